This is an optimization exercise on Yosys and OpenROAD, whose aim is small area, not a production implementation.
At most, simulation tests tie the RTL to the original design; equivalence was not proved.
Order is by start time. A run may have started before the one above it ended, and the first run may already hold edits.
The series may have gaps, and a smaller design here may also do less where the tests do not look.
No functional check of the RTL was part of runs 2 and 3.
No activity file was given, so power comes from the tool's default toggle rates. No driver is modelled on the clock port, so clocking that relies on it looks cheaper here than on a real chip.

==> design/flow/design.v <==
`default_nettype none
module dmxte (
    input  wire         clk,
    input  wire         rst,           
    input  wire         rx_valid,
    input  wire [7:0]   rx_byte,
    output reg          resp_valid,
    output wire [111:0] resp_packet,   
    output reg          line
);
    localparam N = 128;
    localparam [2:0] R_IDLE = 3'd0, R_CMD = 3'd1, R_LEN_LO = 3'd2,
                     R_LEN_HI = 3'd3, R_DATA = 3'd4, R_CHECKSUM = 3'd5;
    localparam [2:0] S_IDLE = 3'd0, S_BREAK = 3'd1, S_MAB = 3'd2,
                     S_DATA = 3'd3, S_DRAIN = 3'd4;
    localparam [2:0] C_OK = 3'd0, C_CSUM = 3'd1, C_CMD = 3'd2, C_LEN = 3'd3,
                     C_ERR = 3'd4, C_STATUS = 3'd5, C_TIMING = 3'd6;
    localparam [24:0] FPS_UNIT = 25'd100000;
    reg [5:0]   refresh_hz;
    reg [9:0]   break_us;
    reg [6:0]   mab_us;
    reg         enabled;
    reg [31:0]  fc_l;
    reg [13:0]  fps_l;
    reg         c_d, e_d, s_d;
    reg [2:0]   rstate;
    reg [2:0]   rx_cmd;          
    reg [7:0]   rx_xor;
    reg [10:0]  rx_rem;          
    reg [2:0]   rx_idx;          
    reg         len_lt2, len_ne6;
    reg [7:0]   p0;              
    reg [9:0]   p_brk;
    reg [6:0]   p_mab;
    reg         p_bad;           
    reg         range_err;       
    reg [7:0]   wp;              
    reg [2:0]   rcode;
    reg         commit_d, clr_d, fs_d, fs_d2;
    reg [2:0]   estate;
    reg [9:0]   phase_cnt;
    reg [7:0]   slot;            
    reg [3:0]   bitp;            
    reg [1:0]   sub;
    reg [19:0]  since;           
    reg [9:0]   win_us;
    reg [10:0]  win_ms;
    reg         ms_pend;         
    reg [24:0]  z;               
    function [19:0] interval_us;     
        input [5:0] r;
        begin
            case (r)
        6'd1: interval_us = 20'd1000000;
        6'd2: interval_us = 20'd500000;
        6'd3: interval_us = 20'd333333;
        6'd4: interval_us = 20'd250000;
        6'd5: interval_us = 20'd200000;
        6'd6: interval_us = 20'd166666;
        6'd7: interval_us = 20'd142857;
        6'd8: interval_us = 20'd125000;
        6'd9: interval_us = 20'd111111;
        6'd10: interval_us = 20'd100000;
        6'd11: interval_us = 20'd90909;
        6'd12: interval_us = 20'd83333;
        6'd13: interval_us = 20'd76923;
        6'd14: interval_us = 20'd71428;
        6'd15: interval_us = 20'd66666;
        6'd16: interval_us = 20'd62500;
        6'd17: interval_us = 20'd58823;
        6'd18: interval_us = 20'd55555;
        6'd19: interval_us = 20'd52631;
        6'd20: interval_us = 20'd50000;
        6'd21: interval_us = 20'd47619;
        6'd22: interval_us = 20'd45454;
        6'd23: interval_us = 20'd43478;
        6'd24: interval_us = 20'd41666;
        6'd25: interval_us = 20'd40000;
        6'd26: interval_us = 20'd38461;
        6'd27: interval_us = 20'd37037;
        6'd28: interval_us = 20'd35714;
        6'd29: interval_us = 20'd34482;
        6'd30: interval_us = 20'd33333;
        6'd31: interval_us = 20'd32258;
        6'd32: interval_us = 20'd31250;
        6'd33: interval_us = 20'd30303;
        6'd34: interval_us = 20'd29411;
        6'd35: interval_us = 20'd28571;
        6'd36: interval_us = 20'd27777;
        6'd37: interval_us = 20'd27027;
        6'd38: interval_us = 20'd26315;
        6'd39: interval_us = 20'd25641;
        6'd40: interval_us = 20'd25000;
        6'd41: interval_us = 20'd24390;
        6'd42: interval_us = 20'd23809;
        6'd43: interval_us = 20'd23255;
                default: interval_us = 20'd22727;
            endcase
        end
    endfunction
    wire [15:0] len16    = {rx_byte, rx_rem[7:0]};
    wire        in_data  = rx_valid && (rstate == R_DATA);
    wire        pkt_done = rx_valid && (rstate == R_CHECKSUM);
    wire        csum_ok  = (rx_byte == rx_xor);
    reg        do_enable, do_disable, do_blackout, do_commit, do_timing;
    reg [2:0]  code;
    always @* begin
        do_enable   = 1'b0;
        do_disable  = 1'b0;
        do_blackout = 1'b0;
        do_commit   = 1'b0;
        do_timing   = 1'b0;
        code        = C_OK;
        if (!csum_ok) begin
            code = C_CSUM;
        end else begin
            case (rx_cmd)
                3'd1: begin     
                    if (len_lt2)        code = C_LEN;
                    else if (range_err) code = C_ERR;
                    else                do_commit = pkt_done;
                end
                3'd2: code = C_STATUS;
                3'd3: do_enable   = pkt_done;
                3'd4: do_disable  = pkt_done;
                3'd5: do_blackout = pkt_done;
                3'd6: begin     
                    if (len_ne6)    code = C_LEN;
                    else if (p_bad) code = C_ERR;
                    else            do_timing = pkt_done;
                end
                3'd7: code = C_TIMING;
                default: code = C_CMD;
            endcase
        end
    end
    wire       enabled_p1 = do_enable ? 1'b1 : do_disable ? 1'b0 : enabled;
    wire       frame_start;
    wire [5:0] refresh_p1 = (do_timing && p0[5:0] != 6'd0) ? p0[5:0] : refresh_hz;
    wire [9:0] break_p1   = (do_timing && p_brk != 10'd0) ? p_brk : break_us;
    wire [6:0] mab_p1     = (do_timing && p_mab != 7'd0) ? p_mab : mab_us;
    always @(posedge clk) begin
        if (rst) begin
            rstate <= R_IDLE;
        end else if (rx_valid) begin
            case (rstate)
                R_IDLE:
                    if (rx_byte == 8'hAA) rstate <= R_CMD;
                R_CMD:    rstate <= R_LEN_LO;
                R_LEN_LO: rstate <= R_LEN_HI;
                R_LEN_HI:
                    if (len16 > 16'd1024)    rstate <= R_IDLE;
                    else if (len16 == 16'd0) rstate <= R_CHECKSUM;
                    else                     rstate <= R_DATA;
                R_DATA:
                    if (rx_rem == 11'd1) rstate <= R_CHECKSUM;
                default:
                    rstate <= R_IDLE;
            endcase
        end
    end
    always @(posedge clk) begin
        if (rx_valid) begin
            rx_xor <= (rstate == R_IDLE) ? 8'hAA : rx_xor ^ rx_byte;
            case (rstate)
                R_CMD:
                    rx_cmd <= (rx_byte[7:3] == 5'd0) ? rx_byte[2:0] : 3'd0;
                R_LEN_LO:
                    rx_rem[7:0] <= rx_byte;
                R_LEN_HI: begin
                    rx_rem  <= len16[10:0];
                    rx_idx  <= 3'd0;
                    len_lt2 <= (len16 < 16'd2);
                    len_ne6 <= (len16 != 16'd6);
                    p_bad   <= 1'b0;
                end
                R_DATA: begin
                    rx_rem <= rx_rem - 11'd1;
                    if (rx_idx != 3'd7) rx_idx <= rx_idx + 3'd1;
                    case (rx_idx)
                        3'd0: begin
                            p0 <= rx_byte;
                            if (rx_byte > 8'd44) p_bad <= 1'b1;
                        end
                        3'd1: begin
                            if (rx_byte != 8'd0) p_bad <= 1'b1;
                            range_err <= (rx_byte != 8'd0) ||
                                         ({3'd0, p0} + rx_rem > 11'd129);
                            wp <= p0;
                        end
                        3'd2: p_brk[7:0] <= rx_byte;
                        3'd3: begin
                            p_brk[9:8] <= rx_byte[1:0];
                            if (rx_byte[7:2] != 6'd0 ||
                                ({rx_byte[1:0], p_brk[7:0]} != 10'd0 &&
                                 ({rx_byte[1:0], p_brk[7:0]} < 10'd88 ||
                                  {rx_byte[1:0], p_brk[7:0]} > 10'd1000)))
                                p_bad <= 1'b1;
                        end
                        3'd4: begin
                            p_mab <= rx_byte[6:0];
                            if (rx_byte != 8'd0 && (rx_byte < 8'd8 || rx_byte > 8'd100))
                                p_bad <= 1'b1;
                        end
                        3'd5:
                            if (rx_byte != 8'd0) p_bad <= 1'b1;
                        default: ;
                    endcase
                    if (rx_idx >= 3'd2) wp <= wp + 8'd1;
                end
                default: ;
            endcase
        end
    end
    wire       stage_we = in_data && (rx_idx >= 3'd2);
    wire       clr      = rst || do_blackout;
    wire [7:0] stage_d  = clr ? 8'd0 : rx_byte;
    wire [7:0] start    = p0;
    wire [8*N-1:0] frame;
    genvar g;
    generate
        for (g = 0; g < N; g = g + 1) begin : ch
            reg  [7:0] stage_b;
            reg  [7:0] univ_b;
            reg  [7:0] frame_b;
            wire       s_en = clr || (stage_we && wp[6:0] == g);
            wire       u_en = clr_d || (commit_d && (start <= g) && (wp > g));
            always @(posedge clk)
                if (s_en) stage_b <= stage_d;
            always @(posedge clk)
                if (u_en) univ_b <= stage_b;
            always @(posedge clk)
                if (fs_d2) frame_b <= univ_b;
            assign frame[8*g +: 8] = frame_b;
        end
    endgenerate
    always @(posedge clk) begin
        if (rst) begin
            commit_d <= 1'b0;
            clr_d    <= 1'b1;
            fs_d     <= 1'b0;
            fs_d2    <= 1'b0;
        end else begin
            commit_d <= do_commit;
            clr_d    <= do_blackout;
            fs_d     <= frame_start;
            fs_d2    <= fs_d;
        end
    end
    assign frame_start = enabled_p1 && (estate == S_IDLE) &&
                         (since >= interval_us(refresh_p1));
    wire slot_end  = (bitp == 4'd9) && (sub == 2'd3);
    wire complete  = (estate == S_DATA) && (slot == 8'd111) &&
                     (bitp == 4'd15) && (sub == 2'd1);
    wire last_tick = (estate == S_DRAIN) && (slot == 8'd127) && slot_end;
    wire [7:0] cur_byte = frame[8*slot[6:0] +: 8];
    wire       data_bit = slot[7] ? 1'b0 : cur_byte[bitp[2:0]];
    wire       ser_bit  = (bitp == 4'd15) ? 1'b0 : bitp[3] ? 1'b1 : data_bit;
    always @(posedge clk) begin
        if (rst) begin
            estate    <= S_IDLE;
            phase_cnt <= 10'd0;
            slot      <= 8'd0;
            bitp      <= 4'd0;
            sub       <= 2'd0;
            since     <= 20'hFFFFF;
            line      <= 1'b1;
        end else begin
            since <= frame_start ? 20'd1 : (since == 20'hFFFFF) ? since : since + 20'd1;
            case (estate)
                S_IDLE: begin
                    line <= !frame_start;
                    if (frame_start) begin
                        estate    <= S_BREAK;
                        phase_cnt <= break_p1;
                        slot      <= {1'b0, mab_p1};
                    end
                end
                S_BREAK: begin
                    if (phase_cnt > 10'd1) begin
                        phase_cnt <= phase_cnt - 10'd1;
                        line      <= 1'b0;
                    end else begin
                        phase_cnt <= {3'd0, slot[6:0]};
                        estate    <= S_MAB;
                        line      <= 1'b1;
                    end
                end
                S_MAB: begin
                    if (phase_cnt > 10'd1) begin
                        phase_cnt <= phase_cnt - 10'd1;
                        line      <= 1'b1;
                    end else begin
                        estate <= S_DATA;
                        slot   <= 8'hFF;
                        bitp   <= 4'd15;
                        sub    <= 2'd1;
                        line   <= 1'b0;      
                    end
                end
                default: begin   
                    line <= ser_bit;
                    sub  <= sub + 2'd1;
                    if (sub == 2'd3) begin
                        if (slot_end) begin
                            bitp <= 4'd15;
                            slot <= slot + 8'd1;
                        end else begin
                            bitp <= bitp + 4'd1;
                        end
                    end
                    if (complete)  estate <= S_DRAIN;
                    if (last_tick) estate <= S_IDLE;
                end
            endcase
        end
    end
    wire        div_slot = (estate == S_DATA) && (slot == 8'd110);
    wire        pend_set = div_slot && (bitp == 4'd15) && (sub == 2'd0);
    wire        ms_tick  = (win_us == 10'd999);
    wire        pend_now = pend_set ? (win_us >= 10'd955) : ms_pend;
    wire        div_big  = (win_ms >= 11'd1000) || (win_ms == 11'd999 && pend_now);
    wire        div_step = div_slot && !bitp[3] && !bitp[2] &&
                           ({bitp[1:0], sub} < 4'd14) && div_big;
    wire [11:0] div_t    = z[24:13];
    wire [12:0] div_sub  = {1'b0, div_t} - {2'b0, win_ms} - {12'd0, pend_now};
    wire        div_ge   = !div_sub[12];
    wire sample = complete && !do_enable && (win_ms >= 11'd1000);
    always @(posedge clk) begin
        if (rst) begin
            win_us   <= 10'd0;
            win_ms   <= 11'd0;
            ms_pend  <= 1'b0;
            z        <= FPS_UNIT;
            enabled  <= 1'b0;
            refresh_hz <= 6'd44;
            break_us <= 10'd150;
            mab_us   <= 7'd12;
            fc_l     <= 32'd0;
            fps_l    <= 14'd0;
            c_d      <= 1'b0;
            e_d      <= 1'b0;
            s_d      <= 1'b0;
        end else begin
            enabled    <= enabled_p1;
            refresh_hz <= refresh_p1;
            break_us   <= break_p1;
            mab_us     <= mab_p1;
            if (do_enable || sample) begin
                win_ms <= 11'd0;
                win_us <= 10'd1;
            end else if (ms_tick) begin
                win_ms <= win_ms + 11'd1;
                win_us <= 10'd0;
            end else begin
                win_us <= win_us + 10'd1;
            end
            ms_pend <= pend_now && !ms_tick;
            if (complete && !sample)
                z <= (do_enable ? FPS_UNIT : z) + FPS_UNIT;
            else if (do_enable || s_d)
                z <= FPS_UNIT;
            else if (div_step)
                z <= {div_ge ? div_sub[10:0] : div_t[10:0], z[12:0], div_ge};
            c_d  <= complete;
            e_d  <= do_enable;
            s_d  <= sample;
            fc_l <= (e_d ? 32'd0 : fc_l) + {31'd0, c_d};
            fps_l <= e_d ? 14'd0 : s_d ? z[13:0] : fps_l;
        end
    end
    always @(posedge clk) begin
        if (rst) resp_valid <= 1'b0;
        else     resp_valid <= pkt_done;
        if (pkt_done) rcode <= code;
    end
    reg [111:0] pkt;
    reg [7:0]   st, px;
    reg [71:0]  pl;
    integer     k;
    always @* begin
        case (rcode)
            C_CSUM:  st = 8'h02;
            C_CMD:   st = 8'h03;
            C_LEN:   st = 8'h04;
            C_ERR:   st = 8'hFF;
            default: st = 8'h00;
        endcase
        pl  = 72'd0;
        pkt = 112'd0;
        pkt[7:0]   = 8'hBB;
        pkt[15:8]  = st;
        if (rcode == C_STATUS) begin
            pl = {18'd0, fps_l, fc_l, 7'd0, enabled};
            px = 8'hBB ^ 8'h09;
            for (k = 0; k < 9; k = k + 1) px = px ^ pl[8*k +: 8];
            pkt[23:16]  = 8'h09;
            pkt[103:32] = pl;
            pkt[111:104] = px;
        end else if (rcode == C_TIMING) begin
            pl = {24'd0, 9'd0, mab_us, 6'd0, break_us, 10'd0, refresh_hz};
            px = 8'hBB ^ 8'h06;
            for (k = 0; k < 6; k = k + 1) px = px ^ pl[8*k +: 8];
            pkt[23:16]  = 8'h06;
            pkt[79:32]  = pl[47:0];
            pkt[87:80]  = px;
        end else begin
            px = 8'hBB ^ st;
            pkt[39:32] = px;
        end
    end
    assign resp_packet = pkt;
endmodule
`default_nettype wire
==> design/flow/run.sh <==
#!/bin/bash
# synth_recipe.tcl (not shown) runs the flow's synth.tcl, then flattens the netlist and writes it again
# the make line also repeats each setting of config.mk as NAME=value (left out here)
make -C /OpenROAD-flow-scripts/flow DESIGN_CONFIG=/design/flow/config.mk WORK_HOME=/design/flow/orfs CLKGATE_MAP_FILE= SYNTH_SCRIPT=/design/flow/synth_recipe.tcl finish
==> design/flow/config.mk <==
export PLATFORM = sky130hd
export DESIGN_NAME = dmxte
export DESIGN_NICKNAME = dmxte
export VERILOG_FILES = /design/flow/design.v
export SDC_FILE = /design/flow/constraint.sdc
export NUM_CORES = 4
export LEC_CHECK = 0
export CAP_MARGIN = 20
export CORE_MARGIN = 2
export CORE_UTILIZATION = 40
export SLEW_MARGIN = 20
==> design/flow/constraint.sdc <==
create_clock -name core_clock -period 1000.0 [get_ports {clk}]
set_input_delay 200.0000 -clock core_clock [delete_from_list [all_inputs] [get_ports {clk}]]
set_output_delay 200.0000 -clock core_clock [all_outputs]
set_load 0.01 [all_outputs]
==> qor.txt, run 1 <==
Status = timing/DRC/antenna clean
Starting DRT DRC Count = 7,902
H-tree depth = 5
Crit start category = primary input
GP Congestion = 0.979
Synthesized area = 121,000 µm²
Post-synth top area share = 78.0%
IO Port Bufs = 88
CTS Hold Bufs = 0
Fin util = 46.1%
Synthesized netlist cell count = 6,502
Period utilisation layout = 20.6%
Initial core utilization = 40.3%
Post-synth cell types = 91
Slew headroom = 23.0%
Clock Pin Slew Worst Setup and Hold Paths = 0.06 ns
Final setup skew = 0.0555 ns
Row count = 201
Crit Path Class = primary input to flop
Most frequent cells in the layout = edfxtp_1, nand2_1, clkbuf_16
GR Overflow Total = 0
Nets = 6,966
Resized Gates After CTS = 0
Die X-Extent = 553 µm
DRC viols = 0
Wire length per cell = 28.4 µm
Worst setup EP type = flop
Final Hold Viols = 0
Tmin final = 205.93 ns
Post-DP HPWL = 203,000 µm
Max Slew Vio Count = 0
DRT Pass-1 Iters = 6
Hold slack final = 0.386 ns
Area leader, netlist = edfxtp_1
Share of the yosys chip area belonging to registers = 80.9%
Drt via density = 5.53
Worst-margin pin slew = 1.14 ns
Final antenna-violating net count = 0
Clock root buffer = clkbuf_16
Worst skew pair latency = 0.90 ns
Setup tns final = 0 ns
Max Cap Viol = 0
Total Wirelength = 315,000 µm
Power per cell area = 2.14 nW/µm²
CTS Buf Count = 334
Global Route Usage Sum = 20.3%
Placed Instance Area = 127,000 µm²
Via Count = 61.3k
Number of global-route vias before repair = 60.4k
Antenna violations before repair = 24
Syn avg cell area = 18.6 µm²
Layout cell share with drive strength beyond 1 = 15.3%
Critical path required time = 1000.79 ns
Die Height = 553 µm
Leak = 46.5 nW
Critical path arrival = 206.72 ns
Post-synth EDFFs = 3,137
Synth Flop Type = edfxtp_1
RSZ-0062 raised after global routing = false
Fmax achieved = 0.00486 GHz
Yosys reg bits = 3,313
CTS tree = done
Worst vdd ir = 1.25 µV
HP Class = flop to flop
First-pass GRT wire length = 448,000 µm
Critical-path maximum fanout = 14
Asr flop ratio synth = 0%
Synth-to-layout area growth = 14.5%
Pin count of the biggest net entering global routing = 165
Final Instance Area = 138,000 µm²
Clock sinks = 3,313
CORE AREA = 300,000 µm²
# setup viols final = 0
Largest cells by area after synthesis = edfxtp_1, mux4_2, dfxtp_1, o21ai_0, nand2_1
Clk buf depth = 4
Commonest non-fill, non-tap cell in the layout = edfxtp_1
Ys Warns = 1
I/O pin count = 125
Post-CTS setup buffers = 0
Die footprint = 306,000 µm²
-- registers in the layout (all words and copies together), names as in the netlist, 4 cells and up --
name and count:
slot 8, bitp 4, break_us 10, wp 8, ch.frame_b 1024, win_ms 11
mab_us 7, since 20, ch.stage_b 1024, fc_l 32, rx_xor 8, z 25
fps_l 14, p_brk 10, p_mab 7, rx_rem 11, refresh_hz 6, win_us 10
phase_cnt 10, ch.univ_b 1024, p0 8
-- power breakdown --
part	leakage (nW)	internal, W	switching [W]
logic	9.04	0.00000268	0.00000770
registers	32.1	0.000158	0.00000191
clock network	5.36	0.0000735	0.0000521
total	46.5	0.000234	0.0000617
-- routing by layer --
metal	track usage (%)	wire length (µm)	vias to the layer above
met3	3.76	27000	525
met1	28.0	129000	31700
li1	-	-	26200
met2	32.1	147000	2860
met5	0	12	-
met4	7.21	11700	2
-- final timing paths --
path	start	to	slack, ns	cells after the start
setup / recovery	rx_valid	slot[2]	794.07	24
hold / removal	ch[99].univ_b[1]	ch[99].frame_b[1]	0.39	0
setup reg to reg	rx_cmd[0]	slot[2]	993.58	22
hold reg to reg	ch[99].univ_b[1]	ch[99].frame_b[1]	0.39	0
-- worst max-delay path: stages --
cell	delay [ns]
clkdlybuf4s50_1	0.88
nor2b_1	0.27
nand3_1	0.18
inv_1	0.21
nand4_1	0.34
a31oi_4	0.40
mux2_2	0.53
inv_1	0.30
ha_1	0.43
nand2_1	0.12
a21boi_0	0.16
o31ai_1	0.24
o22ai_1	0.13
ha_1	0.30
nand2b_1	0.10
a21o_1	0.15
a21oi_1	0.08
o211ai_1	0.19
a211oi_1	0.13
o211a_1	0.33
o221ai_1	0.45
buf_2	0.31
o21ai_0	0.12
a221oi_1	0.33
-- synthesized netlist by cell type, drive strengths merged, types with 19 or more instances --
library cell,instances
a22o,31
mux4,260
inv,92
a21o,31
and2,36
o211ai,31
xnor2,110
xor2,51
buf,130
a211oi,27
a31oi,27
mux2i,96
or2,19
dfxtp,176
a22oi,33
edfxtp,3137
nand2b,32
nor2b,36
or3,20
o22ai,27
nand4,26
ha,89
nand2,392
nor3,73
nor4,25
a221oi,29
o21ai,363
and3,54
clkbuf,219
nor2,297
a21oi,182
nand3,103
o31ai,25
-- cells by family after synthesis --
logic type	after synthesis	synth area share, %
DFF	3313	80.9
and+or+nand+nor	1168	4.54
AOI/OAI and AO/OA	958	5.03
buffers and inverters	445	1.65
muxes	363	5.71
xor gates and xnor gates	161	1.17
adders and majority gates	92	0.972
other	2	0.00622
-- per-stage QoR --
step                std cells  setup slack, ns  total power (W)
global route            11100           793.71         0.000305
floorplan                6536           795.22         0.000168
detailed placement      10500           792.96         0.000173
CTS                     11100           793.87         0.000298
global placement        10500           793.10         0.000173
finish                  11100           794.07         0.000296
-- layout make-up --
cell class              count  area [µm²]
fillers                 25100      162000
flip-flops and latches   3313       97700
multi-input cells        2778       21400
clock buffers             396        8670
well taps                3958        4950
repair buffers            340        2810
clock inverters           203        2330
inverters                  96         365
diodes                      6        15.0
==> run 2, diff against run 1 <==
--- a/design/flow/design.v
+++ b/design/flow/design.v
@@ -218,2 +218,26 @@
     wire [7:0] start    = p0;
+    wire [7:0]  s_grp;
+    wire [15:0] s_lin;
+    wire [7:0]  u_all, u_end, u_beg, u_bth;
+    wire [15:0] l_lt, l_ge, l_in;
+    genvar h;
+    generate
+        for (h = 0; h < 8; h = h + 1) begin : grp
+            wire ah = !start[7] && (start[6:4] < h);     
+            wire bh = !start[7] && (start[6:4] == h);    
+            wire ch = wp[7] || (wp[6:4] > h);            
+            wire dh = !wp[7] && (wp[6:4] == h);          
+            assign s_grp[h] = stage_we && (wp[6:4] == h);
+            assign u_all[h] = clr_d || (commit_d && ah && ch);
+            assign u_end[h] = commit_d && ah && dh;
+            assign u_beg[h] = commit_d && bh && ch;
+            assign u_bth[h] = commit_d && bh && dh;
+        end
+        for (h = 0; h < 16; h = h + 1) begin : lin
+            assign s_lin[h] = (wp[3:0] == h);
+            assign l_lt[h]  = (h < wp[3:0]);
+            assign l_ge[h]  = (h >= start[3:0]);
+            assign l_in[h]  = l_lt[h] && l_ge[h];
+        end
+    endgenerate
     wire [8*N-1:0] frame;
@@ -225,4 +249,5 @@
             reg  [7:0] frame_b;
-            wire       s_en = clr || (stage_we && wp[6:0] == g);
-            wire       u_en = clr_d || (commit_d && (start <= g) && (wp > g));
+            wire       s_en = clr || (s_grp[g/16] && s_lin[g%16]);
+            wire       u_en = u_all[g/16] || (u_end[g/16] && l_lt[g%16]) ||
+                              (u_beg[g/16] && l_ge[g%16]) || (u_bth[g/16] && l_in[g%16]);
             always @(posedge clk)
--- a/design/flow/config.mk
+++ b/design/flow/config.mk
@@ -9,3 +9,5 @@
 export CORE_MARGIN = 2
-export CORE_UTILIZATION = 40
+export CORE_UTILIZATION = 70
+export CTS_BUF_LIST = sky130_fd_sc_hd__clkbuf_8
+export PLACE_DENSITY = 0.8
 export SLEW_MARGIN = 20
==> run 2 against run 1 <==
Core utilization increased by 32 points. First-iteration DRC count increased by 33%. Via count increased by 2.4%. Die area decreased by 43%. Sequential power increased by 2%. Power decreased by 7.6%. Count of clock-buffer cells in the layout increased by 97. Combinational power decreased by 4%.
==> qor.txt, run 2 <==
Status = timing/DRC/antenna clean
Critical path arrival = 207.19 ns (+0.47 ns)
DR top layer = met5
Pint = 0.000214 W (-8.7%)
Slew headroom = 15.8% (-7.2 points)
Fill cells = 8,220 (-67%)
Worst reg2reg startpoint = p0[1]
Final setup skew = 0.112 ns (+0.0561 ns)
Post-synth EDFFs = 3,137 (unchanged)
Crit Path Class = primary input to flop
Combinational family with the most area after synthesis = multiplexers
Worst setup EP type = flop
CP delay by family, top = simple AND/OR/NAND/NOR gates
Initial core utilization = 70.6% (+30 points)
Most common cell in the netlist = edfxtp_1
RSZ-0062 raised after global routing = false
Resized Gates After CTS = 0 (unchanged)
Crit path top cell by count = a21oi_1
Synth Flop Type = edfxtp_1
Area leader, netlist = edfxtp_1
Nets = 6,892 (-1.1%)
CORE AREA = 170,000 µm² (-43%)
Reg-to-Reg End = slot[1]
Antenna violations before repair = 24 (unchanged)
CP Launch Point = rx_byte[1]
Synthesized area = 120,000 µm² (-0.77%)
Largest cells by area after synthesis = edfxtp_1, mux4_2, dfxtp_1, a21oi_1, o21ai_0
Met3 WL = 40,900 µm (+52%)
Combinational share of power = 3.7% (+0.2 points)
Complex-gate fraction of the synthesized area = 5.35% (+0.33 points)
Global Route Usage Sum = 35.0% (+15 points)
Max Slew Vio Count = 0 (unchanged)
Syn avg cell area = 19.1 µm² (+2.6%)
Final Hold Viols = 0 (unchanged)
Wire length per cell = 32.5 µm (+14%)
Post-CTS setup buffers = 0 (unchanged)
CTS Buf Count = 480 (+44%)
R2R Setup Slk = 992.39 ns (-1.19 ns)
Post-place setup slack = 792.87 ns (-0.0940 ns)
Setup tns final = 0 ns (unchanged)
Clock power frac = 36.4% (-6.1 points)
Switching Fraction = 21.8% (+0.94 points)
Synth top cells by count = edfxtp_1, nor2_1, a21oi_1
Sequential Power Share = 59.9% (+5.9 points)
Final antenna-violating net count = 0 (unchanged)
Starting DRT DRC Count = 10.5k (+33%)
H-tree depth = 5 (unchanged)
Metal2 WL = 142,000 µm (-3.9%)
# setup viols final = 0 (unchanged)
Via Count = 62.8k (+2.4%)
Simple-Gate Fraction of Synth Area = 3.83% (-0.71 points)
CP Buf/Inv Count = 3 (-1)
Die footprint = 175,000 µm² (-43%)
HP Class = flop to flop
Net Switching = 0.0000595 W (-3.5%)
Post-DP HPWL = 189,000 µm (-6.7%)
Number of global-route vias before repair = 61.7k (+2.2%)
GP Congestion = 0.990 (+1.1%)
Critical-path maximum fanout = 26 (+12)
Slowest cell on the critical path = o311ai_1
Period utilisation layout = 20.6% (+0.028 points)
Post-synth top area share = 78.6% (+0.60 points)
Cell depth of the worst flop-to-flop path = 19 (-14%)
Tmin final = 206.21 ns (+0.279 ns)
First-pass GRT wire length = 428,000 µm (-4.5%)
Layout cell share with drive strength beyond 1 = 16.1% (+0.83 points)
Synth-to-layout area growth = 10.9%
Worst Setup EP = slot[1]
CP Cell Sequence = clkdlybuf4s50_1 -> xnor2_1 -> nand4_1 -> nor4_4 -> o31ai_2 -> mux2_4 -> clkinv_1 -> buf_4 -> nor2_1 -> a21oi_1 -> a21oi_1 -> o32ai_1 -> ha_1 -> and3_1 -> and3_1 -> a21oi_1 -> o2111ai_1 -> nand3_1 -> o311ai_1 -> nor2_1 -> a211oi_1
Mux share of post-synthesis cell area = 5.56% (-0.15 points)
Max Cap Viol = 0 (unchanged)
CTS Hold Bufs = 0 (unchanged)
I/O pin count = 125 (unchanged)
Asr flop ratio synth = 0% (unchanged)
Clock root buffer = clkbuf_8
Die X-Extent = 418 µm (-25%)
GR Overflow Total = 0 (unchanged)
IO Port Bufs = 88 (unchanged)
Worst vdd ir = 1.95 µV (+56%)
Share of the yosys chip area belonging to registers = 81.5% (+0.62 points)
Row count = 151 (-25%)
Yosys reg bits = 3,313 (unchanged)
Total Wirelength = 305,000 µm (-3.3%)
Fmax achieved = 0.00485 GHz (-0.13%)
Ys Warns = 1 (unchanged)
DRT Pass-1 Iters = 14 (+8)
Die Height = 418 µm (-25%)
Adder-Cell Fraction of Synth Area = 0.969% (-0.0029 points)
Leak = 44.2 nW (-5.1%)
DRC viols = 0 (unchanged)
Pin count of the biggest net entering global routing = 196 (+19%)
Crit start category = primary input
Worst-margin pin slew = 1.26 ns (+0.117 ns)
XOR/XNOR Fraction of Synth Area = 1.15% (-0.020 points)
Power per cell area = 2.06 nW/µm² (-3.9%)
Clk buf depth = 4 (unchanged)
Clock sinks = 3,313 (unchanged)
Most frequent cells in the layout = edfxtp_1, clkbuf_8, nor2_1
Stages on the worst setup path = 21 (-13%)
Synthesized netlist cell count = 6,286 (-3.3%)
Max incr delay on CP = 0.82 ns (-0.06 ns)
Drt via density = 6.69 (+21%)
Setup ws final = 793.79 ns (-0.279 ns)
Worst skew pair latency = 1.16 ns (+0.26 ns)
CTS tree = done
Largest regs = ch.frame_b (1024), ch.stage_b (1024), ch.univ_b (1024)
Post-synth cell types = 88 (-3.3%)
Clock Pin Slew Worst Setup and Hold Paths = 0.06 ns (about the same)
Critical path required time = 1000.98 ns (+0.19 ns)
Commonest non-fill, non-tap cell in the layout = edfxtp_1
Met1 Wirelength = 107,000 µm (-17%)
[run 2: worst min path at each step]
stage	start	to	slack, ns	cells after the start
finish	ch[7].stage_b[4]	ch[7].univ_b[4]	0.34	0
global route	ch[7].stage_b[4]	ch[7].univ_b[4]	0.33	0
CTS	ch[7].stage_b[4]	ch[7].univ_b[4]	0.31	0
detailed placement	ch[100].stage_b[6]	ch[100].univ_b[6]	0.40	0
global placement	ch[72].stage_b[2]	ch[72].univ_b[2]	0.40	0
floorplan	ch[0].univ_b[0]	ch[0].frame_b[0]	0.40	0
[run 2: cell families (layout without fill, tap and decap cells)]
kind of cell,count (synthesis),count (layout)
AOI/OAI and AO/OA,997,997
DFF,3313,3313
buffers and inverters,414,1245
adders and majority gates,91,91
and+or+nand+nor,950,950
muxes,362,362
other,2,54
xor gates and xnor gates,157,157
[run 2: area by class of cell]
cell class / count / area [µm²] / area share, %
flip-flops and latches: 3313 / 97700 / 73.5
multi-input cells: 2593 / 20700 / 15.6
clock buffers: 493 / 6790 / 5.11
well taps: 2218 / 2780 / 2.09
repair buffers: 319 / 2690 / 2.03
clock inverters: 350 / 1880 / 1.42
inverters: 83 / 312 / 0.234
diodes: 18 / 45.0 / 0.0339
[run 2: power groups by stage]
stage / Sequential, W / Clock (W) / Combinational [W]
after floorplan: 0.000165 / 0 / 0.00000564
after global placement: 0.000166 / 0 / 0.00000938
after detailed placement: 0.000166 / 0 / 0.00000968
after CTS: 0.000164 / 0.0000996 / 0.00000978
after global routing: 0.000164 / 0.000105 / 0.0000104
final: 0.000164 / 0.0000995 / 0.0000100
[run 2: routing by layer]
layer / vias up / track usage [%]
li1: 25900 / -
met1: 31200 / 47.3
met2: 4740 / 53.4
met3: 916 / 10.8
met4: 16 / 15.6
met5: - / 0
[run 2: metrics by stage]
stage | area (µm²) | hold WS, ns | utilization, % | std cells | total power [W]
floorplan | 120000 | 0.400 | - | 6320 | 0.000171
global placement | 124000 | 0.400 | 73.1 | 8513 | 0.000175
detailed placement | 124000 | 0.405 | 73.1 | 8518 | 0.000176
CTS | 133000 | 0.311 | 78.2 | 9361 | 0.000273
global route | 133000 | 0.333 | 78.3 | 9373 | 0.000280
finish | 133000 | 0.335 | 78.3 | 9387 | 0.000273
==> run 3, diff against run 2 <==
--- a/design/flow/config.mk
+++ b/design/flow/config.mk
@@ -9,5 +9,7 @@
 export CORE_MARGIN = 2
-export CORE_UTILIZATION = 70
-export CTS_BUF_LIST = sky130_fd_sc_hd__clkbuf_8
-export PLACE_DENSITY = 0.8
+export CORE_UTILIZATION = 80
+export CTS_BUF_LIST = sky130_fd_sc_hd__clkbuf_16
+export CTS_CLUSTER_DIAMETER = 100
+export CTS_CLUSTER_SIZE = 30
+export PLACE_DENSITY = 0.9
 export SLEW_MARGIN = 20
==> run 3 against run 2 <==
The flow now stops in 5_1_grt. Area after synthesis did not move. Synthesized cell count did not move.
==> qor.txt, run 3 <==
Post-CTS setup buffers = 0 (unchanged)
Post-place setup slack = 792.86 ns (-0.0120 ns)
IO Port Bufs = 88 (unchanged)
Syn avg cell area = 19.1 µm² (unchanged)
Synthesized netlist cell count = 6,286 (unchanged)
Synth Flop Type = edfxtp_1
Die X-Extent = 391 µm (-6.4%)
CTS Hold Bufs = 0 (unchanged)
Clock root buffer = clkbuf_16
Initial core utilization = 80.3% (+9.7 points)
Status = stopped before the end
CTS Buf Count = 121 (-75%)
Post-synth cell types = 88 (unchanged)
Placed Instance Area = 123,000 µm² (-0.46%)
H-tree depth = 3 (-2)
Row count = 142 (-6.0%)
Synthesized area = 120,000 µm² (unchanged)
Ys Warns = 1 (unchanged)
Yosys reg bits = 3,313 (unchanged)
Post-synth top area share = 78.6% (unchanged)
Antenna violations before repair = 119
Area leader, netlist = edfxtp_1
Most common cell in the netlist = edfxtp_1
GP Congestion = 0.981 (-0.86%)
Pin count of the biggest net entering global routing = 180
Share of the yosys chip area belonging to registers = 81.5% (unchanged)
Synth top cells by count = edfxtp_1, nor2_1, a21oi_1
Resized Gates After CTS = 0 (unchanged)
Post-synth EDFFs = 3,137 (unchanged)
Die Height = 391 µm (-6.4%)
Clk buf depth = 3 (-1)
Clock sinks = 3,313 (unchanged)
Asr flop ratio synth = 0% (unchanged)
Largest cells by area after synthesis = edfxtp_1, mux4_2, dfxtp_1, a21oi_1, o21ai_0
Stop Error = [ERROR GRT-0228] Horizontal edge usage exceeds the maximum allowed. (26, 22) usage=65535 limit=3200
Halt Stage = 5_1_grt
I/O pin count = 125 (unchanged)
Post-DP HPWL = 232,000 µm (+23%)
## run 3: cell counts after synthesis
Identical to the previous run, type by type.
## run 3: how the worst max path moves through the flow
stage,end,slack (ns),startpoint
2_1_floorplan,since[16],795.13,rx_byte[0]
3_3_place_gp,slot[3],793.03,rx_valid
3_5_place_dp,slot[6],792.86,rx_valid
4_1_cts,slot[3],793.43,rx_byte[2]
## run 3: metrics by stage
step | total power (W) | cells
CTS | 0.000240 | 8384
detailed placement | 0.000177 | 8209
global placement | 0.000175 | 8208
floorplan | 0.000171 | 6320
## run 3: cell families after synthesis
logic type | synth area share, %
buffers and inverters | 1.59
other | 0.00627
adder cells (fa/ha/maj) | 0.969
flip-flops | 81.5
XOR/XNOR | 1.15
multiplexers | 5.56
AO/OA/AOI/OAI | 5.35
AND/OR/NAND/NOR | 3.83
## run 3: power groups by stage
stage	logic, W	clock network [W]	registers (W)
2_1_floorplan	0.00000564	0	0.000165
3_3_place_gp	0.00000903	0	0.000166
3_5_place_dp	0.00000997	0	0.000167
4_1_cts	0.0000106	0.0000643	0.000165
==> run 4, diff against run 3 <==
--- a/design/flow/design.v
+++ b/design/flow/design.v
@@ -186,4 +186,3 @@
                             if (rx_byte != 8'd0) p_bad <= 1'b1;
-                            range_err <= (rx_byte != 8'd0) ||
-                                         ({3'd0, p0} + rx_rem > 11'd129);
+                            range_err <= (rx_byte != 8'd0) || (p0 > N);
                             wp <= p0;
@@ -208,3 +207,6 @@
                     endcase
-                    if (rx_idx >= 3'd2) wp <= wp + 8'd1;
+                    if (rx_idx >= 3'd2) begin
+                        wp <= wp + 8'd1;
+                        if (wp[7]) range_err <= 1'b1;
+                    end
                 end
--- a/design/flow/config.mk
+++ b/design/flow/config.mk
@@ -9,3 +9,3 @@
 export CORE_MARGIN = 2
-export CORE_UTILIZATION = 80
+export CORE_UTILIZATION = 65
 export CTS_BUF_LIST = sky130_fd_sc_hd__clkbuf_16
@@ -13,3 +13,3 @@
 export CTS_CLUSTER_SIZE = 30
-export PLACE_DENSITY = 0.9
+export PLACE_DENSITY = 0.75
 export SLEW_MARGIN = 20
==> run 4 against run 3 <==
The run now finishes clean. Synthesized cell count rose by 0.24%. Area after synthesis barely moved.
==> qor.txt, run 4 <==
H-tree depth = 4 (+1)
Period utilisation layout = 20.7%
CTS tree = done
Drt via density = 6.64
Area leader, netlist = edfxtp_1
Critical path required time = 1000.75 ns
Synthesized netlist cell count = 6,301 (+0.24%)
Slew headroom = 18.0%
Critical-path maximum fanout = 21
Clk buf depth = 3 (unchanged)
Setup tns final = 0 ns
DRT Pass-1 Iters = 8
Most common cell in the netlist = edfxtp_1
CTS Hold Bufs = 0 (unchanged)
Asr flop ratio synth = 0% (unchanged)
Final setup skew = 0.0374 ns
Final antenna-violating net count = 0
Power per cell area = 1.87 nW/µm²
Synthesized area = 120,000 µm² (about the same)
Layout cell share with drive strength beyond 1 = 11.5%
RSZ-0062 raised after global routing = false
Post-CTS setup buffers = 0 (unchanged)
HP Class = flop to flop
Commonest non-fill, non-tap cell in the layout = edfxtp_1
Wire length per cell = 32.8 µm
Worst setup EP type = flop
# setup viols final = 0
Global Route Usage Sum = 31.7%
Post-synth cell types = 93 (+5.7%)
Leak = 41.0 nW
DRC viols = 0
Number of global-route vias before repair = 57.3k
Clock root buffer = clkbuf_16
Clock Pin Slew Worst Setup and Hold Paths = 0.11 ns
CORE AREA = 183,000 µm²
Pin count of the biggest net entering global routing = 198
Die Height = 433 µm (+11%)
Max Cap Viol = 0
Hold slack final = 0.401 ns
Final Hold Viols = 0
Placed cells = 8,790 (+7.1%)
Clock sinks = 3,313 (unchanged)
Post-DP HPWL = 188,000 µm (-19%)
Yosys reg bits = 3,313 (unchanged)
Via Count = 59.7k
Syn avg cell area = 19.0 µm² (-0.29%)
Post-synth EDFFs = 3,137 (unchanged)
Resized Gates After CTS = 0 (unchanged)
Post-synth top area share = 78.6% (about the same)
Critical path arrival = 207.58 ns
Share of the yosys chip area belonging to registers = 81.6% (about the same)
Row count = 157 (+11%)
CTS Buf Count = 131 (+8.3%)
Nets = 6,556
Die footprint = 188,000 µm²
Worst-margin pin slew = 1.22 ns
Tmin final = 206.83 ns
Final Non-Filler Cells = 8,981
Fmax achieved = 0.00483 GHz
Total Wirelength = 294,000 µm
Initial core utilization = 65.4% (-15 points)
Crit start category = primary input
Antenna violations before repair = 24
Most frequent cells in the layout = edfxtp_1, nor2_1, nand2_1
GR Overflow Total = 0
IO Port Bufs = 88 (unchanged)
Synth Flop Type = edfxtp_1
First-pass GRT wire length = 415,000 µm
Max Slew Vio Count = 0
Starting DRT DRC Count = 9,243
Largest regs = ch.frame_b (1024), ch.stage_b (1024), ch.univ_b (1024)
Ys Warns = 1 (unchanged)
Worst skew pair latency = 0.85 ns
Worst vdd ir = 2.24 µV
I/O pin count = 125 (unchanged)
Crit Path Class = primary input to flop
Synth-to-layout area growth = 7.03%
Synth top cells by count = edfxtp_1, nor2_1, nand2_1
Status = timing/DRC/antenna clean
GP Congestion = 0.993 (+1.1%)
Die X-Extent = 433 µm (+11%)
Largest cells by area after synthesis = edfxtp_1, mux4_2, dfxtp_1, o21ai_0, a21oi_1
-- run 4: changes by cell type after synthesis, sizes merged, moves of 9 or more --
cell,delta
nand2,+47
a21o,-30
a21oi,-18
buf,-13
a31o,+12
o22ai,-12
a31oi,+11
mux2,-11
and3,+10
nor3,+10
o21bai,-10
clkbuf,+9
mux2i,-9
-- run 4: per-stage QoR --
| stage | power [W] | instance area, µm² | setup slack, ns | util, % |
|---|---|---|---|---|
| after CTS | 0.000240 | 128000 | 793.41 | 69.9 |
| after global placement | 0.000177 | 124000 | 792.70 | 67.9 |
| after detailed placement | 0.000178 | 124000 | 792.48 | 67.9 |
| after floorplan | 0.000172 | 120000 | 795.35 | - |
| final | 0.000240 | 128000 | 793.17 | 70.0 |
| after global routing | 0.000245 | 128000 | 792.74 | 70.0 |
-- run 4: layout make-up --
cell class / count / area, µm²
flip-flops and latches: 3313 / 97700
inverters: 79 / 297
diodes: 18 / 45.0
fillers: 11200 / 54900
clock buffers: 136 / 3400
clock inverters: 33 / 337
well taps: 2464 / 3080
repair buffers: 322 / 2710
multi-input cells: 2616 / 20600
-- run 4: final timing paths --
path,from,end,slack (ns),depth (start not counted)
max,rx_valid,slot[6],793.17,22
min,ch[77].univ_b[4],ch[77].frame_b[4],0.40,0
max reg2reg,p0[1],slot[6],992.06,22
min reg2reg,ch[77].univ_b[4],ch[77].frame_b[4],0.40,0
-- run 4: power breakdown --
group	internal [W]	switching (W)	total, W	leakage [nW]
Sequential	0.000161	0.00000279	0.000164	31.1
Clock	0.0000256	0.0000392	0.0000648	1.89
Combinational	0.00000326	0.00000803	0.0000113	7.97
-- run 4: cell families after synthesis --
kind of cell | count (synthesis) | share of synthesized area (%)
mux | 348 | 5.47
simple gates | 1034 | 4.18
compound gates | 964 | 5.21
flops | 3313 | 81.6
xor+xnor | 152 | 1.11
buf+inv | 406 | 1.57
other cells | 2 | 0.00627
fa+ha+maj | 82 | 0.869
-- run 4: layer usage --
layer / vias up / global-route usage, % / wire length, µm
met3: 660 / 6.31 / 32400
met4: 24 / 13.4 / 13400
met1: 30200 / 44.5 / 110000
li1: 25000 / - / -
met5: - / 0.338 / 262
met2: 3788 / 49.3 / 139000
-- run 4: critical path, stage by stage --
cell and delay [ns]:
clkdlybuf4s50_1 0.89, and4b_1 0.51, and2_1 0.22, and4_1 0.54, nand2_1 0.23, mux2_1 0.53
clkinv_1 0.60, ha_1 0.60, nand2_1 0.21, a211oi_1 0.11, a211oi_1 0.23, ha_1 0.26
nand2b_1 0.16, a21o_1 0.18, a21o_1 0.20, a21oi_1 0.25, o211ai_1 0.17, a31oi_1 0.49
nor4_2 0.06, buf_4 0.24, or4_1 0.58, a221oi_1 0.30
==> run 5, diff against run 4 <==
==> design/flow/flow/run.sh (new file) <==
#!/bin/bash
# The standard layout (standard.sh, standard synthesis unchanged), with two changes:
#  - clock tree synthesis adds no dummy loads (same clustering as config.mk);
#  - the port buffers are sky130_fd_sc_hd__buf_1 (the resizer may still upsize them).
# ORFS writes each step's full log under orfs/logs/; standard.log has make's own output.
set -euo pipefail
export CTS_ARGS="-sink_clustering_enable -repair_clock_nets -dont_use_dummy_load -buf_list sky130_fd_sc_hd__clkbuf_16 -sink_clustering_size 30 -sink_clustering_max_diameter 100"
export BUFFER_PORTS_ARGS="-buffer_cell sky130_fd_sc_hd__buf_1"
bash standard.sh > standard.log 2>&1
==> design/flow/standard.sh (new file) <==
#!/bin/bash
# synth_recipe.tcl (not shown) runs the flow's synth.tcl, then flattens the netlist and writes it again
# the make line also repeats each setting of config.mk as NAME=value (left out here)
make -C /OpenROAD-flow-scripts/flow DESIGN_CONFIG=/design/flow/config.mk WORK_HOME=/design/flow/orfs CLKGATE_MAP_FILE= SYNTH_SCRIPT=/design/flow/synth_recipe.tcl "${@:-finish}"
removed: design/flow/run.sh
==> run 5 against run 4 <==
Clock skew rose by 0.042 ns. Flip-flop and latch count unchanged. Largest power group unchanged. Core utilization down 0.57 points. Combinational power is essentially flat. Power decreased by 1.7%. Die area is the same. Sequential share of layout area grew 0.63 points. Fmax rose by 0.18%. Final area shrank 0.82%. Largest cell class unchanged.
==> qor.txt, run 5 <==
Status = timing/DRC/antenna clean
Total Wirelength = 292,000 µm (-0.89%)
Fmax achieved = 0.00484 GHz (+0.18%)
Synth Flop Type = edfxtp_1
Clock Pin Slew Worst Setup and Hold Paths = 0.11 ns (about the same)
Yosys reg bits = 3,313 (unchanged)
Clock power frac = 25.8% (-1.2 points)
Leak = 40.5 nW (-1.2%)
Synthesized netlist cell count = 6,301 (unchanged)
Worst skew pair latency = 0.86 ns (about the same)
CTS Hold Bufs = 0 (unchanged)
Most common cell in the netlist = edfxtp_1
Slowest cell on the critical path = clkinv_1
Syn avg cell area = 19.0 µm² (unchanged)
Crit Path Class = primary input to flop
Critical-path maximum fanout = 16 (-24%)
Design Power = 0.000236 W (-1.7%)
HP Class = flop to flop
Tmin final = 206.46 ns (-0.371 ns)
Wire length per cell = 32.7 µm (-0.37%)
Commonest non-fill, non-tap cell in the layout = edfxtp_1
I/O pin count = 125 (unchanged)
Max incr delay on CP = 0.63 ns (-0.26 ns)
Hold slack final = 0.364 ns (-0.0375 ns)
Synth top cells by count = edfxtp_1, nor2_1, nand2_1
Clock root buffer = clkbuf_16
Layout cell share with drive strength beyond 1 = 11.1% (-0.38 points)
CP Cell Sequence = buf_1 -> and4b_1 -> and2_1 -> and4_1 -> nand2_1 -> mux2_1 -> clkinv_1 -> ha_1 -> nand2_1 -> a211oi_1 -> a211oi_1 -> ha_1 -> nand2b_1 -> a21o_1 -> a21o_1 -> a21oi_1 -> o211ai_1 -> a31oi_1 -> nor4_2 -> or4_1 -> a221oi_1
Metal2 WL = 138,000 µm (-0.16%)
Final antenna-violating net count = 0 (unchanged)
Post-synth EDFFs = 3,137 (unchanged)
IO Port Bufs = 88 (unchanged)
First-pass GRT wire length = 414,000 µm (-0.29%)
Period utilisation layout = 20.6% (-0.037 points)
Critical path required time = 1000.70 ns (-0.05 ns)
Max Cap Viol = 0 (unchanged)
DR top layer = met5
Most frequent cells in the layout = edfxtp_1, nor2_1, nand2_1
Asr flop ratio synth = 0% (unchanged)
Met1 Wirelength = 108,000 µm (-1.8%)
Post-synth top area share = 78.6% (unchanged)
Starting DRT DRC Count = 8,538 (-7.6%)
Largest cells by area after synthesis = edfxtp_1, mux4_2, dfxtp_1, o21ai_0, a21oi_1
GR Overflow Total = 0 (unchanged)
Share of the yosys chip area belonging to registers = 81.6% (unchanged)
Via Count = 59.2k (-0.69%)
Pin count of the biggest net entering global routing = 168 (-15%)
Combinational share of power = 4.8% (about the same)
Area leader, netlist = edfxtp_1
Global Route Usage Sum = 31.5% (-0.16 points)
Number of global-route vias before repair = 57.1k (-0.31%)
Setup ws final = 793.54 ns (+0.371 ns)
Die Height = 433 µm (unchanged)
Worst-margin pin slew = 1.25 ns (+0.0333 ns)
Final Hold Viols = 0 (unchanged)
RSZ-0062 raised after global routing = false
Clk buf depth = 3 (unchanged)
DRC viols = 0 (unchanged)
Max Slew Vio Count = 0 (unchanged)
Resized Gates After CTS = 0 (unchanged)
Final setup skew = 0.0798 ns (+0.0423 ns)
Largest regs = ch.frame_b (1024), ch.stage_b (1024), ch.univ_b (1024)
CTS tree = done
Synth-to-layout area growth = 6.16%
Antenna violations before repair = 20 (-17%)
Post-CTS setup buffers = 0 (unchanged)
Sequential Power Share = 69.4% (+1.1 points)
Crit start category = primary input
Ys Warns = 1 (unchanged)
CTS Buf Count = 130 (-0.76%)
# setup viols final = 0 (unchanged)
Setup tns final = 0 ns (unchanged)
Die footprint = 188,000 µm² (unchanged)
Worst vdd ir = 2.03 µV (-9.5%)
DRT Pass-1 Iters = 8 (unchanged)
Synthesized area = 120,000 µm² (unchanged)
Met3 WL = 32,400 µm (about the same)
Clock sinks = 3,313 (unchanged)
Initial core utilization = 65.4% (unchanged)
Drt via density = 6.63 (-0.17%)
Post-place setup slack = 792.80 ns (+0.323 ns)
CORE AREA = 183,000 µm² (unchanged)
Power per cell area = 1.85 nW/µm² (-0.88%)
Die X-Extent = 433 µm (unchanged)
Nets = 6,557 (+0.015%)
Slew headroom = 16.7% (-1.4 points)
Post-synth cell types = 93 (unchanged)
H-tree depth = 4 (unchanged)
Pint = 0.000188 W (-1.1%)
Post-DP HPWL = 186,000 µm (-1.1%)
GP Congestion = 1.03 (+4.1%)
Critical path arrival = 207.16 ns (-0.42 ns)
Worst setup EP type = flop
Net Switching = 0.0000481 W (-3.9%)
Row count = 157 (unchanged)
Switching Fraction = 20.4% (-0.48 points)
## run 5: cell counts after synthesis
Identical to the previous run, type by type.
## run 5: logic make-up (layout without fill, tap and decap cells)
logic type	count (synthesis)	in the layout	synth area share [%]
compound gates	964	964	5.21
mux	348	348	5.47
fa+ha+maj	82	82	0.869
flops	3313	3313	81.6
other cells	2	44	0.00627
xor+xnor	152	152	1.11
buf+inv	406	533	1.57
simple gates	1034	1034	4.18
## run 5: critical path: cells and delay by family
family          cells  cell delay (ns)
simple gates        8             2.56
compound gates      8             1.86
buf+inv             2             1.22
fa+ha+maj           2             0.88
mux                 1             0.59
## run 5: worst paths after layout
kind,from,end,slack (ns),depth (start not counted)
hold reg to reg,ch[100].univ_b[7],ch[100].frame_b[7],0.36,0
setup / recovery,rx_valid,slot[6],793.54,21
hold / removal,ch[100].univ_b[7],ch[100].frame_b[7],0.36,0
setup reg to reg,p0[1],slot[6],992.18,21
## run 5: cell type report
| cell class | count | area [µm²] |
|---|---|---|
| inverter | 79 | 297 |
| antenna | 8 | 20.0 |
| clock buffer | 130 | 3250 |
| fill | 11200 | 55900 |
| timing repair buffer | 324 | 2200 |
| tap | 2464 | 3080 |
| sequential | 3313 | 97700 |
| multi-input combinational | 2616 | 20600 |
## run 5: per-layer routing
metal,vias to the layer above,GRT usage (%)
li1,24900,-
met4,22,12.3
met1,30000,43.5
met3,644,7.00
met5,-,0.390
met2,3665,49.8
## run 5: power by group through the flow
| stage | Sequential [W] | Combinational (W) | Clock (W) |
|---|---|---|---|
| finish | 0.000164 | 0.0000113 | 0.0000608 |
| global route | 0.000164 | 0.0000120 | 0.0000652 |
| CTS | 0.000164 | 0.0000111 | 0.0000615 |
| detailed placement | 0.000167 | 0.0000110 | 0 |
| global placement | 0.000166 | 0.0000108 | 0 |
| floorplan | 0.000165 | 0.00000650 | 0 |
## run 5: metrics by stage
stage               cell area (µm²)  cells  util (%)
global placement             124000   8786      67.6
CTS                          127000   8918      69.4
detailed placement           124000   8788      67.6
floorplan                    120000   6335         -
global route                 127000   8927      69.4
finish                       127000   8934      69.5
==> run 6, diff against run 5 <==
==> design/flow/run.sh (new file) <==
#!/bin/bash
# synth_recipe.tcl (not shown) runs the flow's synth.tcl, then flattens the netlist and writes it again
# the make line also repeats each setting of config.mk as NAME=value (left out here)
make -C /OpenROAD-flow-scripts/flow DESIGN_CONFIG=/design/flow/config.mk WORK_HOME=/design/flow/orfs CLKGATE_MAP_FILE= SYNTH_SCRIPT=/design/flow/synth_recipe.tcl finish
--- a/design/flow/config.mk
+++ b/design/flow/config.mk
@@ -11,4 +11,4 @@
 export CTS_BUF_LIST = sky130_fd_sc_hd__clkbuf_16
-export CTS_CLUSTER_DIAMETER = 100
-export CTS_CLUSTER_SIZE = 30
+export CTS_CLUSTER_DIAMETER = 80
+export CTS_CLUSTER_SIZE = 24
 export PLACE_DENSITY = 0.75
removed: design/flow/flow/run.sh
removed: design/flow/standard.sh
==> run 6 against run 5 <==
Still clean on timing, DRC and antenna. Non-clock buffer count down 1. Sequential share of layout area down 1.3 points. Area after synthesis unchanged. Cell count up 1.4%. Routed wire length up 2.2%. Hold slack better by 0.035 ns. First-iteration DRC count up 6.3%. Combinational power about the same. Sequential power about the same. Final area up 1.7%. Critical path type unchanged.
==> qor.txt, run 6 <==
Status = timing/DRC/antenna clean
Syn avg cell area = 19.0 µm² (unchanged)
Resized Gates After CTS = 0 (unchanged)
Crit Path Class = primary input to flop
First-pass GRT wire length = 421,000 µm (+1.7%)
Post-synth cell types = 93 (unchanged)
Synthesized netlist cell count = 6,301 (unchanged)
Register area = 97,700 µm² (unchanged)
Die footprint = 188,000 µm² (unchanged)
Placed Instance Area = 124,000 µm² (+0.46%)
CP delay by family, top = simple AND/OR/NAND/NOR gates
IO Port Bufs = 88 (unchanged)
CTS Buf Count = 165 (+27%)
Yosys reg bits = 3,313 (unchanged)
Asr flop ratio synth = 0% (unchanged)
Layout cell share with drive strength beyond 1 = 12.1% (+0.99 points)
Critical path required time = 1000.76 ns (+0.06 ns)
Pin count of the biggest net entering global routing = 198 (+18%)
Number of global-route vias before repair = 58.3k (+2.0%)
Synth-to-layout area growth = 7.99%
Wire length per cell = 32.9 µm (+0.80%)
Post-CTS setup buffers = 0 (unchanged)
Final Instance Area = 129,000 µm² (+1.7%)
Commonest non-fill, non-tap cell in the layout = edfxtp_1
RSZ-0062 raised after global routing = false
Worst vdd ir = 1.93 µV (-4.6%)
Ys Warns = 1 (unchanged)
Global Route Usage Sum = 32.1% (+0.59 points)
Synth Flop Type = edfxtp_1
Max incr delay on CP = 0.90 ns (+0.27 ns)
Drt via density = 6.65 (+0.33%)
Post-synth EDFFs = 3,137 (unchanged)
Design Power = 0.000249 W (+5.6%)
Share of the yosys chip area belonging to registers = 81.6% (unchanged)
Multi-input gate area = 20,600 µm² (+0.13%)
I/O pin count = 125 (unchanged)
Final setup skew = 0.0677 ns (-0.0121 ns)
Post-synth top area share = 78.6% (unchanged)
Most frequent cells in the layout = edfxtp_1, nor2_1, nand2_1
Most common cell in the netlist = edfxtp_1
Fill cells = 10.9k (-2.2%)
Tmin final = 206.75 ns (+0.288 ns)
Clock root buffer = clkbuf_16
Power per cell area = 1.92 nW/µm² (+3.8%)
Slowest cell on the critical path = clkdlybuf4s50_1
Final antenna-violating net count = 0 (unchanged)
Fin util = 70.7% (+1.2 points)
# setup viols final = 0 (unchanged)
Initial core utilization = 65.4% (unchanged)
Row count = 157 (unchanged)
Antenna violations before repair = 26 (+30%)
CTS Hold Bufs = 0 (unchanged)
Area leader, netlist = edfxtp_1
CP Buf/Inv Count = 3 (+1)
CP Cell Sequence = clkdlybuf4s50_1 -> and4b_1 -> and2_1 -> and4_1 -> nand2_1 -> mux2_1 -> clkinv_1 -> ha_1 -> nand2_1 -> a211oi_1 -> a211oi_1 -> ha_1 -> nand2b_1 -> a21o_1 -> a21o_1 -> a21oi_1 -> o211ai_1 -> a31oi_1 -> nor4_2 -> buf_4 -> or4_1 -> a221oi_1
Largest regs = ch.frame_b (1024), ch.stage_b (1024), ch.univ_b (1024)
HP Class = flop to flop
Clock sinks = 3,313 (unchanged)
DRC viols = 0 (unchanged)
Max Slew Vio Count = 0 (unchanged)
Clk buf depth = 3 (unchanged)
Largest cells by area after synthesis = edfxtp_1, mux4_2, dfxtp_1, o21ai_0, a21oi_1
Starting DRT DRC Count = 9,073 (+6.3%)
Worst skew pair latency = 0.89 ns (+0.03 ns)
Crit start category = primary input
Critical path arrival = 207.51 ns (+0.35 ns)
Setup tns final = 0 ns (unchanged)
Die X-Extent = 433 µm (unchanged)
GP Congestion = 0.993 (-3.9%)
Post-DP HPWL = 188,000 µm (+1.2%)
Total Wirelength = 298,000 µm (+2.2%)
DRT Pass-1 Iters = 9 (+1)
CORE AREA = 183,000 µm² (unchanged)
Via Count = 60.2k (+1.7%)
Slew headroom = 18.2% (+1.6 points)
Max Cap Viol = 0 (unchanged)
Die Height = 433 µm (unchanged)
Leak = 41.6 nW (+2.7%)
Worst setup EP type = flop
CTS tree = done
Final Hold Viols = 0 (unchanged)
Critical-path maximum fanout = 21 (+5)
Synth top cells by count = edfxtp_1, nor2_1, nand2_1
Period utilisation layout = 20.7% (+0.029 points)
H-tree depth = 4 (unchanged)
Fmax achieved = 0.00484 GHz (-0.14%)
Synthesized area = 120,000 µm² (unchanged)
GR Overflow Total = 0 (unchanged)
Worst-margin pin slew = 1.23 ns (-0.0238 ns)
Nets = 6,591 (+0.52%)
Clock Pin Slew Worst Setup and Hold Paths = 0.09 ns (-0.02 ns)
## run 6: routing by layer
| metal | up-vias | share of wire (%) | track usage [%] | routed length, µm |
|---|---|---|---|---|
| met2 | 3915 | 47 | 50.3 | 141000 |
| met3 | 774 | 11 | 6.85 | 33200 |
| met1 | 30400 | 37 | 44.6 | 109000 |
| li1 | 25100 | - | - | - |
| met4 | 12 | 4.7 | 13.6 | 14000 |
| met5 | - | 0.028 | 0 | 84 |
## run 6: worst paths after layout
path,slack (ns),endpoint,cells past startpoint,from
worst min register to register,0.40,ch[18].univ_b[2],0,ch[18].stage_b[2]
worst max register to register,992.08,slot[6],22,p0[1]
worst min-delay path,0.40,ch[18].univ_b[2],0,ch[18].stage_b[2]
worst max-delay path,793.25,slot[6],22,rx_valid
## run 6: logic make-up after synthesis
group	after synthesis	share of synthesized area, %
AO/OA/AOI/OAI	964	5.21
XOR/XNOR	152	1.11
adder cells (fa/ha/maj)	82	0.869
buffers and inverters	406	1.57
flip-flops	3313	81.6
multiplexers	348	5.47
other	2	0.00627
AND/OR/NAND/NOR	1034	4.18
## run 6: worst reg2reg max path, cell delays in order, from the launching register on
cell	delay, ns
edfxtp_1	0.75
or3_1	0.51
buf_4	0.25
nor2_1	0.46
nand2_1	0.50
nand2_1	0.33
mux2_1	0.44
clkinv_1	0.59
ha_1	0.61
nand2_1	0.23
a211oi_1	0.12
a211oi_1	0.24
ha_1	0.26
nand2b_1	0.16
a21o_1	0.18
a21o_1	0.20
a21oi_1	0.23
o211ai_1	0.16
a31oi_1	0.47
nor4_2	0.07
buf_4	0.24
or4_1	0.57
a221oi_1	0.29
## run 6: final cells by class
| cell class | instances | area share, % |
|---|---|---|
| flip-flops and latches | 3313 | 75.6 |
| clock inverters | 64 | 0.501 |
| multi-input cells | 2616 | 15.9 |
| inverters | 79 | 0.229 |
| diodes | 28 | 0.0542 |
| well taps | 2464 | 2.38 |
| repair buffers | 323 | 2.10 |
| clock buffers | 168 | 3.25 |
## run 6: power breakdown
| part | internal (W) | switching, W | total [W] | leakage, nW |
|---|---|---|---|---|
| clock network | 0.0000317 | 0.0000421 | 0.0000738 | 2.47 |
| logic | 0.00000327 | 0.00000806 | 0.0000113 | 7.98 |
| registers | 0.000161 | 0.00000284 | 0.000164 | 31.1 |
## run 6: per-stage QoR
step | setup slack (ns) | instances | hold WS (ns)
finish | 793.25 | 9055 | 0.399
global route | 792.72 | 9035 | 0.408
CTS | 793.41 | 9022 | 0.407
detailed placement | 792.48 | 8790 | 0.405
global placement | 792.70 | 8786 | 0.400
floorplan | 795.35 | 6335 | 0.400
==> run 7, diff against run 6 <==
==> design/flow/flow/run.sh (new file) <==
#!/bin/bash
# The standard layout (standard.sh, standard synthesis unchanged), with three changes:
#  - clock tree synthesis adds no dummy loads (same clustering as config.mk);
#  - the port buffers are sky130_fd_sc_hd__buf_1 (the resizer may still upsize them);
#  - the resizer may resize a cell to one of another footprint (MATCH_CELL_FOOTPRINT=0), so it
#    can upsize a weak gate instead of adding a buffer after it.
# ORFS writes each step's full log under orfs/logs/; standard.log has make's own output.
set -euo pipefail
export CTS_ARGS="-sink_clustering_enable -repair_clock_nets -dont_use_dummy_load -buf_list sky130_fd_sc_hd__clkbuf_16 -sink_clustering_size 30 -sink_clustering_max_diameter 100"
export BUFFER_PORTS_ARGS="-buffer_cell sky130_fd_sc_hd__buf_1"
bash standard.sh MATCH_CELL_FOOTPRINT=0 finish > standard.log 2>&1
==> design/flow/standard.sh (new file) <==
#!/bin/bash
# synth_recipe.tcl (not shown) runs the flow's synth.tcl, then flattens the netlist and writes it again
# the make line also repeats each setting of config.mk as NAME=value (left out here)
make -C /OpenROAD-flow-scripts/flow DESIGN_CONFIG=/design/flow/config.mk WORK_HOME=/design/flow/orfs CLKGATE_MAP_FILE= SYNTH_SCRIPT=/design/flow/synth_recipe.tcl "${@:-finish}"
--- a/design/flow/config.mk
+++ b/design/flow/config.mk
@@ -11,4 +11,4 @@
 export CTS_BUF_LIST = sky130_fd_sc_hd__clkbuf_16
-export CTS_CLUSTER_DIAMETER = 80
-export CTS_CLUSTER_SIZE = 24
+export CTS_CLUSTER_DIAMETER = 100
+export CTS_CLUSTER_SIZE = 30
 export PLACE_DENSITY = 0.75
removed: design/flow/run.sh
==> run 7 against run 6 <==
Clock power is 18% lower. Still clean. Cell count is 1.3% lower. Count of clock-buffer cells in the layout is 38 lower. Synthesized cell count stayed put. Final area is 1.7% lower. Largest power group unchanged. Hold slack worse by 0.035 ns. Highest routed layer unchanged. Flip-flop and latch count stayed put. Fmax is 0.14% higher.
==> qor.txt, run 7 <==
Crit Path Class = primary input to flop
Antenna violations before repair = 20 (-23%)
Largest cells by area after synthesis = edfxtp_1, mux4_2, dfxtp_1, o21ai_0, a21oi_1
Period utilisation layout = 20.6% (-0.029 points)
Synthesized area = 120,000 µm² (unchanged)
Multi-input gate area = 20,600 µm² (-0.13%)
Initial core utilization = 65.4% (unchanged)
Resized Gates After CTS = 0 (unchanged)
Syn avg cell area = 19.0 µm² (unchanged)
GP Congestion = 1.03 (+4.1%)
Final Hold Viols = 0 (unchanged)
Die Height = 433 µm (unchanged)
Critical path arrival = 207.16 ns (-0.35 ns)
Row count = 157 (unchanged)
Tmin final = 206.46 ns (-0.288 ns)
Leak = 40.5 nW (-2.6%)
Synthesized netlist cell count = 6,301 (unchanged)
Die X-Extent = 433 µm (unchanged)
Post-DP HPWL = 186,000 µm (-1.1%)
Nets = 6,557 (-0.52%)
Largest regs = ch.frame_b (1024), ch.stage_b (1024), ch.univ_b (1024)
DRT Pass-1 Iters = 8 (-1)
GR Overflow Total = 0 (unchanged)
Synth Flop Type = edfxtp_1
Synth top cells by count = edfxtp_1, nor2_1, nand2_1
Via Count = 59.2k (-1.7%)
First-pass GRT wire length = 414,000 µm (-1.7%)
HP Class = flop to flop
I/O pin count = 125 (unchanged)
Critical path required time = 1000.70 ns (-0.06 ns)
CORE AREA = 183,000 µm² (unchanged)
Register area = 97,700 µm² (unchanged)
Drt via density = 6.63 (-0.33%)
Worst setup EP type = flop
Post-synth cell types = 93 (unchanged)
Yosys reg bits = 3,313 (unchanged)
Power per cell area = 1.85 nW/µm² (-3.6%)
Fill cells = 11.2k (+2.3%)
Die footprint = 188,000 µm² (unchanged)
Starting DRT DRC Count = 8,538 (-5.9%)
IO Port Bufs = 88 (unchanged)
Clock sinks = 3,313 (unchanged)
DRC viols = 0 (unchanged)
Clk buf depth = 3 (unchanged)
# setup viols final = 0 (unchanged)
Setup tns final = 0 ns (unchanged)
Post-CTS setup buffers = 0 (unchanged)
Final antenna-violating net count = 0 (unchanged)
Final setup skew = 0.0798 ns (+0.0121 ns)
Number of global-route vias before repair = 57.1k (-1.9%)
Post-synth EDFFs = 3,137 (unchanged)
Status = timing/DRC/antenna clean
H-tree depth = 4 (unchanged)
Worst skew pair latency = 0.86 ns (-0.03 ns)
Critical-path maximum fanout = 16 (-24%)
Global Route Usage Sum = 31.5% (-0.59 points)
CTS Buf Count = 130 (-21%)
Ys Warns = 1 (unchanged)
CTS Hold Bufs = 0 (unchanged)
Fin util = 69.5% (-1.2 points)
Worst vdd ir = 2.03 µV (+4.8%)
Most frequent cells in the layout = edfxtp_1, nor2_1, nand2_1
Total Wirelength = 292,000 µm (-2.1%)
Synth-to-layout area growth = 6.16%
Layout cell share with drive strength beyond 1 = 11.1% (-0.99 points)
Asr flop ratio synth = 0% (unchanged)
Share of the yosys chip area belonging to registers = 81.6% (unchanged)
Pin count of the biggest net entering global routing = 168 (-15%)
Max Slew Vio Count = 0 (unchanged)
Area leader, netlist = edfxtp_1
RSZ-0062 raised after global routing = false
Crit start category = primary input
Wire length per cell = 32.7 µm (-0.79%)
Most common cell in the netlist = edfxtp_1
CTS tree = done
Slew headroom = 16.7% (-1.6 points)
Clock Pin Slew Worst Setup and Hold Paths = 0.11 ns (+0.02 ns)
Clock root buffer = clkbuf_16
Post-synth top area share = 78.6% (unchanged)
Max Cap Viol = 0 (unchanged)
Worst-margin pin slew = 1.25 ns (+0.0238 ns)
Fmax achieved = 0.00484 GHz (+0.14%)
Commonest non-fill, non-tap cell in the layout = edfxtp_1
[run 7: cell counts after synthesis]
No cell type changed its count.
[run 7: cells by family after synthesis]
family          synth area share (%)
xor+xnor                        1.11
mux                             5.47
other cells                  0.00627
flops                           81.6
compound gates                  5.21
simple gates                    4.18
fa+ha+maj                      0.869
buf+inv                         1.57
[run 7: through the flow]
step                      cells  cell area [µm²]  hold WS [ns]  total power, W  setup WS, ns
after floorplan            6335           120000         0.400        0.000172        795.35
after global placement     8786           124000         0.400        0.000177        793.01
after detailed placement   8788           124000         0.405        0.000178        792.80
after CTS                  8918           127000         0.361        0.000236        793.65
after global routing       8927           127000         0.375        0.000241        793.20
final                      8934           127000         0.364        0.000236        793.54
[run 7: report_power, final]
| part | total, W | internal (W) | switching (W) | leakage, nW |
|---|---|---|---|---|
| registers | 0.000164 | 0.000161 | 0.00000274 | 31.1 |
| logic | 0.0000113 | 0.00000324 | 0.00000806 | 7.77 |
| clock network | 0.0000608 | 0.0000235 | 0.0000373 | 1.60 |
[run 7: final timing paths]
kind / from / end / slack [ns] / cells after the start
min reg2reg: ch[100].univ_b[7] / ch[100].frame_b[7] / 0.36 / 0
min: ch[100].univ_b[7] / ch[100].frame_b[7] / 0.36 / 0
max reg2reg: p0[1] / slot[6] / 992.18 / 21
max: rx_valid / slot[6] / 793.54 / 21
[run 7: layout make-up]
| class | instances | area share [%] |
|---|---|---|
| Inverter | 79 | 0.233 |
| Clock buffer | 130 | 2.56 |
| Tap cell | 2464 | 2.42 |
| Sequential cell | 3313 | 76.9 |
| Timing Repair Buffer | 324 | 1.73 |
| Antenna cell | 8 | 0.0157 |
| Multi-Input combinational cell | 2616 | 16.2 |
[run 7: per-layer routing]
| metal | GRT usage (%) | routed length [µm] | vias up |
|---|---|---|---|
| met1 | 43.5 | 108000 | 30000 |
| met4 | 12.3 | 13000 | 22 |
| met5 | 0.390 | 233 | - |
| met3 | 7.00 | 32400 | 644 |
| met2 | 49.8 | 138000 | 3665 |
| li1 | - | - | 24900 |
[run 7: worst max-delay path, cell delays in order]
cell and delay (ns):
buf_1 0.59, and4b_1 0.49, and2_1 0.22, and4_1 0.53, nand2_1 0.22, mux2_1 0.59, clkinv_1 0.63, ha_1 0.60
nand2_1 0.20, a211oi_1 0.12, a211oi_1 0.28, ha_1 0.28, nand2b_1 0.14, a21o_1 0.18, a21o_1 0.17, a21oi_1 0.15
o211ai_1 0.15, a31oi_1 0.52, nor4_2 0.17, or4_1 0.59, a221oi_1 0.29

[port drivers added, routing unchanged]
No port has a modelled driver above. Below, the same layouts with a new extraction and two added sets of constraints. Step 1 (the two cells are an assumption about what drives the block):
set clk [get_ports {clk}]
set_driving_cell -lib_cell sky130_fd_sc_hd__clkbuf_16 $clk
set_driving_cell -lib_cell sky130_fd_sc_hd__buf_2 [delete_from_list [all_inputs] $clk]
Step 2 moves the port delays by t, midway between the first and last clock arrival at a register: inputs arrive t later, outputs are due t later. That takes back most of the time a late clock gives input paths. Slacks: no drivers / after step 1 / after step 2; pairs: no drivers / after step 1.
run	shift t [ns]	slack for setup (ns)	hold slack, ns	slew at the worst register clock pin (ns)	pins driven straight from the clock port
run 1	0.974	794.067 / 794.144 / 793.170	0.386 / 0.386 / 0.386	0.07 / 0.07	1
run 2	1.178	793.788 / 793.820 / 792.642	0.335 / 0.335 / 0.335	0.09 / 0.09	1
run 4	0.926	793.168 / 793.216 / 792.290	0.401 / 0.401 / 0.401	0.12 / 0.12	1
run 5	0.907	793.539 / 793.591 / 792.684	0.364 / 0.364 / 0.364	0.12 / 0.12	1
run 6	0.953	793.251 / 793.304 / 792.351	0.399 / 0.399 / 0.399	0.10 / 0.10	1
run 7	0.907	793.539 / 793.591 / 792.684	0.364 / 0.364 / 0.364	0.12 / 0.12	1
After both steps every run listed still meets setup and hold. For run 2, which loses most, drivers alone change the setup slack by +0.032 ns; drivers and shift together by -1.146 ns.
